From an optimization exercise on the open Yosys and OpenROAD flow, aimed at small area, a short achievable clock period and few clock cycles; shortcuts taken in it are not production practice.
At most, simulation tests tie the RTL to the original design; equivalence was not proved.
Order is by start time. A run may have started before the one above it ended, and the first run may already hold edits.
Not every run is shown, and edits may drop behaviour that the tests do not exercise.
Only the layout flow was run in run 1; the RTL was not checked for function there.

[flow/run.sh]
#!/bin/bash
# synth_recipe.tcl (not shown) runs the flow's synth.tcl, then flattens the netlist and writes it again
# the make line also repeats each setting of config.mk as NAME=value (left out here)
make -C /OpenROAD-flow-scripts/flow DESIGN_CONFIG=/design/flow/config.mk WORK_HOME=/design/flow/orfs CLKGATE_MAP_FILE= SYNTH_SCRIPT=/design/flow/synth_recipe.tcl finish
[flow/constraint.sdc]
create_clock -name core_clock -period 12.0 [get_ports {clk}]
set_input_delay 2.4000 -clock core_clock [delete_from_list [all_inputs] [get_ports {clk}]]
set_output_delay 2.4000 -clock core_clock [all_outputs]
set_load 0.01 [all_outputs]
[flow/config.mk]
export PLATFORM = sky130hd
export DESIGN_NAME = fbcore
export DESIGN_NICKNAME = fbcore
export VERILOG_FILES = /design/flow/design.v
export SDC_FILE = /design/flow/constraint.sdc
export NUM_CORES = 4
export LEC_CHECK = 0
export CAP_MARGIN = 20
export CORE_MARGIN = 2
export CORE_UTILIZATION = 40
export SLEW_MARGIN = 20
[flow/design.v]
module fbcore (
    input              clk,
    input              rst,             
    input              alloc_ok_mono,   
    input              alloc_ok_gray,
    input              cmd_valid,
    output             cmd_ready,
    input      [127:0] cmd,
    output reg         rsp_valid,
    output reg [39:0]  rsp,             
    output reg         mem_en,
    output reg         mem_we,
    output reg         mem_gray,        
    output reg [17:0]  mem_addr,
    output reg [7:0]   mem_wdata,
    input      [7:0]   mem_rdata,
    output reg         pd_req,
    output reg         pd_commit,       
    output reg         pd_gray,         
    input              pd_done
);
    localparam [15:0] PW = 16'd800;
    localparam [15:0] PH = 16'd600;
    localparam [7:0] ST_OK       = 8'h00;
    localparam [7:0] ST_ILLEGAL  = 8'h01;
    localparam [7:0] ST_RESERVED = 8'h02;
    localparam [7:0] ST_NOINIT   = 8'h03;
    localparam [7:0] OP_WRITE_PIXEL = 8'h01;
    localparam [7:0] OP_DRAW_PIXEL  = 8'h02;
    localparam [7:0] OP_HLINE       = 8'h03;
    localparam [7:0] OP_VLINE       = 8'h04;
    localparam [7:0] OP_FILL_RECT   = 8'h05;
    localparam [7:0] OP_LINE        = 8'h06;
    localparam [7:0] OP_START_WRITE = 8'h07;
    localparam [7:0] OP_END_WRITE   = 8'h08;
    localparam [7:0] OP_SET_ROT     = 8'h10;
    localparam [7:0] OP_GET_ROT     = 8'h11;
    localparam [7:0] OP_SET_MODE    = 8'h12;
    localparam [7:0] OP_SELECT_MODE = 8'h13;
    localparam [7:0] OP_GET_MODE    = 8'h14;
    localparam [7:0] OP_GET_WIDTH   = 8'h15;
    localparam [7:0] OP_GET_HEIGHT  = 8'h16;
    localparam [7:0] OP_SHOW        = 8'h20;
    localparam [2:0] S_IDLE   = 3'd0;
    localparam [2:0] S_DECODE = 3'd1;
    localparam [2:0] S_PIX    = 3'd2;    
    localparam [2:0] S_RD     = 3'd3;    
    localparam [2:0] S_WR     = 3'd4;    
    localparam [2:0] S_PD     = 3'd5;    
    localparam [2:0] S_RESP   = 3'd6;
    reg [2:0]   state;
    reg [1:0]   rot;
    reg [31:0]  mode;
    reg         init_ok;
    wire [15:0] lw = rot[0] ? PH : PW;
    wire [15:0] lh = rot[0] ? PW : PH;
    wire        mode_mono = (mode == 32'd1);
    wire        mode_gray = (mode == 32'd3);
    reg [127:0] cw;
    wire [7:0]  opc   = cw[127:120];
    wire [39:0] f_rsv = cw[119:80];
    wire [15:0] f_col = cw[79:64];
    wire [15:0] f3    = cw[63:48];
    wire [15:0] f2    = cw[47:32];
    wire [15:0] f1    = cw[31:16];
    wire [15:0] f0    = cw[15:0];
    wire [31:0] val   = cw[31:0];
    reg [7:0]   r_status;
    reg [31:0]  r_data;
    reg         is_line;
    reg [15:0]  color;
    reg signed [17:0] rx, ry, rx_start, rx_end, ry_end;
    reg signed [17:0] bx, by, bx_end;
    reg signed [18:0] berr;
    reg [16:0]  bdx, bdy;
    reg         bsteep, bystep_neg;
    reg [2:0]   pix_bit;    
    assign cmd_ready = (state == S_IDLE);
    reg        opc_valid;
    reg [4:0]  zero_fields;    
    always @(*) begin
        opc_valid   = 1'b1;
        zero_fields = 5'b00000;
        case (opc)
            OP_WRITE_PIXEL, OP_DRAW_PIXEL:      zero_fields = 5'b01100;
            OP_HLINE, OP_VLINE:                 zero_fields = 5'b01000;
            OP_FILL_RECT, OP_LINE:              zero_fields = 5'b00000;
            OP_START_WRITE, OP_END_WRITE,
            OP_GET_ROT, OP_GET_MODE,
            OP_GET_WIDTH, OP_GET_HEIGHT,
            OP_SHOW:                            zero_fields = 5'b11111;
            OP_SET_ROT, OP_SET_MODE,
            OP_SELECT_MODE:                     zero_fields = 5'b11100;
            default:                            opc_valid   = 1'b0;
        endcase
    end
    wire rsv_nonzero = (f_rsv != 40'd0)
                     | (zero_fields[4] & (f_col != 16'd0))
                     | (zero_fields[3] & (f3 != 16'd0))
                     | (zero_fields[2] & (f2 != 16'd0))
                     | (zero_fields[1] & (f1 != 16'd0))
                     | (zero_fields[0] & (f0 != 16'd0));
    wire signed [17:0] sx  = {{2{f0[15]}}, f0};
    wire signed [17:0] sy  = {{2{f1[15]}}, f1};
    wire signed [17:0] sf2 = {{2{f2[15]}}, f2};
    wire signed [17:0] sf3 = {{2{f3[15]}}, f3};
    wire signed [17:0] rect_w = (opc == OP_VLINE) ? 18'sd1 : sf2;
    wire signed [17:0] rect_h = (opc == OP_FILL_RECT) ? sf3 :
                                (opc == OP_VLINE)     ? sf2 : 18'sd1;
    wire signed [17:0] slw = {2'b00, lw};
    wire signed [17:0] slh = {2'b00, lh};
    wire signed [17:0] rect_xe = sx + rect_w;
    wire signed [17:0] rect_ye = sy + rect_h;
    wire signed [17:0] clip_xs = (sx < 0) ? 18'sd0 : sx;
    wire signed [17:0] clip_ys = (sy < 0) ? 18'sd0 : sy;
    wire signed [17:0] clip_xe = (rect_xe > slw) ? slw : rect_xe;
    wire signed [17:0] clip_ye = (rect_ye > slh) ? slh : rect_ye;
    wire rect_empty = (rect_w <= 0) | (rect_h <= 0)
                    | (clip_xs >= clip_xe) | (clip_ys >= clip_ye);
    wire signed [17:0] lx1 = sf2;
    wire signed [17:0] ly1 = sf3;
    wire signed [17:0] ddx = lx1 - sx;
    wire signed [17:0] ddy = ly1 - sy;
    wire [16:0] adx = ddx[17] ? -ddx[16:0] : ddx[16:0];
    wire [16:0] ady = ddy[17] ? -ddy[16:0] : ddy[16:0];
    wire        steep = ady > adx;
    wire signed [17:0] txa = steep ? sy  : sx;
    wire signed [17:0] tya = steep ? sx  : sy;
    wire signed [17:0] txb = steep ? ly1 : lx1;
    wire signed [17:0] tyb = steep ? lx1 : ly1;
    wire        lswap = txa > txb;
    wire signed [17:0] lxa = lswap ? txb : txa;
    wire signed [17:0] lya = lswap ? tyb : tya;
    wire signed [17:0] lxb = lswap ? txa : txb;
    wire signed [17:0] lyb = lswap ? tya : tyb;
    wire [16:0] l_dx = steep ? ady : adx;
    wire [16:0] l_dy = steep ? adx : ady;
    wire signed [17:0] px = is_line ? (bsteep ? by : bx) : rx;
    wire signed [17:0] py = is_line ? (bsteep ? bx : by) : ry;
    wire in_bounds = (px >= 0) & (px < slw) & (py >= 0) & (py < slh);
    wire [9:0] lpx = px[9:0];
    wire [9:0] lpy = py[9:0];
    reg  [9:0] x0, y0;
    always @(*) begin
        case (rot)
            2'd0: begin x0 = lpx;                      y0 = lpy;                      end
            2'd1: begin x0 = PW[9:0] - 10'd1 - lpy;    y0 = lpx;                      end
            2'd2: begin x0 = PW[9:0] - 10'd1 - lpx;    y0 = PH[9:0] - 10'd1 - lpy;    end
            default: begin x0 = lpy;                   y0 = PH[9:0] - 10'd1 - lpx;    end
        endcase
    end
    wire [17:0] mono_addr = y0 * 18'd100 + {11'd0, x0[9:3]};
    wire [17:0] gray_addr = y0 * 18'd400 + {9'd0, x0[9:1]};
    wire [7:0] mono_mask = 8'h80 >> pix_bit;
    wire [7:0] mono_byte = (color != 16'd0) ? (mem_rdata | mono_mask)
                                            : (mem_rdata & ~mono_mask);
    wire [7:0] gray_byte = pix_bit[0] ? {mem_rdata[7:4], 1'b0, color[2:0]}
                                      : {1'b0, color[2:0], mem_rdata[3:0]};
    wire        rect_last = (rx == rx_end - 1) & (ry == ry_end - 1);
    wire        line_last = (bx == bx_end);
    wire        prim_last = is_line ? line_last : rect_last;
    wire signed [18:0] berr_dec = berr - $signed({2'b00, bdy});
    task step_iter;
        begin
            if (is_line) begin
                bx <= bx + 18'sd1;
                if (berr_dec < 0) begin
                    by   <= bystep_neg ? by - 18'sd1 : by + 18'sd1;
                    berr <= berr_dec + $signed({2'b00, bdx});
                end else begin
                    berr <= berr_dec;
                end
            end else begin
                if (rx == rx_end - 1) begin
                    rx <= rx_start;
                    ry <= ry + 18'sd1;
                end else begin
                    rx <= rx + 18'sd1;
                end
            end
        end
    endtask
    always @(posedge clk) begin
        if (rst) begin
            state      <= S_IDLE;
            rot        <= 2'd0;
            mode       <= 32'hFFFF_FFFF;
            init_ok    <= alloc_ok_mono & alloc_ok_gray;
            rsp_valid  <= 1'b0;
            rsp        <= 40'd0;
            mem_en     <= 1'b0;
            mem_we     <= 1'b0;
            mem_gray   <= 1'b0;
            mem_addr   <= 18'd0;
            mem_wdata  <= 8'd0;
            pd_req     <= 1'b0;
            pd_commit  <= 1'b0;
            pd_gray    <= 1'b0;
            cw         <= 128'd0;
            r_status   <= ST_OK;
            r_data     <= 32'd0;
            is_line    <= 1'b0;
            color      <= 16'd0;
            rx         <= 18'sd0;
            ry         <= 18'sd0;
            rx_start   <= 18'sd0;
            rx_end     <= 18'sd0;
            ry_end     <= 18'sd0;
            bx         <= 18'sd0;
            by         <= 18'sd0;
            bx_end     <= 18'sd0;
            berr       <= 19'sd0;
            bdx        <= 17'd0;
            bdy        <= 17'd0;
            bsteep     <= 1'b0;
            bystep_neg <= 1'b0;
            pix_bit    <= 3'd0;
        end else begin
            rsp_valid <= 1'b0;
            mem_en    <= 1'b0;
            mem_we    <= 1'b0;
            case (state)
                S_IDLE: begin
                    if (cmd_valid) begin
                        cw    <= cmd;
                        state <= S_DECODE;
                    end
                end
                S_DECODE: begin
                    r_status <= ST_OK;
                    r_data   <= 32'd0;
                    state    <= S_RESP;
                    color    <= f_col;
                    if (!init_ok) begin
                        r_status <= ST_NOINIT;
                    end else if (!opc_valid) begin
                        r_status <= ST_ILLEGAL;
                        r_data   <= {24'd0, opc};
                    end else if (rsv_nonzero) begin
                        r_status <= ST_RESERVED;
                    end else begin
                        case (opc)
                            OP_WRITE_PIXEL, OP_DRAW_PIXEL,
                            OP_HLINE, OP_VLINE, OP_FILL_RECT: begin
                                is_line <= 1'b0;
                                if (opc == OP_WRITE_PIXEL || opc == OP_DRAW_PIXEL) begin
                                    rx       <= sx;
                                    ry       <= sy;
                                    rx_start <= sx;
                                    rx_end   <= sx + 18'sd1;
                                    ry_end   <= sy + 18'sd1;
                                    if ((mode_mono | mode_gray) && sx >= 0 && sx < slw
                                        && sy >= 0 && sy < slh)
                                        state <= S_PIX;
                                end else begin
                                    rx       <= clip_xs;
                                    ry       <= clip_ys;
                                    rx_start <= clip_xs;
                                    rx_end   <= clip_xe;
                                    ry_end   <= clip_ye;
                                    if ((mode_mono | mode_gray) && !rect_empty)
                                        state <= S_PIX;
                                end
                            end
                            OP_LINE: begin
                                is_line    <= 1'b1;
                                bx         <= lxa;
                                by         <= lya;
                                bx_end     <= lxb;
                                berr       <= $signed({3'b000, l_dx[16:1]});
                                bdx        <= l_dx;
                                bdy        <= l_dy;
                                bsteep     <= steep;
                                bystep_neg <= !(lya < lyb);
                                if (mode_mono | mode_gray)
                                    state <= S_PIX;
                            end
                            OP_SET_ROT: begin
                                rot <= val[1:0];
                            end
                            OP_GET_ROT: begin
                                r_data <= {30'd0, rot};
                            end
                            OP_SET_MODE: begin
                                mode <= val;
                            end
                            OP_SELECT_MODE: begin
                                if (val != mode) begin
                                    mode      <= val;
                                    pd_req    <= 1'b1;
                                    pd_commit <= 1'b0;
                                    pd_gray   <= (val != 32'd1);
                                    state     <= S_PD;
                                end
                            end
                            OP_GET_MODE: begin
                                r_data <= mode;
                            end
                            OP_GET_WIDTH: begin
                                r_data <= {16'd0, lw};
                            end
                            OP_GET_HEIGHT: begin
                                r_data <= {16'd0, lh};
                            end
                            OP_SHOW: begin
                                pd_req    <= 1'b1;
                                pd_commit <= 1'b1;
                                pd_gray   <= !mode_mono;
                                state     <= S_PD;
                            end
                            default: ;   
                        endcase
                    end
                end
                S_PIX: begin
                    if (in_bounds) begin
                        mem_en   <= 1'b1;
                        mem_we   <= 1'b0;
                        mem_gray <= mode_gray;
                        mem_addr <= mode_gray ? gray_addr : mono_addr;
                        pix_bit  <= mode_gray ? {2'b00, x0[0]} : x0[2:0];
                        state    <= S_RD;
                    end else begin
                        step_iter;
                        if (prim_last)
                            state <= S_RESP;
                    end
                end
                S_RD: begin
                    state <= S_WR;
                end
                S_WR: begin
                    mem_en    <= 1'b1;
                    mem_we    <= 1'b1;
                    mem_wdata <= mem_gray ? gray_byte : mono_byte;
                    step_iter;
                    state     <= prim_last ? S_RESP : S_PIX;
                end
                S_PD: begin
                    if (pd_done) begin
                        pd_req <= 1'b0;
                        state  <= S_RESP;
                    end
                end
                S_RESP: begin
                    rsp_valid <= 1'b1;
                    rsp       <= {r_status, r_data};
                    state     <= S_IDLE;
                end
                default: state <= S_IDLE;
            endcase
        end
    end
endmodule
==> impl_metrics.yaml, run 1 <==
outcome:
  status: "complete, no violations"
route:
  wirelength_um: 150000
  ant_nets: 0
  drt_iter0_markers: 4085
  num_vias: 38300
  routedWlPerCell_um: 23.4
  via_per_inst: 5.99
  dr.pass1.iters: 8
  route.detailed.drc: 0
sta:
  clock-skew-final_ns: 0.0616
  layout_min_cycle_time_ns: 10.84
  fmax_mhz: 92.2
  grt_setup_unrepaired: "no"
  post-route-period-util_pct: 90.3
  slew_headroom_pct: 16.7
  worst_slew_pin_slew_ns: 1.25
  finalHoldViolCount: 0
  setup_viol: 0
  fin_ws_ns: 1.16
  final-max-slew-violation-count: 0
  tns_ns: 0
final_layout:
  final_common_cell: "nand2_1"
  syn_to_final_growth_pct: 13.7
  drive_gt1_share_pct: 5.75
  final_cell_mix: "nand2_1 (818), a21oi_1 (498), dfxtp_1 (484)"
  nets: 5535
  finish.utilization_pct: 46.0
  final_cell_area_um2: 42400
run:
  max_cap_violations: 0
global_routing:
  grt_pass1_wl_um: 223000
  gr-total-overflow: 0
  grtUsageTotal_pct: 30.4
  grt_pass1_vias: 35100
  antenna_found_initial: 7
  grt_max_degree: 145
logic_synthesis:
  synth_cells: 5088
  yosysWarnings: 1
  seq_area_frac_synth_pct: 26.2
  ys_ff_latch: 487
  synth_area_um2: 37300
  syn_avg_cell_area_um2: 7.33
  synth_ff_type: "dfxtp_1"
  ys_types: 99
  synth-edff-count: 1
  synthArstFlopShare_pct: 0
cts:
  cts-root-buf: "clkbuf_16"
  insertion_delay_ns: 0.69
  holdBufCountCts: 0
  cts_tree: "built"
  cts_setup_buffers: 0
  htree_levels: 2
  cts_resized: 0
  numClockSinks: 487
  cts_max_path_buffers: 3
  cts.clk_slew.worst_paths_ns: 0.06
  numCtsBuffers: 58
critical_path:
  cp_common_cell: "ha_1"
  crit_arrival_ns: 11.39
  slowest_stage: "o211a_1"
  required_ns: 12.55
  cp_top_family: "compound AO/OA/AOI/OAI gates"
  cp_num_buf_inv: 4
  endpoint_kind: "flop"
  critPathKind: "flop to flop"
  cp_slowest_stage_delay_ns: 1.01
  cp-start-kind: "flop"
  cp_max_fo: 46
placed_design:
  dp_slack_ns: 1.63
  hpwl_um: 111000
  io_buffers: 209
  gp_congestion: 1.01
  placed_area_um2: 40400
floorplan:
  fp-row-count: 111
  die_h_um: 309
  coreArea_um2: 92100
  initial_core_util_pct: 40.5
  die-area_um2: 95700
  die_w_um: 309
  pin_count: 216
hold_path:
  hp-class: "flop to flop"
-- layer usage --
| metal | wire length [um] | GRT usage (%) |
|---|---|---|
| met5 | 27 | 0 |
| met1 | 66800 | 42.2 |
| met4 | 5760 | 10.4 |
| met2 | 63600 | 46.0 |
| met3 | 13800 | 6.85 |
-- flip-flops by register name, indices dropped and copies added (netlist names), 19 cells and up, named ones only --
register / flops
cw: 128
r_data: 32
mode: 32
rsp: 34
berr: 19
-- worst paths after layout --
| kind | startpoint | endpoint | slack, ns | depth (start not counted) |
|---|---|---|---|---|
| max | cw[5] | bystep_neg | 1.16 | 36 |
| max reg2reg | cw[5] | bystep_neg | 1.16 | 36 |
| min reg2reg | mem_addr[15] | mem_addr[15] | 0.44 | 2 |
| min | mem_addr[15] | mem_addr[15] | 0.44 | 2 |
-- cells in the mapped netlist (all sizes together), types with 11 or more instances --
| master | number | area share [%] |
|---|---|---|
| a2111oi | 15 | 0.36 |
| a211o | 16 | 0.38 |
| a211oi | 89 | 1.8 |
| a21o | 69 | 1.4 |
| a21oi | 502 | 6.8 |
| a221oi | 30 | 0.70 |
| a22oi | 40 | 0.81 |
| a311oi | 11 | 0.26 |
| a31oi | 56 | 0.96 |
| and2 | 30 | 0.50 |
| and3 | 50 | 0.84 |
| buf | 59 | 0.84 |
| clkbuf | 291 | 2.9 |
| dfxtp | 486 | 26 |
| fa | 13 | 0.70 |
| ha | 274 | 9.2 |
| inv | 172 | 1.7 |
| mux2 | 27 | 0.82 |
| mux2i | 112 | 3.0 |
| nand2 | 821 | 8.3 |
| nand2b | 30 | 0.50 |
| nand3 | 175 | 2.4 |
| nand3b | 12 | 0.24 |
| nand4 | 62 | 1.1 |
| nor2 | 457 | 4.6 |
| nor2b | 43 | 0.72 |
| nor3 | 129 | 1.8 |
| nor3b | 18 | 0.36 |
| nor4 | 68 | 1.2 |
| o211ai | 84 | 1.7 |
| o21a | 43 | 0.87 |
| o21ai | 241 | 3.2 |
| o21bai | 17 | 0.34 |
| o31a | 14 | 0.33 |
| o31ai | 35 | 0.70 |
| or2 | 18 | 0.30 |
| or3 | 31 | 0.53 |
| or4 | 18 | 0.37 |
| xnor2 | 188 | 4.4 |
| xor2 | 82 | 1.9 |
-- stage by stage --
stage                     hold slack, ns  std cells
final                              0.444       6396
after global routing               0.451       6393
after global placement             0.428       6288
after CTS                          0.442       6392
after detailed placement           0.432       6288
after floorplan                    0.429       5093
-- logic make-up (layout without fill, tap and decap cells) --
logic type                 Yosys count  count (layout)  share of synthesized area, %
AOI/OAI and AO/OA                 1386            1386                          23.7
xor gates and xnor gates           270             270                          6.34
adders and majority gates          287             287                          9.89
buffers and inverters              525             582                          5.53
DFF                                487             487                          26.2
muxes                              139             139                          3.82
other                                1               9                        0.0101
and+or+nand+nor                   1993            1993                          24.5
-- final cells by class --
| type | instances | area, um2 |
|---|---|---|
| Clock buffer | 69 | 1550 |
| Antenna cell | 3 | 7.51 |
| Inverter | 175 | 657 |
| Tap cell | 1243 | 1560 |
| Clock inverter | 35 | 434 |
| Fill cell | 9278 | 49700 |
| Sequential cell | 487 | 9760 |
| Timing Repair Buffer | 303 | 2820 |
| Multi-Input combinational cell | 4081 | 25600 |
-- worst min-delay path: stages (launching register included) --
cell and delay [ns]:
dfxtp_1 0.30, nand2_1 0.06, nand2_1 0.04
Power of run 1 is left out: the tool's default activity adds up to more than one toggle a clock period on the data nets, which glitch-free logic cannot reach.
==> run 2, diff against run 1 <==
==> flow/design.v (replaced) <==
module fbcore (
    input              clk,
    input              rst,             
    input              alloc_ok_mono,   
    input              alloc_ok_gray,
    input              cmd_valid,
    output reg         cmd_ready,
    input      [127:0] cmd,
    output reg         rsp_valid,
    output     [39:0]  rsp,             
    output reg         mem_en,
    output reg         mem_we,
    output reg         mem_gray,        
    output reg [17:0]  mem_addr,
    output reg [7:0]   mem_wdata,
    input      [7:0]   mem_rdata,
    output reg         pd_req,
    output reg         pd_commit,       
    output reg         pd_gray,         
    input              pd_done
);
    localparam [3:0] S_IDLE = 4'd0;    
    localparam [3:0] S_ACC  = 4'd1;    
    localparam [3:0] S_CLIP = 4'd2;    
    localparam [3:0] S_ROT  = 4'd3;    
    localparam [3:0] S_CALC = 4'd4;    
    localparam [3:0] S_RECT = 4'd5;    
    localparam [3:0] S_L1   = 4'd6;    
    localparam [3:0] S_L2   = 4'd7;    
    localparam [3:0] S_L3   = 4'd8;    
    localparam [3:0] S_LINE = 4'd9;    
    localparam [3:0] S_FIN  = 4'd10;   
    localparam [3:0] S_PD   = 4'd11;   
    reg [3:0]   state;
    reg [1:0]   rot;
    reg [31:0]  mode;
    reg         init_ok;
    reg         mmono, mgray;        
    wire [7:0]  opc   = cmd[127:120];
    wire [15:0] f3    = cmd[63:48];
    wire [15:0] f2    = cmd[47:32];
    wire [15:0] f1    = cmd[31:16];
    wire [15:0] f0    = cmd[15:0];
    wire [31:0] val   = cmd[31:0];
    wire op_pix   = (opc == 8'h01) | (opc == 8'h02);
    wire op_hline = (opc == 8'h03);
    wire op_vline = (opc == 8'h04);
    wire op_fill  = (opc == 8'h05);
    wire op_line  = (opc == 8'h06);
    wire op_rect  = op_pix | op_hline | op_vline | op_fill;
    reg  [1:0]  st;         
    reg  [1:0]  rsel;       
    reg         cnz;        
    reg  [2:0]  col;        
    wire [7:0]  pat = mgray ? {1'b0, col, 1'b0, col} : {8{cnz}};
    reg  [15:0] X, Y;       
    reg  [16:0] err;        
    reg  [16:0] dy;         
    reg  [15:0] dxy;        
    reg  [15:0] cnt;        
    reg  [17:0] waddr;      
    reg  [7:0]  macc;       
    reg         majX;       
    reg         sMaj, sMin; 
    reg         aval;       
    reg         steep, lswap, yneg;
    reg         first, dir; 
    wire [15:0] rdat = cnt;
    assign rsp = {6'd0, st, (rsel[1] ? mode : {16'd0, rsel[0] ? rdat : 16'd0})};
    reg         prd;        
    reg  [17:0] pa;         
    reg  [7:0]  rmask, pm;  
    wire        pipe_rdy = !prd;
    reg         push;
    reg  [7:0]  push_mask;
    wire        push_full = &push_mask;
    reg        opc_valid;
    reg [4:0]  zero_fields;    
    always @(*) begin
        opc_valid   = 1'b1;
        zero_fields = 5'b00000;
        case (opc)
            8'h01, 8'h02:                       zero_fields = 5'b01100;
            8'h03, 8'h04:                       zero_fields = 5'b01000;
            8'h05, 8'h06:                       zero_fields = 5'b00000;
            8'h07, 8'h08, 8'h11, 8'h14,
            8'h15, 8'h16, 8'h20:                zero_fields = 5'b11111;
            8'h10, 8'h12, 8'h13:                zero_fields = 5'b11100;
            default:                            opc_valid   = 1'b0;
        endcase
    end
    wire rsv_nonzero = (cmd[119:80] != 40'd0)
                     | (zero_fields[4] & (cmd[79:64] != 16'd0))
                     | (zero_fields[3] & (f3 != 16'd0))
                     | (zero_fields[2] & (f2 != 16'd0))
                     | (zero_fields[1] & (f1 != 16'd0))
                     | (zero_fields[0] & (f0 != 16'd0));
    wire [1:0]  d_st = !init_ok   ? 2'd3 :
                       !opc_valid ? 2'd1 :
                       rsv_nonzero ? 2'd2 : 2'd0;
    wire        draw_on = mmono | mgray;
    wire [15:0] lw = rot[0] ? 16'd600 : 16'd800;
    wire [15:0] lh = rot[0] ? 16'd800 : 16'd600;
    wire signed [16:0] sx = {f0[15], f0};
    wire signed [16:0] sy = {f1[15], f1};
    wire signed [16:0] sf2 = {f2[15], f2};
    wire signed [16:0] sf3 = {f3[15], f3};
    wire signed [16:0] rw = (op_pix | op_vline) ? 17'sd1 : sf2;
    wire signed [16:0] rh = op_fill ? sf3 : op_vline ? sf2 : 17'sd1;
    wire signed [16:0] xe = err;
    wire signed [16:0] ye = dy;
    wire ex = (rw <= 0) | (sx >= $signed({1'b0, lw})) | (xe <= 0);
    wire ey = (rh <= 0) | (sy >= $signed({1'b0, lh})) | (ye <= 0);
    wire [9:0] lxs = f0[15] ? 10'd0 : f0[9:0];
    wire [9:0] lys = f1[15] ? 10'd0 : f1[9:0];
    wire [9:0] lxe = (xe > $signed({1'b0, lw})) ? lw[9:0] - 10'd1 : xe[9:0] - 10'd1;
    wire [9:0] lye = (ye > $signed({1'b0, lh})) ? lh[9:0] - 10'd1 : ye[9:0] - 10'd1;
    wire [9:0] uxl = rot[0] ? X[9:0]   : cnt[9:0];
    wire [9:0] uxh = rot[0] ? Y[9:0]   : dxy[9:0];
    wire [9:0] uyl = rot[0] ? cnt[9:0] : X[9:0];
    wire [9:0] uyh = rot[0] ? dxy[9:0] : Y[9:0];
    wire       negx = rot[0] ^ rot[1];
    wire       negy = rot[1];
    wire [9:0] pxl = negx ? 10'd799 - uxh : uxl;
    wire [9:0] pxh = negx ? 10'd799 - uxl : uxh;
    wire [9:0] pyl = negy ? 10'd599 - uyh : uyl;
    wire [9:0] pyh = negy ? 10'd599 - uyl : uyh;
    wire [16:0] y100 = ({7'd0, Y[9:0]} << 6) + ({7'd0, Y[9:0]} << 5) + ({7'd0, Y[9:0]} << 2);
    wire [17:0] calc_addr = mgray ? ({y100, 2'b00} + {9'd0, X[9:1]})
                                  : ({1'b0, y100} + {11'd0, X[9:3]});
    wire [8:0] blo = mgray ? X[9:1]   : {2'b00, X[9:3]};
    wire [8:0] bhi = mgray ? cnt[9:1] : {2'b00, cnt[9:3]};
    wire [7:0] lomask = mgray ? (X[0] ? 8'h0f : 8'hff) : (8'hff >> X[2:0]);
    wire [7:0] himask = mgray ? (Y[0] ? 8'hff : 8'hf0) : ~(8'h7f >> Y[2:0]);
    wire       rlast  = (cnt[8:0] == 9'd0);
    wire       at_l   = dir ? rlast : first;
    wire       at_r   = dir ? first : rlast;
    wire [7:0] rmask_c = (at_l ? lomask : 8'hff) & (at_r ? himask : 8'hff);
    wire [17:0] stride = mgray ? 18'd400 : 18'd100;
    wire        inb   = (X < 16'd800) & (Y < 16'd600);
    wire [7:0]  pbit  = mgray ? (X[0] ? 8'h0f : 8'hf0) : (8'h80 >> X[2:0]);
    wire [7:0]  fm    = macc | (inb ? pbit : 8'h00);
    wire        llast = (cnt == 16'd0);
    wire [16:0] e1    = err - dy;
    wire [16:0] e2    = err + {1'b0, dxy};
    wire        minor = e1[16];
    wire        xneg  = majX ? sMaj : sMin;
    wire        yneg_p = majX ? sMin : sMaj;
    wire        xedge = xneg ? (mgray ? !X[0] : (X[2:0] == 3'd0))
                             : (mgray ?  X[0] : (X[2:0] == 3'd7));
    wire        xmov  = majX | minor;
    wire        ymov  = !majX | minor;
    wire        bc    = ymov | (xmov & xedge);
    wire        lpush = bc & (fm != 8'h00);
    wire [17:0] dX    = xneg ? 18'h3ffff : 18'd1;
    wire [17:0] dY    = yneg_p ? (18'd0 - stride) : stride;
    wire [17:0] a_nm  = waddr + (majX ? (xedge ? dX : 18'd0) : dY);
    wire [17:0] a_mn  = waddr + (xedge ? dX : 18'd0) + dY;
    wire [15:0] adx   = err[16] ? (16'd0 - err[15:0]) : err[15:0];
    wire [15:0] ady   = dy[16]  ? (16'd0 - dy[15:0])  : dy[15:0];
    wire        l_steep = dxy > cnt;                        
    wire        l_swap  = l_steep ? sMin : sMaj;            
    wire        l_dmneg = l_steep ? sMaj : sMin;            
    wire        l_dmpos = !l_dmneg & ((l_steep ? cnt : dxy) != 16'd0);
    wire [15:0] ls_x  = X;   
    wire [15:0] ls_y  = Y;
    reg  [15:0] ps_x, ps_y;
    always @(*) begin
        case (rot)
            2'd0: begin ps_x = ls_x;             ps_y = ls_y;             end
            2'd1: begin ps_x = 16'd799 - ls_y;   ps_y = ls_x;             end
            2'd2: begin ps_x = 16'd799 - ls_x;   ps_y = 16'd599 - ls_y;   end
            default: begin ps_x = ls_y;          ps_y = 16'd599 - ls_x;   end
        endcase
    end
    always @(*) begin
        push      = 1'b0;
        push_mask = rmask_c;
        if (state == S_RECT) begin
            push      = pipe_rdy;
            push_mask = rmask_c;
        end else if (state == S_LINE) begin
            push_mask = fm;
            if (aval & inb) begin
                if (llast) push = pipe_rdy & (fm != 8'h00);
                else       push = pipe_rdy & lpush;
            end
        end
    end
    always @(posedge clk) begin
        if (rst) begin
            state     <= S_IDLE;
            rot       <= 2'd0;
            mode      <= 32'hFFFF_FFFF;
            mmono     <= 1'b0;
            mgray     <= 1'b0;
            init_ok   <= alloc_ok_mono & alloc_ok_gray;
            cmd_ready <= 1'b0;
            rsp_valid <= 1'b0;
            pd_req    <= 1'b0;
            mem_en    <= 1'b0;
            prd       <= 1'b0;
        end else begin
            rsp_valid <= 1'b0;
            cmd_ready <= 1'b0;
            prd <= mem_en & !mem_we;
            pa  <= mem_addr;
            pm  <= rmask;
            if (prd) begin
                mem_en    <= 1'b1;
                mem_we    <= 1'b1;
                mem_addr  <= pa;
                mem_wdata <= (mem_rdata & ~pm) | (pat & pm);
            end else if (push) begin
                mem_en    <= 1'b1;
                mem_we    <= push_full;
                mem_addr  <= waddr;
                mem_wdata <= pat;
                rmask     <= push_mask;
            end else begin
                mem_en    <= 1'b0;
            end
            case (state)
                S_IDLE: begin
                    if (cmd_valid) begin
                        st    <= d_st;
                        rsel  <= 2'd0;
                        cnz   <= (cmd[79:64] != 16'd0);
                        col   <= cmd[66:64];
                        if (op_line) begin
                            err <= {f2[15], f2} - {f0[15], f0};
                            dy  <= {f3[15], f3} - {f1[15], f1};
                        end else begin
                            err <= sx + rw;
                            dy  <= sy + rh;
                        end
                        if (d_st == 2'd1) begin
                            rsel <= 2'd1;
                            cnt  <= {8'd0, opc};
                        end else if (d_st == 2'd0) begin
                            case (opc)
                                8'h11: begin rsel <= 2'd1; cnt <= {14'd0, rot}; end
                                8'h14: rsel <= 2'd2;
                                8'h15: begin rsel <= 2'd1; cnt <= lw; end
                                8'h16: begin rsel <= 2'd1; cnt <= lh; end
                                default: ;
                            endcase
                        end
                        if (d_st == 2'd0 && draw_on && op_rect) begin
                            state     <= S_CLIP;
                            cmd_ready <= 1'b1;
                        end else if (d_st == 2'd0 && draw_on && op_line) begin
                            state     <= S_L1;
                        end else begin
                            state     <= S_ACC;
                            cmd_ready <= 1'b1;
                        end
                    end
                end
                S_ACC: begin
                    state     <= S_IDLE;
                    rsp_valid <= 1'b1;
                    if (st == 2'd0) begin
                        case (opc)
                            8'h10: rot <= val[1:0];
                            8'h12: begin
                                mode  <= val;
                                mmono <= (val == 32'd1);
                                mgray <= (val == 32'd3);
                            end
                            8'h13: begin
                                if (val != mode) begin
                                    mode      <= val;
                                    mmono     <= (val == 32'd1);
                                    mgray     <= (val == 32'd3);
                                    pd_req    <= 1'b1;
                                    pd_commit <= 1'b0;
                                    pd_gray   <= (val != 32'd1);
                                    state     <= S_PD;
                                    rsp_valid <= 1'b0;
                                end
                            end
                            8'h20: begin
                                pd_req    <= 1'b1;
                                pd_commit <= 1'b1;
                                pd_gray   <= !mmono;
                                state     <= S_PD;
                                rsp_valid <= 1'b0;
                            end
                            default: ;
                        endcase
                    end
                end
                S_PD: begin
                    if (pd_done) begin
                        pd_req    <= 1'b0;
                        rsp_valid <= 1'b1;
                        state     <= S_IDLE;
                    end
                end
                S_CLIP: begin
                    mem_gray <= mgray;
                    if (ex | ey) begin
                        rsp_valid <= 1'b1;
                        state     <= S_IDLE;
                    end else begin
                        cnt[9:0] <= lxs;
                        dxy[9:0] <= lxe;
                        X[9:0]   <= lys;
                        Y[9:0]   <= lye;
                        state    <= S_ROT;
                    end
                end
                S_ROT: begin
                    X[9:0]   <= pxl;
                    cnt[9:0] <= pxh;
                    Y[9:0]   <= pyl;
                    dxy[9:0] <= pyh;
                    state    <= S_CALC;
                end
                S_CALC: begin
                    waddr      <= calc_addr;
                    cnt[8:0]   <= bhi - blo;
                    dy[8:0]    <= bhi - blo;
                    err[9:0]   <= dxy[9:0] - Y[9:0];
                    Y[2:0]     <= cnt[2:0];
                    first      <= 1'b1;
                    dir        <= 1'b0;
                    state      <= S_RECT;
                end
                S_RECT: begin
                    if (pipe_rdy) begin
                        if (rlast) begin
                            if (err[9:0] == 10'd0) begin
                                state <= S_FIN;
                            end else begin
                                err[9:0] <= err[9:0] - 10'd1;
                                cnt[8:0] <= dy[8:0];
                                dir      <= !dir;
                                first    <= 1'b1;
                                waddr    <= waddr + stride;
                            end
                        end else begin
                            cnt[8:0] <= cnt[8:0] - 9'd1;
                            first    <= 1'b0;
                            waddr    <= dir ? waddr - 18'd1 : waddr + 18'd1;
                        end
                    end
                end
                S_L1: begin
                    sMaj     <= err[16];     
                    sMin     <= dy[16];      
                    cnt      <= adx;
                    dxy      <= ady;
                    state    <= S_L2;
                    cmd_ready <= 1'b1;
                end
                S_L2: begin
                    mem_gray <= mgray;
                    steep    <= l_steep;
                    lswap    <= l_swap;
                    yneg     <= l_swap ? !l_dmneg : !l_dmpos;
                    cnt      <= l_steep ? dxy : cnt;
                    dy       <= {1'b0, l_steep ? cnt : dxy};
                    X        <= l_swap ? f2 : f0;
                    Y        <= l_swap ? f3 : f1;
                    state    <= S_L3;
                end
                S_L3: begin
                    dxy   <= cnt - dy[15:0];
                    err   <= {2'b00, cnt[15:1]};
                    X     <= ps_x;
                    Y     <= ps_y;
                    majX  <= steep ? rot[0] : !rot[0];
                    sMaj  <= steep ? (rot[0] ^ rot[1]) : rot[1];
                    sMin  <= yneg ^ (steep ? rot[1] : (rot[0] ^ rot[1]));
                    aval  <= 1'b0;
                    macc  <= 8'h00;
                    state <= S_LINE;
                end
                S_LINE: begin
                    if (!aval & inb) begin
                        waddr <= calc_addr;
                        aval  <= 1'b1;
                    end else if (aval & !inb) begin
                        state <= S_FIN;
                    end else if (llast) begin
                        if (push | (fm == 8'h00))
                            state <= S_FIN;
                    end else if (!lpush | pipe_rdy) begin
                        cnt  <= cnt - 16'd1;
                        err  <= minor ? e2 : e1;
                        macc <= bc ? 8'h00 : fm;
                        if (xmov) X <= xneg ? X - 16'd1 : X + 16'd1;
                        if (ymov) Y <= yneg_p ? Y - 16'd1 : Y + 16'd1;
                        if (aval) waddr <= minor ? a_mn : a_nm;
                    end
                end
                S_FIN: begin
                    if (!prd & !(mem_en & !mem_we)) begin
                        rsp_valid <= 1'b1;
                        state     <= S_IDLE;
                    end
                end
                default: state <= S_IDLE;
            endcase
        end
    end
endmodule
==> impl_metrics.yaml, run 2 <==
outcome:
  status: "complete, no violations"
sta:
  finalHoldViolCount: 0
  final-max-slew-violation-count: 0
  layout_min_cycle_time_ns: 7.42
  tns_ns: 0
  fin_ws_ns: 4.58
  clock-skew-final_ns: 0.0401
  grt_setup_unrepaired: "no"
  setup_viol: 0
  fmax_mhz: 135
  post-route-period-util_pct: 61.8
  worst_slew_pin_slew_ns: 1.08
  slew_headroom_pct: 27.7
route:
  routedWlPerCell_um: 26.8
  num_vias: 31200
  route.detailed.drc: 0
  via_per_inst: 6.32
  drt_iter0_markers: 3518
  dr.pass1.iters: 6
  ant_nets: 0
  wirelength_um: 132000
critical_path:
  r2r_end: "cnt[15]"
  worst-r2r-setup-slack_ns: 6.19
  cp_slowest_stage_delay_ns: 0.65
  critPathKind: "input port to flop"
  cp-endpoint: "err[16]"
  crit_arrival_ns: 7.82
  cp_max_fo: 17
  cp-startpoint: "cmd[120]"
  slowest_stage: "a2111oi_0"
  endpoint_kind: "flop"
  path_cells: "clkdlybuf4s50_1, inv_1, ha_1, inv_1, nand2_1, nand4_1, and2_1, ha_1, a2111oi_0, a211oi_1, a211o_1, a31oi_1, o21ai_0, a2111oi_0, o22ai_1, o21ai_0"
  cp-start-kind: "input port"
  required_ns: 12.40
  r2r_start: "dy[0]"
  r2r_cells: 14
placed_design:
  dp_slack_ns: 4.07
  hpwl_um: 101000
  gp_congestion: 1.03
  io_buffers: 209
cts:
  cts-root-buf: "clkbuf_16"
  holdBufCountCts: 0
  htree_levels: 2
  numClockSinks: 250
  insertion_delay_ns: 0.59
  cts_resized: 0
  cts_tree: "built"
  cts_max_path_buffers: 3
  cts.clk_slew.worst_paths_ns: 0.06
  numCtsBuffers: 35
  cts_setup_buffers: 0
logic_synthesis:
  synth.most_common_cell: "nand2_1"
  synthArstFlopShare_pct: 0
  ys_ff_latch: 250
  ys_types: 92
  synth_top_area_share_pct: 20.2
  synthTopCellsByCount: "nand2_1 (395), nor2_1 (312), a21oi_1 (310)"
  synth-edff-count: 205
  synth_ff_type: "edfxtp_1"
  synth_cells: 3792
  seq_area_frac_synth_pct: 23.2
  syn_avg_cell_area_um2: 8.03
  synth_area_um2: 30400
  synth_area_leader_cell: "edfxtp_1"
  ys_top_cells_by_area: "edfxtp_1 (20%), ha_1 (12%), xnor2_1 (5.7%)"
  yosysWarnings: 1
floorplan:
  coreArea_um2: 75700
  pin_count: 216
  initial_core_util_pct: 40.2
  die_h_um: 280
  die_w_um: 280
  fp-row-count: 101
  die-area_um2: 78300
final_layout:
  nets: 4410
  final_cell_mix: "nand2_1 (395), a21oi_1 (308), nor2_1 (308)"
  final_common_cell: "nand2_1"
  drive_gt1_share_pct: 5.78
  largest-register: "mode"
  largest_reg_flops: 32
  syn_to_final_growth_pct: 14.6
global_routing:
  grt_pass1_wl_um: 192000
  gr-total-overflow: 0
  grt_max_degree: 62
  antenna_found_initial: 5
  grtUsageTotal_pct: 32.7
  grt_pass1_vias: 28700
run:
  max_cap_violations: 0
hold_path:
  hp-class: "flop to flop"
  hp-start: "rmask[5]"
  worstHoldPathCells: 0
[run 2: cell count changes after synthesis, sizes merged, moves of 115 or more]
cell,previous run,this run
dfxtp,486,45
nand2,821,395
edfxtp,1,205
a21oi,502,310
nor2,457,312
clkbuf,291,158
nand3,175,60
[run 2: worst min-delay path by stage]
stage,endpoint,slack (ns)
floorplan,pm[0],0.40
global placement,pm[3],0.40
detailed placement,pm[0],0.40
CTS,pm[0],0.42
global route,pm[7],0.42
finish,pm[5],0.42
[run 2: layout make-up]
class | count | area, um2
Antenna cell | 1 | 2.50
Multi-Input combinational cell | 3165 | 22000
Clock buffer | 42 | 923
Tap cell | 978 | 1220
Sequential cell | 250 | 7060
Timing Repair Buffer | 293 | 2720
Inverter | 188 | 706
Fill cell | 7539 | 40800
Clock inverter | 22 | 191
[run 2: cells by family (layout without fill, tap and decap cells)]
family	Yosys count	in the layout	synth area share, %
flip-flops	250	250	23.2
buffers and inverters	382	545	4.82
other	1	7	0.0123
AO/OA/AOI/OAI	1181	1181	25.2
AND/OR/NAND/NOR	1203	1203	18.6
adder cells (fa/ha/maj)	335	335	14.7
XOR/XNOR	322	322	9.29
multiplexers	118	118	4.26
[run 2: per-stage QoR]
step                utilization (%)  hold WS, ns  std cells  instance area, um2
detailed placement             44.6        0.405       4874               33700
global route                   46.1        0.416       4938               34900
CTS                            46.1        0.415       4938               34900
finish                         46.1        0.418       4939               34900
floorplan                         -        0.400       3797               30500
global placement               44.6        0.402       4873               33700
[run 2: critical path, delay by kind of cell]
family          cells  cell delay [ns]
fa+ha+maj           2             0.97
compound gates      8             2.34
simple gates        3             1.09
buf+inv             3             1.01
[run 2: per-layer routing]
layer  up-vias  global-route usage, %  wire (um)
met5         -                      0         22
met4         4                   17.1       7750
met2      1735                   50.0      56800
met1     14700                   43.4      53700
li1      14300                      -          -
met3       391                   6.85      13900
Testbench counts for the RTL of run 2, summed over its fixed seeds: cycles 619,815.
Power of run 2 is not shown: the default activity estimate is doubtful for this run.
==> run 3, diff against run 2 <==
==> flow/design.v (replaced) <==
module fbcore (
    input              clk,
    input              rst,             
    input              alloc_ok_mono,   
    input              alloc_ok_gray,
    input              cmd_valid,
    output reg         cmd_ready,
    input      [127:0] cmd,
    output reg         rsp_valid,
    output     [39:0]  rsp,             
    output reg         mem_en,
    output reg         mem_we,
    output reg         mem_gray,        
    output reg [17:0]  mem_addr,
    output reg [7:0]   mem_wdata,
    input      [7:0]   mem_rdata,
    output reg         pd_req,
    output reg         pd_commit,       
    output reg         pd_gray,         
    input              pd_done
);
    localparam [3:0] S_IDLE = 4'd0;    
    localparam [3:0] S_EXEC = 4'd1;    
    localparam [3:0] S_PD   = 4'd2;    
    localparam [3:0] S_CLIP = 4'd3;    
    localparam [3:0] S_ROT  = 4'd4;    
    localparam [3:0] S_A1   = 4'd5;    
    localparam [3:0] S_A2   = 4'd6;    
    localparam [3:0] S_A3   = 4'd7;    
    localparam [3:0] S_RECT = 4'd8;    
    localparam [3:0] S_L1   = 4'd9;    
    localparam [3:0] S_L2   = 4'd10;   
    localparam [3:0] S_L3   = 4'd11;   
    localparam [3:0] S_L4   = 4'd12;   
    localparam [3:0] S_L5   = 4'd13;   
    localparam [3:0] S_LINE = 4'd14;   
    localparam [3:0] S_FIN  = 4'd15;   
    reg [3:0]   state;
    reg [1:0]   rot;
    reg [31:0]  mode;
    reg         init_ok;
    reg         mmono, mgray;        
    wire [7:0]  opc   = cmd[127:120];
    reg  [1:0]  st;         
    reg  [1:0]  rsel;       
    reg         x_setrot, x_setmode, x_select, x_show;
    reg         w_one, h_f3, h_f2;
    reg         is_line;
    reg         cnz;        
    reg  [2:0]  col;        
    wire [7:0]  pat = mgray ? {1'b0, col, 1'b0, col} : {8{cnz}};
    reg  [15:0] X, Y;       
    reg  [15:0] C, Q;       
    reg  [16:0] E, D;       
    reg  [17:0] W;          
    reg  [7:0]  M;          
    reg         majX;       
    reg         sMaj, sMin; 
    reg         aval;       
    reg         steep;
    reg         first, dir; 
    wire [15:0] rdat = D[15:0];
    assign rsp = {6'd0, st, (rsel[1] ? mode : {16'd0, rsel[0] ? rdat : 16'd0})};
    reg         prd;        
    reg  [17:0] pa;         
    reg  [7:0]  rmask, pm;  
    wire        pipe_rdy = !prd;
    reg         push;
    reg  [7:0]  push_mask;
    wire        push_full = &push_mask;
    reg        opc_valid;
    reg [4:0]  zero_fields;    
    always @(*) begin
        opc_valid   = 1'b1;
        zero_fields = 5'b00000;
        case (opc)
            8'h01, 8'h02:                       zero_fields = 5'b01100;
            8'h03, 8'h04:                       zero_fields = 5'b01000;
            8'h05, 8'h06:                       zero_fields = 5'b00000;
            8'h07, 8'h08, 8'h11, 8'h14,
            8'h15, 8'h16, 8'h20:                zero_fields = 5'b11111;
            8'h10, 8'h12, 8'h13:                zero_fields = 5'b11100;
            default:                            opc_valid   = 1'b0;
        endcase
    end
    wire rsv_nonzero = (cmd[119:80] != 40'd0)
                     | (zero_fields[4] & (cmd[79:64] != 16'd0))
                     | (zero_fields[3] & (cmd[63:48] != 16'd0))
                     | (zero_fields[2] & (cmd[47:32] != 16'd0))
                     | (zero_fields[1] & (cmd[31:16] != 16'd0))
                     | (zero_fields[0] & (cmd[15:0]  != 16'd0));
    wire [1:0]  d_st = !init_ok    ? 2'd3 :
                       !opc_valid  ? 2'd1 :
                       rsv_nonzero ? 2'd2 : 2'd0;
    wire        draw_on = mmono | mgray;
    wire        op_rect = (opc == 8'h01) | (opc == 8'h02) | (opc == 8'h03)
                        | (opc == 8'h04) | (opc == 8'h05);
    wire        op_line = (opc == 8'h06);
    wire [9:0]  lw = rot[0] ? 10'd600 : 10'd800;
    wire [9:0]  lh = rot[0] ? 10'd800 : 10'd600;
    reg  [17:0] ax_a, ax_b, ay_a, ay_b;
    reg         ax_c, ay_c;
    wire [17:0] AX = ax_a + ax_b + {17'd0, ax_c};
    wire [16:0] AY = ay_a[16:0] + ay_b[16:0] + {16'd0, ay_c};
    wire [16:0] rw = w_one ? 17'd1 : {C[15], C};
    wire [16:0] rh = h_f3 ? {Q[15], Q} : h_f2 ? {C[15], C} : 17'd1;
    wire [8:0]  blo = mgray ? X[9:1] : {2'b00, X[9:3]};
    wire [8:0]  bhi = mgray ? C[9:1] : {2'b00, C[9:3]};
    wire [15:0] lux = rot[0] ? Y : X;
    wire [15:0] luy = rot[0] ? X : Y;
    wire        negx = rot[0] ^ rot[1];
    wire        negy = rot[1];
    always @(*) begin
        ax_a = 18'd0; ax_b = 18'd0; ax_c = 1'b0;
        ay_a = 18'd0; ay_b = 18'd0; ay_c = 1'b0;
        case (state)
            S_CLIP: begin
                ax_a = {{2{X[15]}}, X};  ax_b = {rw[16], rw};
                ay_a = {{2{Y[15]}}, Y};  ay_b = {rh[16], rh};
            end
            S_A1: begin    
                ax_a = mgray ? {Y[9:0], 8'd0} : {2'd0, Y[9:0], 6'd0};
                ax_b = mgray ? {1'b0, Y[9:0], 7'd0} : {3'd0, Y[9:0], 5'd0};
            end
            S_A2: begin    
                ax_a = {9'd0, bhi};  ax_b = {9'h1ff, ~blo};  ax_c = 1'b1;
                ay_a = {8'd0, Q[9:0]}; ay_b = {8'hff, ~Y[9:0]}; ay_c = 1'b1;
            end
            S_L1: begin    
                ax_a = {{2{C[15]}}, C};  ax_b = ~{{2{X[15]}}, X};  ax_c = 1'b1;
                ay_a = {{2{Q[15]}}, Q};  ay_b = ~{{2{Y[15]}}, Y};  ay_c = 1'b1;
            end
            S_L2: begin    
                ax_a = {1'b0, E ^ {17{E[16]}}};  ax_c = E[16];
                ay_a = {1'b0, D ^ {17{D[16]}}};  ay_c = D[16];
            end
            S_L3: begin    
                ax_a = {1'b0, E};  ax_b = ~{1'b0, D};  ax_c = 1'b1;
            end
            S_L5: begin    
                ax_a = {2'd0, ~lux};  ax_b = 18'd800;
                ay_a = {2'd0, ~luy};  ay_b = 18'd600;
            end
            default: ;
        endcase
    end
    wire [16:0] xe = AX[16:0];
    wire [16:0] ye = AY;
    wire ex = rw[16] | (rw == 17'd0) | (!X[15] & (X[14:0] >= {5'd0, lw}))
            | xe[16] | (xe == 17'd0);
    wire ey = rh[16] | (rh == 17'd0) | (!Y[15] & (Y[14:0] >= {5'd0, lh}))
            | ye[16] | (ye == 17'd0);
    wire [9:0] lxs = X[15] ? 10'd0 : X[9:0];
    wire [9:0] lys = Y[15] ? 10'd0 : Y[9:0];
    wire [9:0] lxe = (xe[15:10] != 6'd0 || xe[9:0] > lw) ? lw : xe[9:0];
    wire [9:0] lye = (ye[15:10] != 6'd0 || ye[9:0] > lh) ? lh : ye[9:0];
    wire [9:0] uxl = rot[0] ? Y[9:0] : X[9:0];
    wire [9:0] uxe = rot[0] ? Q[9:0] : C[9:0];
    wire [9:0] uyl = rot[0] ? X[9:0] : Y[9:0];
    wire [9:0] uye = rot[0] ? C[9:0] : Q[9:0];
    wire [9:0] txh = uxe - 10'd1;
    wire [9:0] tyh = uye - 10'd1;
    wire [9:0] mx_a = negx ? txh : uxl;
    wire [9:0] mx_b = negx ? uxl : txh;
    wire [9:0] my_a = negy ? tyh : uyl;
    wire [9:0] my_b = negy ? uyl : tyh;
    wire [9:0] pxl = negx ? 10'd799 - mx_a : mx_a;
    wire [9:0] pxh = negx ? 10'd799 - mx_b : mx_b;
    wire [9:0] pyl = negy ? 10'd599 - my_a : my_a;
    wire [9:0] pyh = negy ? 10'd599 - my_b : my_b;
    wire [7:0] lomask = mgray ? (X[0] ? 8'h0f : 8'hff) : (8'hff >> X[2:0]);
    wire [7:0] himask = mgray ? (Q[0] ? 8'hff : 8'hf0) : ~(8'h7f >> Q[2:0]);
    wire       rlast  = (C[8:0] == 9'd0);
    wire       at_l   = dir ? rlast : first;
    wire       at_r   = dir ? first : rlast;
    wire [7:0] rmask_c = (at_l ? lomask : 8'hff) & (at_r ? himask : 8'hff);
    wire        inb   = (X < 16'd800) & (Y < 16'd600);
    wire [7:0]  pbit  = mgray ? (X[0] ? 8'h0f : 8'hf0) : (8'h80 >> X[2:0]);
    wire [7:0]  fm    = M | (inb ? pbit : 8'h00);
    wire        llast = (C == 16'd0);
    wire [16:0] e1    = E - D;
    wire [16:0] e2    = E + {1'b0, Q};
    wire        minor = e1[16];
    wire        xneg  = majX ? sMaj : sMin;
    wire        yneg  = majX ? sMin : sMaj;
    wire        xedge = xneg ? (mgray ? !X[0] : (X[2:0] == 3'd0))
                             : (mgray ?  X[0] : (X[2:0] == 3'd7));
    wire        xmov  = majX | minor;
    wire        ymov  = !majX | minor;
    wire        bc    = ymov | (xmov & xedge);
    wire        lpush = bc & (fm != 8'h00);
    reg         wx, wxn, wy, wyn;    
    always @(*) begin
        if (state == S_RECT) begin
            wx = !rlast;  wxn = dir;  wy = rlast;  wyn = 1'b0;
        end else begin
            wx = xmov & xedge;  wxn = xneg;  wy = ymov;  wyn = yneg;
        end
    end
    reg  [17:0] wdelta;
    always @(*) begin
        casez ({mgray, wy, wyn, wx, wxn})
            5'b00?10: wdelta = 18'd1;
            5'b00?11: wdelta = 18'h3ffff;
            5'b01000, 5'b01001: wdelta = 18'd100;
            5'b01010: wdelta = 18'd101;
            5'b01011: wdelta = 18'd99;
            5'b01100, 5'b01101: wdelta = 18'h3ff9c;    
            5'b01110: wdelta = 18'h3ff9d;               
            5'b01111: wdelta = 18'h3ff9b;               
            5'b10?10: wdelta = 18'd1;
            5'b10?11: wdelta = 18'h3ffff;
            5'b11000, 5'b11001: wdelta = 18'd400;
            5'b11010: wdelta = 18'd401;
            5'b11011: wdelta = 18'd399;
            5'b11100, 5'b11101: wdelta = 18'h3fe70;    
            5'b11110: wdelta = 18'h3fe71;               
            5'b11111: wdelta = 18'h3fe6f;               
            default:  wdelta = 18'd0;
        endcase
    end
    wire [17:0] wa_b = (state == S_A2) ? (mgray ? {4'd0, Y[9:0], 4'd0} : {6'd0, Y[9:0], 2'd0})
                     : (state == S_A3) ? (mgray ? {9'd0, X[9:1]} : {11'd0, X[9:3]})
                     : wdelta;
    wire [17:0] WA = W + wa_b;
    wire [15:0] xstep = X + {{15{xneg}}, 1'b1};
    wire [15:0] ystep = Y + {{15{yneg | (state == S_RECT)}}, 1'b1};
    wire [15:0] cdec  = C - 16'd1;
    always @(*) begin
        push      = 1'b0;
        push_mask = rmask_c;
        if (state == S_RECT) begin
            push      = pipe_rdy;
        end else if (state == S_LINE) begin
            push_mask = fm;
            if (aval & inb) begin
                if (llast) push = pipe_rdy & (fm != 8'h00);
                else       push = pipe_rdy & lpush;
            end
        end
    end
    always @(posedge clk) begin
        if (rst) begin
            state     <= S_IDLE;
            rot       <= 2'd0;
            mode      <= 32'hFFFF_FFFF;
            mmono     <= 1'b0;
            mgray     <= 1'b0;
            init_ok   <= alloc_ok_mono & alloc_ok_gray;
            cmd_ready <= 1'b1;
            rsp_valid <= 1'b0;
            pd_req    <= 1'b0;
            mem_en    <= 1'b0;
            prd       <= 1'b0;
        end else begin
            rsp_valid <= 1'b0;
            prd <= mem_en & !mem_we;
            pa  <= mem_addr;
            pm  <= rmask;
            if (prd) begin
                mem_en    <= 1'b1;
                mem_we    <= 1'b1;
                mem_addr  <= pa;
                mem_wdata <= (mem_rdata & ~pm) | (pat & pm);
            end else if (push) begin
                mem_en    <= 1'b1;
                mem_we    <= push_full;
                mem_addr  <= W;
                mem_wdata <= pat;
                rmask     <= push_mask;
            end else begin
                mem_en    <= 1'b0;
            end
            case (state)
                S_IDLE: begin
                    if (cmd_valid) begin
                        cmd_ready <= 1'b0;
                        X     <= cmd[15:0];
                        Y     <= cmd[31:16];
                        C     <= cmd[47:32];
                        Q     <= cmd[63:48];
                        cnz   <= (cmd[79:64] != 16'd0);
                        col   <= cmd[66:64];
                        st    <= d_st;
                        rsel  <= 2'd0;
                        x_setrot  <= (opc == 8'h10);
                        x_setmode <= (opc == 8'h12);
                        x_select  <= (opc == 8'h13);
                        x_show    <= (opc == 8'h20);
                        w_one     <= (opc == 8'h01) | (opc == 8'h02) | (opc == 8'h04);
                        h_f3      <= (opc == 8'h05);
                        h_f2      <= (opc == 8'h04);
                        is_line   <= op_line;
                        if (d_st == 2'd1) begin
                            rsel <= 2'd1;
                            D    <= {9'd0, opc};
                        end else if (d_st == 2'd0) begin
                            case (opc)
                                8'h11: begin rsel <= 2'd1; D <= {15'd0, rot}; end
                                8'h14: rsel <= 2'd2;
                                8'h15: begin rsel <= 2'd1; D <= {7'd0, lw}; end
                                8'h16: begin rsel <= 2'd1; D <= {7'd0, lh}; end
                                default: ;
                            endcase
                        end
                        if (d_st == 2'd0 && draw_on && op_rect)
                            state <= S_CLIP;
                        else if (d_st == 2'd0 && draw_on && op_line)
                            state <= S_L1;
                        else
                            state <= S_EXEC;
                    end
                end
                S_EXEC: begin
                    state     <= S_IDLE;
                    rsp_valid <= 1'b1;
                    cmd_ready <= 1'b1;
                    if (st == 2'd0) begin
                        if (x_setrot) rot <= X[1:0];
                        if (x_setmode | (x_select & ({Y, X} != mode))) begin
                            mode  <= {Y, X};
                            mmono <= ({Y, X} == 32'd1);
                            mgray <= ({Y, X} == 32'd3);
                        end
                        if ((x_select & ({Y, X} != mode)) | x_show) begin
                            pd_req    <= 1'b1;
                            pd_commit <= x_show;
                            pd_gray   <= x_show ? !mmono : ({Y, X} != 32'd1);
                            state     <= S_PD;
                            rsp_valid <= 1'b0;
                            cmd_ready <= 1'b0;
                        end
                    end
                end
                S_PD: begin
                    if (pd_done) begin
                        pd_req    <= 1'b0;
                        rsp_valid <= 1'b1;
                        cmd_ready <= 1'b1;
                        state     <= S_IDLE;
                    end
                end
                S_CLIP: begin
                    mem_gray <= mgray;
                    if (ex | ey) begin
                        rsp_valid <= 1'b1;
                        cmd_ready <= 1'b1;
                        state     <= S_IDLE;
                    end else begin
                        X[9:0] <= lxs;
                        C[9:0] <= lxe;
                        Y[9:0] <= lys;
                        Q[9:0] <= lye;
                        state  <= S_ROT;
                    end
                end
                S_ROT: begin
                    X[9:0] <= pxl;
                    C[9:0] <= pxh;
                    Y[9:0] <= pyl;
                    Q[9:0] <= pyh;
                    state  <= S_A1;
                end
                S_A1: begin
                    W     <= AX;
                    state <= S_A2;
                end
                S_A2: begin
                    W <= WA;
                    if (!is_line) begin
                        C[8:0] <= AX[8:0];
                        D[8:0] <= AX[8:0];
                        Y[9:0] <= AY[9:0];
                        Q[2:0] <= C[2:0];
                    end
                    state <= S_A3;
                end
                S_A3: begin
                    W     <= WA;
                    first <= 1'b1;
                    dir   <= 1'b0;
                    aval  <= 1'b1;
                    state <= is_line ? S_LINE : S_RECT;
                end
                S_RECT: begin
                    if (pipe_rdy) begin
                        W <= WA;
                        if (rlast) begin
                            if (Y[9:0] == 10'd0) begin
                                state <= S_FIN;
                            end else begin
                                Y[9:0] <= ystep[9:0];
                                C[8:0] <= D[8:0];
                                dir    <= !dir;
                                first  <= 1'b1;
                            end
                        end else begin
                            C[8:0] <= cdec[8:0];
                            first  <= 1'b0;
                        end
                    end
                end
                S_L1: begin
                    mem_gray <= mgray;
                    E <= AX[16:0];
                    D <= AY;
                    state <= S_L2;
                end
                S_L2: begin
                    sMaj  <= E[16];     
                    sMin  <= D[16];     
                    E     <= AX[16:0];
                    D     <= AY;
                    state <= S_L3;
                end
                S_L3: begin
                    steep <= AX[17];    
                    state <= S_L4;
                end
                S_L4: begin
                    if (steep ? sMin : sMaj) begin
                        X <= C;
                        Y <= Q;
                    end
                    if (steep ? sMin : sMaj)
                        sMin <= !(steep ? sMaj : sMin);
                    else
                        sMin <= !(!(steep ? sMaj : sMin) & ((steep ? E : D) != 17'd0));
                    E     <= steep ? D : E;      
                    D     <= steep ? E : D;      
                    C     <= steep ? D[15:0] : E[15:0];
                    state <= S_L5;
                end
                S_L5: begin
                    X     <= negx ? AX[15:0] : lux;
                    Y     <= negy ? AY[15:0] : luy;
                    Q     <= e1[15:0];                   
                    E     <= {2'b00, C[15:1]};           
                    majX  <= steep ? rot[0] : !rot[0];
                    sMaj  <= steep ? (rot[0] ^ rot[1]) : rot[1];
                    sMin  <= sMin ^ (steep ? rot[1] : (rot[0] ^ rot[1]));
                    aval  <= 1'b0;
                    M     <= 8'h00;
                    state <= S_LINE;
                end
                S_LINE: begin
                    if (!aval & inb) begin
                        state <= S_A1;
                    end else if (aval & !inb) begin
                        state <= S_FIN;
                    end else if (llast) begin
                        if (push | (fm == 8'h00))
                            state <= S_FIN;
                    end else if (!lpush | pipe_rdy) begin
                        C <= cdec;
                        E <= minor ? e2 : e1;
                        M <= bc ? 8'h00 : fm;
                        if (xmov) X <= xstep;
                        if (ymov) Y <= ystep;
                        if (aval) W <= WA;
                    end
                end
                S_FIN: begin
                    if (!prd & !(mem_en & !mem_we)) begin
                        rsp_valid <= 1'b1;
                        cmd_ready <= 1'b1;
                        state     <= S_IDLE;
                    end
                end
                default: state <= S_IDLE;
            endcase
        end
    end
endmodule
--- a/flow/config.mk
+++ b/flow/config.mk
@@ -5,6 +5,7 @@
 export SDC_FILE = /design/flow/constraint.sdc
 export NUM_CORES = 4
 export LEC_CHECK = 0
+export ABC_AREA = 1
 export CAP_MARGIN = 20
 export CORE_MARGIN = 2
 export CORE_UTILIZATION = 40
==> impl_metrics.yaml, run 3 <==
outcome:
  status: "complete, no violations"
cts:
  htree_levels: 2
  holdBufCountCts: 0
  cts_max_path_buffers: 3
  cts_tree: "built"
  cts.clk_slew.worst_paths_ns: 0.06
  insertion_delay_ns: 0.59
  cts-root-buf: "clkbuf_16"
  cts_resized: 0
  numCtsBuffers: 34
  numClockSinks: 257
  cts_setup_buffers: 0
final_layout:
  syn_to_final_growth_pct: 16.2
  final_common_cell: "nand2_1"
  final_cell_mix: "nand2_1 (1013), inv_1 (425), nor2_1 (395)"
  largest_reg_flops: 32
  largest-register: "mode"
  nets: 4360
  drive_gt1_share_pct: 5.60
  finish.utilization_pct: 46.8
logic_synthesis:
  seq_area_frac_synth_pct: 28.1
  synth-edff-count: 212
  yosysWarnings: 1
  synth_top_area_share_pct: 24.6
  ys_ff_latch: 257
  synth.most_common_cell: "nand2_1"
  synth_ff_type: "edfxtp_1"
  synth_area_um2: 25900
  synthArstFlopShare_pct: 0
  synth_cells: 3894
  ys_types: 69
  ys_top_cells_by_area: "edfxtp_1 (25%), nand2_1 (15%), ha_1 (6.9%)"
  synth_area_leader_cell: "edfxtp_1"
  syn_avg_cell_area_um2: 6.65
  synthTopCellsByCount: "nand2_1 (1015), inv_1 (428), nor2_1 (397)"
critical_path:
  cp_common_cell: "nand2_1"
  slowest_stage: "nor2_1"
  endpoint_kind: "flop"
  cp.depth: 26
  critPathKind: "flop to flop"
  cp_slowest_stage_delay_ns: 0.64
  required_ns: 12.20
  crit_arrival_ns: 6.49
  r2r_start: "state[3]"
  cp_top_family: "simple AND/OR/NAND/NOR gates"
  r2r_cells: 26
  cp-start-kind: "flop"
  cp_max_fo: 44
  cp_num_buf_inv: 6
  cp-startpoint: "state[3]"
sta:
  clock-skew-final_ns: 0.0273
  setup_viol: 0
  post-route-period-util_pct: 52.4
  slew_headroom_pct: 21.9
  grt_setup_unrepaired: "no"
  tns_ns: 0
  finalHoldViolCount: 0
  final-max-slew-violation-count: 0
  layout_min_cycle_time_ns: 6.29
  fmax_mhz: 159
  worst_slew_pin_slew_ns: 1.16
global_routing:
  grt_pass1_vias: 28500
  grtUsageTotal_pct: 42.2
  grt_max_degree: 63
  antenna_found_initial: 12
  grt_pass1_wl_um: 203000
  gr-total-overflow: 0
run:
  max_cap_violations: 0
floorplan:
  coreArea_um2: 64200
  die_h_um: 258
  die_w_um: 258
  initial_core_util_pct: 40.3
  fp-row-count: 93
  die-area_um2: 66800
  pin_count: 216
route:
  ant_nets: 0
  via_per_inst: 6.23
  num_vias: 30800
  route.detailed.drc: 0
  routedWlPerCell_um: 29.3
  wirelength_um: 145000
  dr.pass1.iters: 8
  drt_iter0_markers: 4429
placed_design:
  io_buffers: 209
  gp_congestion: 1.12
  hpwl_um: 113000
hold_path:
  worstHoldPathCells: 0
  hp-start: "rmask[0]"
  hp-class: "flop to flop"
[run 3: routing by layer]
layer | vias to the layer above | share of wire, % | track usage (%)
li1 | 13800 | - | -
met1 | 14400 | 38 | 53.6
met2 | 2132 | 41 | 60.9
met3 | 570 | 12 | 11.5
met4 | 6 | 8.8 | 31.9
met5 | - | 0.028 | 0
[run 3: worst paths after layout]
check / end / slack [ns]
max: X[8] / 5.71
min: pm[0] / 0.42
max reg2reg: X[8] / 5.71
min reg2reg: pm[0] / 0.42
[run 3: cell type report]
| cell class | instances | area (um2) |
|---|---|---|
| clock buffers | 43 | 906 |
| diodes | 6 | 15.0 |
| repair buffers | 282 | 2640 |
| clock inverters | 19 | 158 |
| fillers | 6789 | 34200 |
| well taps | 855 | 1070 |
| flip-flops and latches | 257 | 7270 |
| multi-input cells | 3034 | 16300 |
| inverters | 457 | 1720 |
[run 3: cell families after synthesis]
family	Yosys count	share of synthesized area [%]
adder cells (fa/ha/maj)	152	7.61
AND/OR/NAND/NOR	1866	30.3
other	1	0.0145
buffers and inverters	608	9.21
XOR/XNOR	90	3.04
AO/OA/AOI/OAI	912	21.4
multiplexers	8	0.387
flip-flops	257	28.1
[run 3: stage by stage]
step,area (um2),hold slack (ns),worst slack (ns),instances
floorplan,25900,0.400,7.26,3899
global placement,29000,0.401,6.10,4885
detailed placement,29000,0.405,6.04,4885
CTS,30100,0.421,5.98,4947
global route,30100,0.431,5.43,4948
finish,30100,0.420,5.71,4953
Testbench counts for the RTL of run 3, summed over its fixed seeds: cycles 627,966.
Power of run 3 is not shown: the default activity estimate is doubtful for this run.
==> run 4, diff against run 3 <==
==> flow/design.v (replaced) <==
module fbcore (
    input              clk,
    input              rst,             
    input              alloc_ok_mono,   
    input              alloc_ok_gray,
    input              cmd_valid,
    output reg         cmd_ready,
    input      [127:0] cmd,
    output reg         rsp_valid,
    output     [39:0]  rsp,             
    output reg         mem_en,
    output reg         mem_we,
    output reg         mem_gray,        
    output reg [17:0]  mem_addr,
    output reg [7:0]   mem_wdata,
    input      [7:0]   mem_rdata,
    output reg         pd_req,
    output reg         pd_commit,       
    output reg         pd_gray,         
    input              pd_done
);
    localparam [4:0] S_IDLE = 5'd0;    
    localparam [4:0] S_EXEC = 5'd1;    
    localparam [4:0] S_PD   = 5'd2;    
    localparam [4:0] S_CL1  = 5'd3;    
    localparam [4:0] S_CL2  = 5'd4;    
    localparam [4:0] S_ROT  = 5'd5;    
    localparam [4:0] S_A1   = 5'd6;    
    localparam [4:0] S_A2   = 5'd7;    
    localparam [4:0] S_A3   = 5'd8;    
    localparam [4:0] S_RECT = 5'd9;    
    localparam [4:0] S_L1   = 5'd10;   
    localparam [4:0] S_L2   = 5'd11;   
    localparam [4:0] S_L3   = 5'd12;   
    localparam [4:0] S_L4   = 5'd13;   
    localparam [4:0] S_L5   = 5'd14;   
    localparam [4:0] S_L6   = 5'd15;   
    localparam [4:0] S_L7   = 5'd16;   
    localparam [4:0] S_LINE = 5'd17;   
    localparam [4:0] S_FIN  = 5'd18;   
    reg [4:0]   state;
    reg [1:0]   rot;
    reg [31:0]  mode;
    reg         init_ok;
    reg         mmono, mgray;        
    wire [7:0]  opc   = cmd[127:120];
    reg  [1:0]  st;         
    reg  [1:0]  rsel;       
    reg         x_setrot, x_setmode, x_select, x_show;
    reg         w_one, h_f3, h_f2;
    reg         is_line;
    reg         cnz;        
    reg  [2:0]  col;        
    wire [7:0]  pat = mgray ? {1'b0, col, 1'b0, col} : {8{cnz}};
    reg  [15:0] X, Y;       
    reg  [15:0] C, Q;       
    reg  [16:0] E, D;       
    reg  [17:0] W;          
    reg  [7:0]  M;          
    reg         majX;       
    reg         sMaj, sMin; 
    reg         aval;       
    reg         first, dir; 
    wire [15:0] rdat = D[15:0];
    assign rsp = {6'd0, st, (rsel[1] ? mode : {16'd0, rsel[0] ? rdat : 16'd0})};
    reg         prd;        
    reg  [17:0] pa;         
    reg  [7:0]  rmask, pm;  
    wire        pipe_rdy = !prd;
    reg         push;
    reg  [7:0]  push_mask;
    wire        push_full = &push_mask;
    reg        opc_valid;
    reg [4:0]  zero_fields;    
    always @(*) begin
        opc_valid   = 1'b1;
        zero_fields = 5'b00000;
        case (opc)
            8'h01, 8'h02:                       zero_fields = 5'b01100;
            8'h03, 8'h04:                       zero_fields = 5'b01000;
            8'h05, 8'h06:                       zero_fields = 5'b00000;
            8'h07, 8'h08, 8'h11, 8'h14,
            8'h15, 8'h16, 8'h20:                zero_fields = 5'b11111;
            8'h10, 8'h12, 8'h13:                zero_fields = 5'b11100;
            default:                            opc_valid   = 1'b0;
        endcase
    end
    wire rsv_nonzero = (cmd[119:80] != 40'd0)
                     | (zero_fields[4] & (cmd[79:64] != 16'd0))
                     | (zero_fields[3] & (cmd[63:48] != 16'd0))
                     | (zero_fields[2] & (cmd[47:32] != 16'd0))
                     | (zero_fields[1] & (cmd[31:16] != 16'd0))
                     | (zero_fields[0] & (cmd[15:0]  != 16'd0));
    wire [1:0]  d_st = !init_ok    ? 2'd3 :
                       !opc_valid  ? 2'd1 :
                       rsv_nonzero ? 2'd2 : 2'd0;
    wire        draw_on = mmono | mgray;
    wire        op_rect = (opc == 8'h01) | (opc == 8'h02) | (opc == 8'h03)
                        | (opc == 8'h04) | (opc == 8'h05);
    wire        op_line = (opc == 8'h06);
    wire        go_rect = (d_st == 2'd0) & draw_on & op_rect;
    wire        go_line = (d_st == 2'd0) & draw_on & op_line;
    wire [9:0]  lw = rot[0] ? 10'd600 : 10'd800;
    wire [9:0]  lh = rot[0] ? 10'd800 : 10'd600;
    wire [16:0] rw = w_one ? 17'd1 : {C[15], C};
    wire [16:0] rh = h_f3 ? {Q[15], Q} : h_f2 ? {C[15], C} : 17'd1;
    wire [8:0]  blo = mgray ? X[9:1] : {2'b00, X[9:3]};
    wire [8:0]  bhi = mgray ? C[9:1] : {2'b00, C[9:3]};
    wire [15:0] lux = rot[0] ? Y : X;
    wire [15:0] luy = rot[0] ? X : Y;
    wire        negx = rot[0] ^ rot[1];
    wire        negy = rot[1];
    reg  [17:0] ax_a, ax_b;
    reg         ax_c;
    always @(*) begin
        ax_a = 18'd0; ax_b = 18'd0; ax_c = 1'b0;
        case (state)
            S_CL1: begin ax_a = {{2{X[15]}}, X}; ax_b = {rw[16], rw}; end
            S_CL2: begin ax_a = {{2{Y[15]}}, Y}; ax_b = {rh[16], rh}; end
            S_A1: begin    
                ax_a = mgray ? {Y[9:0], 8'd0} : {2'd0, Y[9:0], 6'd0};
                ax_b = mgray ? {1'b0, Y[9:0], 7'd0} : {3'd0, Y[9:0], 5'd0};
            end
            S_A2: begin ax_a = {9'd0, bhi}; ax_b = {9'h1ff, ~blo}; ax_c = 1'b1; end
            S_L1: begin ax_a = {{2{C[15]}}, C}; ax_b = ~{{2{X[15]}}, X}; ax_c = 1'b1; end
            S_L2: begin ax_a = {{2{Q[15]}}, Q}; ax_b = ~{{2{Y[15]}}, Y}; ax_c = 1'b1; end
            S_L3: begin ax_a = {1'b0, E ^ {17{E[16]}}}; ax_c = E[16]; end
            S_L4: begin ax_a = {1'b0, D ^ {17{D[16]}}}; ax_c = D[16]; end
            S_L6: begin ax_a = {2'd0, ~lux}; ax_b = 18'd800; end
            S_L7: begin ax_a = {2'd0, ~luy}; ax_b = 18'd600; end
            default: ;
        endcase
    end
    wire [17:0] AX = ax_a + ax_b + {17'd0, ax_c};
    wire [16:0] xe = E;
    wire [16:0] ye = AX[16:0];
    wire ex = rw[16] | (rw == 17'd0) | (!X[15] & (X[14:0] >= {5'd0, lw}))
            | xe[16] | (xe == 17'd0);
    wire ey = rh[16] | (rh == 17'd0) | (!Y[15] & (Y[14:0] >= {5'd0, lh}))
            | ye[16] | (ye == 17'd0);
    wire [9:0] lxs = X[15] ? 10'd0 : X[9:0];
    wire [9:0] lys = Y[15] ? 10'd0 : Y[9:0];
    wire [9:0] lxe = (xe[15:10] != 6'd0 || xe[9:0] > lw) ? lw : xe[9:0];
    wire [9:0] lye = (ye[15:10] != 6'd0 || ye[9:0] > lh) ? lh : ye[9:0];
    wire [9:0] uxl = rot[0] ? Y[9:0] : X[9:0];
    wire [9:0] uxe = rot[0] ? Q[9:0] : C[9:0];
    wire [9:0] uyl = rot[0] ? X[9:0] : Y[9:0];
    wire [9:0] uye = rot[0] ? C[9:0] : Q[9:0];
    wire [9:0] txh = uxe - 10'd1;
    wire [9:0] tyh = uye - 10'd1;
    wire [9:0] mx_a = negx ? txh : uxl;
    wire [9:0] mx_b = negx ? uxl : txh;
    wire [9:0] my_a = negy ? tyh : uyl;
    wire [9:0] my_b = negy ? uyl : tyh;
    wire [9:0] pxl = negx ? 10'd799 - mx_a : mx_a;
    wire [9:0] pxh = negx ? 10'd799 - mx_b : mx_b;
    wire [9:0] pyl = negy ? 10'd599 - my_a : my_a;
    wire [9:0] pyh = negy ? 10'd599 - my_b : my_b;
    wire [7:0] lomask = mgray ? (X[0] ? 8'h0f : 8'hff) : (8'hff >> X[2:0]);
    wire [7:0] himask = mgray ? (E[0] ? 8'hff : 8'hf0) : ~(8'h7f >> E[2:0]);
    wire       rlast  = (C[8:0] == 9'd0);
    wire       ylast  = (Y[9:0] == Q[9:0]);
    wire       at_l   = dir ? rlast : first;
    wire       at_r   = dir ? first : rlast;
    wire [7:0] rmask_c = (at_l ? lomask : 8'hff) & (at_r ? himask : 8'hff);
    wire        inb   = (X < 16'd800) & (Y < 16'd600);
    wire [7:0]  pbit  = mgray ? (X[0] ? 8'h0f : 8'hf0) : (8'h80 >> X[2:0]);
    wire [7:0]  fm    = M | (inb ? pbit : 8'h00);
    wire        llast = (C == 16'd0);
    wire        minor = (E < D);
    wire        esel  = minor & (state == S_LINE);
    wire [16:0] enext = E + (esel ? {1'b0, Q} : ~D) + {16'd0, !esel};
    wire        xneg  = majX ? sMaj : sMin;
    wire        yneg  = majX ? sMin : sMaj;
    wire        xedge = xneg ? (mgray ? !X[0] : (X[2:0] == 3'd0))
                             : (mgray ?  X[0] : (X[2:0] == 3'd7));
    wire        xmov  = majX | minor;
    wire        ymov  = !majX | minor;
    wire        bc    = ymov | (xmov & xedge);
    wire        lpush = bc & (fm != 8'h00);
    reg         wx, wxn, wy, wyn;    
    always @(*) begin
        if (state == S_RECT) begin
            wx = !rlast;  wxn = dir;  wy = rlast;  wyn = 1'b0;
        end else begin
            wx = xmov & xedge;  wxn = xneg;  wy = ymov;  wyn = yneg;
        end
    end
    reg  [17:0] wdelta;
    always @(*) begin
        casez ({mgray, wy, wyn, wx, wxn})
            5'b00?10: wdelta = 18'd1;
            5'b00?11: wdelta = 18'h3ffff;
            5'b01000, 5'b01001: wdelta = 18'd100;
            5'b01010: wdelta = 18'd101;
            5'b01011: wdelta = 18'd99;
            5'b01100, 5'b01101: wdelta = 18'h3ff9c;    
            5'b01110: wdelta = 18'h3ff9d;               
            5'b01111: wdelta = 18'h3ff9b;               
            5'b10?10: wdelta = 18'd1;
            5'b10?11: wdelta = 18'h3ffff;
            5'b11000, 5'b11001: wdelta = 18'd400;
            5'b11010: wdelta = 18'd401;
            5'b11011: wdelta = 18'd399;
            5'b11100, 5'b11101: wdelta = 18'h3fe70;    
            5'b11110: wdelta = 18'h3fe71;               
            5'b11111: wdelta = 18'h3fe6f;               
            default:  wdelta = 18'd0;
        endcase
    end
    wire [17:0] wa_b = (state == S_A2) ? (mgray ? {4'd0, Y[9:0], 4'd0} : {6'd0, Y[9:0], 2'd0})
                     : (state == S_A3) ? (mgray ? {9'd0, X[9:1]} : {11'd0, X[9:3]})
                     : wdelta;
    wire [17:0] WA = W + wa_b;
    function automatic [15:0] step1;
        input [15:0] v;
        input        down;
        reg   [15:0] t;
        reg          c;
        integer i;
        begin
            c = 1'b1;
            for (i = 0; i < 16; i = i + 1) begin
                step1[i] = v[i] ^ c;
                c = c & (v[i] ^ down);
            end
        end
    endfunction
    wire        ydown = yneg & (state != S_RECT);
    wire [15:0] xstep = step1(X, xneg);
    wire [15:0] ystep = step1(Y, ydown);
    wire [15:0] cdec  = C - 16'd1;
    always @(*) begin
        push      = 1'b0;
        push_mask = rmask_c;
        if (state == S_RECT) begin
            push      = pipe_rdy;
        end else if (state == S_LINE) begin
            push_mask = fm;
            if (aval & inb) begin
                if (llast) push = pipe_rdy & (fm != 8'h00);
                else       push = pipe_rdy & lpush;
            end
        end
    end
    wire lstep = (state == S_LINE) & !(!aval & inb) & !(aval & !inb) & !llast
               & (!lpush | pipe_rdy);
    wire rstep = (state == S_RECT) & pipe_rdy;
    wire        l_steep = minor;                
    wire        l_swap  = l_steep ? sMin : sMaj;
    wire        l_dmneg = l_steep ? sMaj : sMin;
    wire        l_dmnz  = (l_steep ? E : D) != 17'd0;
    wire        l_yneg  = l_swap ? !l_dmneg : !(!l_dmneg & l_dmnz);
    always @(posedge clk) begin
        if (rst) begin
            state     <= S_IDLE;
            rot       <= 2'd0;
            mode      <= 32'hFFFF_FFFF;
            mmono     <= 1'b0;
            mgray     <= 1'b0;
            init_ok   <= alloc_ok_mono & alloc_ok_gray;
            cmd_ready <= 1'b1;
            rsp_valid <= 1'b0;
            pd_req    <= 1'b0;
            mem_en    <= 1'b0;
            prd       <= 1'b0;
        end else begin
            rsp_valid <= 1'b0;
            prd       <= mem_en & !mem_we;
            mem_en    <= prd | push;
            case (state)
                S_IDLE: begin
                    if (cmd_valid) begin
                        cmd_ready <= 1'b0;
                        state     <= go_rect ? S_CL1 : go_line ? S_L1 : S_EXEC;
                    end
                end
                S_EXEC: begin
                    state     <= S_IDLE;
                    rsp_valid <= 1'b1;
                    cmd_ready <= 1'b1;
                    if (st == 2'd0) begin
                        if (x_setrot) rot <= X[1:0];
                        if (x_setmode | (x_select & ({Y, X} != mode))) begin
                            mode  <= {Y, X};
                            mmono <= ({Y, X} == 32'd1);
                            mgray <= ({Y, X} == 32'd3);
                        end
                        if ((x_select & ({Y, X} != mode)) | x_show) begin
                            pd_req    <= 1'b1;
                            state     <= S_PD;
                            rsp_valid <= 1'b0;
                            cmd_ready <= 1'b0;
                        end
                    end
                end
                S_PD: begin
                    if (pd_done) begin
                        pd_req    <= 1'b0;
                        rsp_valid <= 1'b1;
                        cmd_ready <= 1'b1;
                        state     <= S_IDLE;
                    end
                end
                S_CL1: state <= S_CL2;
                S_CL2: begin
                    if (ex | ey) begin
                        rsp_valid <= 1'b1;
                        cmd_ready <= 1'b1;
                        state     <= S_IDLE;
                    end else begin
                        state     <= S_ROT;
                    end
                end
                S_ROT: state <= S_A1;
                S_A1:  state <= S_A2;
                S_A2:  state <= S_A3;
                S_A3:  state <= is_line ? S_LINE : S_RECT;
                S_RECT: if (rstep & rlast & ylast) state <= S_FIN;
                S_L1: state <= S_L2;
                S_L2: state <= S_L3;
                S_L3: state <= S_L4;
                S_L4: state <= S_L5;
                S_L5: state <= S_L6;
                S_L6: state <= S_L7;
                S_L7: state <= S_LINE;
                S_LINE: begin
                    if (!aval & inb)
                        state <= S_A1;     
                    else if (aval & !inb)
                        state <= S_FIN;    
                    else if (llast & (push | (fm == 8'h00)))
                        state <= S_FIN;
                end
                S_FIN: begin
                    if (!prd & !(mem_en & !mem_we)) begin
                        rsp_valid <= 1'b1;
                        cmd_ready <= 1'b1;
                        state     <= S_IDLE;
                    end
                end
                default: state <= S_IDLE;
            endcase
        end
    end
    always @(posedge clk) begin
        pa <= mem_addr;
        pm <= rmask;
        if (prd) begin
            mem_we    <= 1'b1;
            mem_addr  <= pa;
            mem_wdata <= (mem_rdata & ~pm) | (pat & pm);
        end else begin
            mem_we    <= push_full;
            mem_addr  <= W;
            mem_wdata <= pat;
            rmask     <= push_mask;
        end
        case (state)
            S_IDLE: begin
                X     <= cmd[15:0];
                Y     <= cmd[31:16];
                C     <= cmd[47:32];
                Q     <= cmd[63:48];
                cnz   <= (cmd[79:64] != 16'd0);
                col   <= cmd[66:64];
                st    <= d_st;
                rsel  <= 2'd0;
                x_setrot  <= (opc == 8'h10);
                x_setmode <= (opc == 8'h12);
                x_select  <= (opc == 8'h13);
                x_show    <= (opc == 8'h20);
                w_one     <= (opc == 8'h01) | (opc == 8'h02) | (opc == 8'h04);
                h_f3      <= (opc == 8'h05);
                h_f2      <= (opc == 8'h04);
                is_line   <= op_line;
                mem_gray  <= mgray;
                if (d_st == 2'd1) begin
                    rsel <= 2'd1;
                    D    <= {9'd0, opc};
                end else if (d_st == 2'd0) begin
                    case (opc)
                        8'h11: begin rsel <= 2'd1; D <= {15'd0, rot}; end
                        8'h14: rsel <= 2'd2;
                        8'h15: begin rsel <= 2'd1; D <= {7'd0, lw}; end
                        8'h16: begin rsel <= 2'd1; D <= {7'd0, lh}; end
                        default: ;
                    endcase
                end
            end
            S_EXEC: begin
                pd_commit <= x_show;
                pd_gray   <= x_show ? !mmono : ({Y, X} != 32'd1);
            end
            S_CL1: E <= AX[16:0];
            S_CL2: begin
                X[9:0] <= lxs;
                C[9:0] <= lxe;
                Y[9:0] <= lys;
                Q[9:0] <= lye;
            end
            S_ROT: begin
                X[9:0] <= pxl;
                C[9:0] <= pxh;
                Y[9:0] <= pyl;
                Q[9:0] <= pyh;
            end
            S_A1: W <= AX;
            S_A2: begin
                W <= WA;
                if (!is_line) begin
                    C[8:0] <= AX[8:0];
                    D[8:0] <= AX[8:0];
                    E[2:0] <= C[2:0];
                end
            end
            S_A3: begin
                W     <= WA;
                first <= 1'b1;
                dir   <= 1'b0;
                aval  <= 1'b1;
            end
            S_RECT: begin
                if (rstep) begin
                    W <= WA;
                    if (rlast) begin
                        Y[9:0] <= ystep[9:0];
                        C[8:0] <= D[8:0];
                        dir    <= !dir;
                        first  <= 1'b1;
                    end else begin
                        C[8:0] <= cdec[8:0];
                        first  <= 1'b0;
                    end
                end
            end
            S_L1: E <= AX[16:0];
            S_L2: begin D <= AX[16:0]; sMaj <= E[16]; end     
            S_L3: begin E <= AX[16:0]; sMin <= D[16]; end     
            S_L4: D <= AX[16:0];
            S_L5: begin
                if (l_swap) begin
                    X <= C;
                    Y <= Q;
                end
                sMin <= l_yneg;        
                majX <= l_steep ? rot[0] : !rot[0];
                sMaj <= l_steep ? (rot[0] ^ rot[1]) : rot[1];
                E    <= l_steep ? D : E;      
                D    <= l_steep ? E : D;      
                C    <= l_steep ? D[15:0] : E[15:0];
                first <= l_steep;             
            end
            S_L6: begin
                Q    <= enext[15:0];          
                E    <= {1'b0, negx ? AX[15:0] : lux};
                sMin <= sMin ^ (first ? rot[1] : (rot[0] ^ rot[1]));
            end
            S_L7: begin
                Y    <= negy ? AX[15:0] : luy;
                X    <= E[15:0];
                E    <= {2'b00, C[15:1]};     
                aval <= 1'b0;
                M    <= 8'h00;
            end
            S_LINE: begin
                if (lstep) begin
                    C <= cdec;
                    E <= enext;
                    M <= bc ? 8'h00 : fm;
                    if (xmov) X <= xstep;
                    if (ymov) Y <= ystep;
                    if (aval) W <= WA;
                end
            end
            default: ;
        endcase
    end
endmodule
==> impl_metrics.yaml, run 4 <==
global_routing:
  grt_pass1_vias: 25200
  grtUsageTotal_pct: 41.9
  gr-total-overflow: 0
  grt_max_degree: 75
  grt_pass1_wl_um: 181000
  antenna_found_initial: 10
sta:
  clock-skew-final_ns: 0.0201
  fmax_mhz: 162
  tns_ns: 0
  worst_slew_pin_slew_ns: 1.17
  post-route-period-util_pct: 51.3
  final-max-slew-violation-count: 0
  finalHoldViolCount: 0
  grt_setup_unrepaired: "no"
  slew_headroom_pct: 21.4
  layout_min_cycle_time_ns: 6.15
  setup_viol: 0
route:
  route.detailed.drc: 0
  routedWlPerCell_um: 29.6
  drt-met1-wl_um: 49700
  dr.pass1.iters: 8
  wirelength_um: 129000
  dr_wl_met2_um: 51800
  wl_met3_um: 17700
  via_per_inst: 6.35
  top_layer_used: "met5"
  num_vias: 27700
  ant_nets: 0
  drt_iter0_markers: 4193
cts:
  numCtsBuffers: 34
  insertion_delay_ns: 0.58
  cts-root-buf: "clkbuf_16"
  cts.clk_slew.worst_paths_ns: 0.06
  cts_resized: 0
  cts_max_path_buffers: 3
  cts_tree: "built"
  cts_setup_buffers: 0
  numClockSinks: 257
  holdBufCountCts: 0
  htree_levels: 2
floorplan:
  coreArea_um2: 57500
  die_h_um: 245
  die-area_um2: 59900
  die_w_um: 245
  initial_core_util_pct: 40.3
  fp-row-count: 88
  pin_count: 216
critical_path:
  cp_common_cell: "nand2_1"
  cp_slowest_stage_delay_ns: 0.80
  cp-start-kind: "flop"
  critPathKind: "flop to flop"
  endpoint_kind: "flop"
  cp_max_fo: 39
  crit_arrival_ns: 6.54
  slowest_stage: "edfxtp_1"
  required_ns: 12.39
final_layout:
  drive_gt1_share_pct: 6.59
  final_common_cell: "nand2_1"
  largest-register: "mode"
  final_cell_mix: "nand2_1 (863), inv_1 (331), nor2_1 (297)"
  n_fill_cell: 6053
  largest_reg_flops: 32
  nets: 3815
  syn_to_final_growth_pct: 17.5
logic_synthesis:
  synthArstFlopShare_pct: 0
  synth_area_um2: 23200
  ys_top_cells_by_area: "edfxtp_1 (20%), nand2_1 (14%), dfxtp_1 (8.6%)"
  synth.most_common_cell: "nand2_1"
  synthTopCellsByCount: "nand2_1 (864), inv_1 (331), nor2_1 (304)"
  ys_types: 75
  ys_ff_latch: 257
  seq_area_frac_synth_pct: 29.0
  synth_ff_type: "edfxtp_1"
  synth_top_area_share_pct: 20.5
  yosysWarnings: 1
  synth_cells: 3428
  syn_avg_cell_area_um2: 6.76
  synth-edff-count: 158
  synth_area_leader_cell: "edfxtp_1"
outcome:
  status: "complete, no violations"
placed_design:
  gp_congestion: 1.08
  hpwl_um: 99300
  io_buffers: 209
hold_path:
  hp-class: "flop to flop"
run:
  max_cap_violations: 0
-- run 4: cell types whose count changed after synthesis, moves of 22 or more --
cell,change
xnor2_1,+22
ha_1,-47
o21ai_0,-39
buf_2,+25
a21oi_1,-52
nor2_1,-93
nand2_1,-151
edfxtp_1,-54
inv_1,-97
nand3_1,-47
dfxtp_1,+54
-- run 4: area by class of cell --
cell class | count | area, um2 | share of cell area [%]
multi-input cells | 2625 | 14300 | 52.6
flip-flops and latches | 257 | 6730 | 24.7
repair buffers | 276 | 2590 | 9.53
inverters | 378 | 1420 | 5.22
well taps | 765 | 957 | 3.52
clock buffers | 42 | 933 | 3.43
clock inverters | 20 | 272 | 0.997
diodes | 4 | 10.0 | 0.0368
-- run 4: final timing paths --
path                               start  endpoint  slack [ns]  cells past startpoint
worst min register to register  rmask[1]     pm[1]        0.34                      0
worst max register to register      D[6]     E[16]        5.85                     28
worst max-delay path                D[6]     E[16]        5.85                     28
worst min-delay path            rmask[1]     pm[1]        0.34                      0
-- run 4: metal layers --
metal / global-route usage, % / vias up
met5: 0 / -
met4: 26.9 / 16
met3: 13.7 / 509
met2: 59.1 / 2114
li1: - / 12100
met1: 54.6 / 13000
-- run 4: worst max-delay path: cells and delay by family (launching register included) --
kind	cells	cell delay, ns
DFF	1	0.80
and+or+nand+nor	13	1.29
AOI/OAI and AO/OA	8	1.43
adders and majority gates	3	1.28
buffers and inverters	4	1.15
-- run 4: cell families (layout without fill, tap and decap cells) --
family	Yosys count	count (layout)	synth area share, %
other	1	10	0.0162
multiplexers	8	8	0.378
XOR/XNOR	128	128	4.87
AND/OR/NAND/NOR	1559	1559	28.9
AO/OA/AOI/OAI	823	823	21.7
buffers and inverters	551	716	9.45
adder cells (fa/ha/maj)	101	101	5.62
flip-flops	257	257	29.0
-- run 4: through the flow --
step	utilization, %	instances	instance area, um2	hold WS (ns)	worst slack, ns
after floorplan	-	3433	23200	0.323	7.19
after global placement	45.3	4301	26000	0.327	5.59
after detailed placement	45.3	4301	26000	0.328	6.02
after CTS	47.4	4363	27200	0.343	6.06
after global routing	47.4	4363	27200	0.349	5.51
final	47.4	4367	27200	0.340	5.85
Testbench counts for the RTL of run 4, summed over its fixed seeds: cycles 633,313.
Power of run 4 is not shown: the default activity estimate is doubtful for this run.
==> run 5, diff against run 4 <==
--- a/flow/design.v
+++ b/flow/design.v
@@ -10,13 +10,13 @@
     output     [39:0]  rsp,             
     output reg         mem_en,
     output reg         mem_we,
-    output reg         mem_gray,        
+    output             mem_gray,        
     output reg [17:0]  mem_addr,
     output reg [7:0]   mem_wdata,
     input      [7:0]   mem_rdata,
     output reg         pd_req,
-    output reg         pd_commit,       
-    output reg         pd_gray,         
+    output             pd_commit,       
+    output             pd_gray,         
     input              pd_done
 );
     localparam [4:0] S_IDLE = 5'd0;    
@@ -24,6 +24,8 @@
     localparam [4:0] S_PD   = 5'd2;    
     localparam [4:0] S_CL1  = 5'd3;    
     localparam [4:0] S_CL2  = 5'd4;    
+    localparam [4:0] S_CL3  = 5'd19;   
+    localparam [4:0] S_L8   = 5'd20;   
     localparam [4:0] S_ROT  = 5'd5;    
     localparam [4:0] S_A1   = 5'd6;    
     localparam [4:0] S_A2   = 5'd7;    
@@ -45,7 +47,7 @@
     reg         mmono, mgray;        
     wire [7:0]  opc   = cmd[127:120];
     reg  [1:0]  st;         
-    reg  [1:0]  rsel;       
+    reg         x_get16, x_getmode;   
     reg         x_setrot, x_setmode, x_select, x_show;
     reg         w_one, h_f3, h_f2;
     reg         is_line;
@@ -56,13 +58,15 @@
     reg  [15:0] C, Q;       
     reg  [16:0] E, D;       
     reg  [17:0] W;          
-    reg  [7:0]  M;          
+    reg         fresh;      
     reg         majX;       
     reg         sMaj, sMin; 
     reg         aval;       
     reg         first, dir; 
-    wire [15:0] rdat = D[15:0];
-    assign rsp = {6'd0, st, (rsel[1] ? mode : {16'd0, rsel[0] ? rdat : 16'd0})};
+    assign mem_gray  = mgray;
+    assign pd_commit = x_show;
+    assign pd_gray   = !mmono;
+    assign rsp = {6'd0, st, Q, D[15:0]};
     reg         prd;        
     reg  [17:0] pa;         
     reg  [7:0]  rmask, pm;  
@@ -98,8 +102,6 @@
     wire        op_rect = (opc == 8'h01) | (opc == 8'h02) | (opc == 8'h03)
                         | (opc == 8'h04) | (opc == 8'h05);
     wire        op_line = (opc == 8'h06);
-    wire        go_rect = (d_st == 2'd0) & draw_on & op_rect;
-    wire        go_line = (d_st == 2'd0) & draw_on & op_line;
     wire [9:0]  lw = rot[0] ? 10'd600 : 10'd800;
     wire [9:0]  lh = rot[0] ? 10'd800 : 10'd600;
     wire [16:0] rw = w_one ? 17'd1 : {C[15], C};
@@ -108,46 +110,51 @@
     wire [8:0]  bhi = mgray ? C[9:1] : {2'b00, C[9:3]};
     wire [15:0] lux = rot[0] ? Y : X;
     wire [15:0] luy = rot[0] ? X : Y;
-    wire        negx = rot[0] ^ rot[1];
-    wire        negy = rot[1];
+    reg         negx, negy;    
+    reg         ax_cl1, ax_cl2, ax_a1, ax_a2, ax_l1, ax_l2, ax_l3, ax_l4, ax_l6, ax_l7;
     reg  [17:0] ax_a, ax_b;
     reg         ax_c;
     always @(*) begin
-        ax_a = 18'd0; ax_b = 18'd0; ax_c = 1'b0;
-        case (state)
-            S_CL1: begin ax_a = {{2{X[15]}}, X}; ax_b = {rw[16], rw}; end
-            S_CL2: begin ax_a = {{2{Y[15]}}, Y}; ax_b = {rh[16], rh}; end
-            S_A1: begin    
-                ax_a = mgray ? {Y[9:0], 8'd0} : {2'd0, Y[9:0], 6'd0};
-                ax_b = mgray ? {1'b0, Y[9:0], 7'd0} : {3'd0, Y[9:0], 5'd0};
-            end
-            S_A2: begin ax_a = {9'd0, bhi}; ax_b = {9'h1ff, ~blo}; ax_c = 1'b1; end
-            S_L1: begin ax_a = {{2{C[15]}}, C}; ax_b = ~{{2{X[15]}}, X}; ax_c = 1'b1; end
-            S_L2: begin ax_a = {{2{Q[15]}}, Q}; ax_b = ~{{2{Y[15]}}, Y}; ax_c = 1'b1; end
-            S_L3: begin ax_a = {1'b0, E ^ {17{E[16]}}}; ax_c = E[16]; end
-            S_L4: begin ax_a = {1'b0, D ^ {17{D[16]}}}; ax_c = D[16]; end
-            S_L6: begin ax_a = {2'd0, ~lux}; ax_b = 18'd800; end
-            S_L7: begin ax_a = {2'd0, ~luy}; ax_b = 18'd600; end
-            default: ;
-        endcase
+        ax_a = ({18{ax_cl1}} & {{2{X[15]}}, X})
+             | ({18{ax_cl2}} & {{2{Y[15]}}, Y})
+             | ({18{ax_a1}}  & (mgray ? {Y[9:0], 8'd0} : {2'd0, Y[9:0], 6'd0}))
+             | ({18{ax_a2}}  & {9'd0, bhi})
+             | ({18{ax_l1}}  & {{2{C[15]}}, C})
+             | ({18{ax_l2}}  & {{2{Q[15]}}, Q})
+             | ({18{ax_l3}}  & {1'b0, E ^ {17{E[16]}}})
+             | ({18{ax_l4}}  & {1'b0, D ^ {17{D[16]}}})
+             | ({18{ax_l6}}  & {2'd0, ~lux})
+             | ({18{ax_l7}}  & {2'd0, ~luy});
+        ax_b = ({18{ax_cl1}} & {rw[16], rw})
+             | ({18{ax_cl2}} & {rh[16], rh})
+             | ({18{ax_a1}}  & (mgray ? {1'b0, Y[9:0], 7'd0} : {3'd0, Y[9:0], 5'd0}))
+             | ({18{ax_a2}}  & {9'h1ff, ~blo})
+             | ({18{ax_l1}}  & ~{{2{X[15]}}, X})
+             | ({18{ax_l2}}  & ~{{2{Y[15]}}, Y})
+             | ({18{ax_l6}}  & 18'd800)
+             | ({18{ax_l7}}  & 18'd600);
+        ax_c = ax_a2 | ax_l1 | ax_l2 | (ax_l3 & E[16]) | (ax_l4 & D[16]);
     end
-    wire [17:0] AX = ax_a + ax_b + {17'd0, ax_c};
+    wire [18:0] ax_s = {ax_a, 1'b1} + {ax_b, ax_c};    
+    wire [17:0] AX = ax_s[18:1];
     wire [16:0] xe = E;
-    wire [16:0] ye = AX[16:0];
-    wire ex = rw[16] | (rw == 17'd0) | (!X[15] & (X[14:0] >= {5'd0, lw}))
-            | xe[16] | (xe == 17'd0);
-    wire ey = rh[16] | (rh == 17'd0) | (!Y[15] & (Y[14:0] >= {5'd0, lh}))
-            | ye[16] | (ye == 17'd0);
+    wire [16:0] ye = D;
+    wire ex = rw[16] | (rw == 17'd0) | xe[16] | (xe == 17'd0)
+            | (!X[15] & (rot[0] ? (X[14:0] >= 15'd600) : (X[14:0] >= 15'd800)));
+    wire ey = rh[16] | (rh == 17'd0) | ye[16] | (ye == 17'd0)
+            | (!Y[15] & (rot[0] ? (Y[14:0] >= 15'd800) : (Y[14:0] >= 15'd600)));
     wire [9:0] lxs = X[15] ? 10'd0 : X[9:0];
     wire [9:0] lys = Y[15] ? 10'd0 : Y[9:0];
-    wire [9:0] lxe = (xe[15:10] != 6'd0 || xe[9:0] > lw) ? lw : xe[9:0];
-    wire [9:0] lye = (ye[15:10] != 6'd0 || ye[9:0] > lh) ? lh : ye[9:0];
+    wire       xe_big = (xe[15:10] != 6'd0) | (rot[0] ? (xe[9:0] > 10'd600) : (xe[9:0] > 10'd800));
+    wire       ye_big = (ye[15:10] != 6'd0) | (rot[0] ? (ye[9:0] > 10'd800) : (ye[9:0] > 10'd600));
+    wire [9:0] lxe = xe_big ? lw - 10'd1 : xe[9:0] - 10'd1;    
+    wire [9:0] lye = ye_big ? lh - 10'd1 : ye[9:0] - 10'd1;
     wire [9:0] uxl = rot[0] ? Y[9:0] : X[9:0];
     wire [9:0] uxe = rot[0] ? Q[9:0] : C[9:0];
     wire [9:0] uyl = rot[0] ? X[9:0] : Y[9:0];
     wire [9:0] uye = rot[0] ? C[9:0] : Q[9:0];
-    wire [9:0] txh = uxe - 10'd1;
-    wire [9:0] tyh = uye - 10'd1;
+    wire [9:0] txh = uxe;
+    wire [9:0] tyh = uye;
     wire [9:0] mx_a = negx ? txh : uxl;
     wire [9:0] mx_b = negx ? uxl : txh;
     wire [9:0] my_a = negy ? tyh : uyl;
@@ -165,11 +172,12 @@
     wire [7:0] rmask_c = (at_l ? lomask : 8'hff) & (at_r ? himask : 8'hff);
     wire        inb   = (X < 16'd800) & (Y < 16'd600);
     wire [7:0]  pbit  = mgray ? (X[0] ? 8'h0f : 8'hf0) : (8'h80 >> X[2:0]);
-    wire [7:0]  fm    = M | (inb ? pbit : 8'h00);
+    wire [7:0]  fm    = (fresh ? 8'h00 : rmask) | (inb ? pbit : 8'h00);
     wire        llast = (C == 16'd0);
-    wire        minor = (E < D);
-    wire        esel  = minor & (state == S_LINE);
-    wire [16:0] enext = E + (esel ? {1'b0, Q} : ~D) + {16'd0, !esel};
+    wire [16:0] e1    = E - D;
+    wire [16:0] e2    = E + {1'b0, Q};
+    wire        minor = E[16];          
+    wire [16:0] enext = (minor & (state == S_LINE)) ? e2 : e1;
     wire        xneg  = majX ? sMaj : sMin;
     wire        yneg  = majX ? sMin : sMaj;
     wire        xedge = xneg ? (mgray ? !X[0] : (X[2:0] == 3'd0))
@@ -179,13 +187,6 @@
     wire        bc    = ymov | (xmov & xedge);
     wire        lpush = bc & (fm != 8'h00);
     reg         wx, wxn, wy, wyn;    
-    always @(*) begin
-        if (state == S_RECT) begin
-            wx = !rlast;  wxn = dir;  wy = rlast;  wyn = 1'b0;
-        end else begin
-            wx = xmov & xedge;  wxn = xneg;  wy = ymov;  wyn = yneg;
-        end
-    end
     reg  [17:0] wdelta;
     always @(*) begin
         casez ({mgray, wy, wyn, wx, wxn})
@@ -246,7 +247,7 @@
     wire lstep = (state == S_LINE) & !(!aval & inb) & !(aval & !inb) & !llast
                & (!lpush | pipe_rdy);
     wire rstep = (state == S_RECT) & pipe_rdy;
-    wire        l_steep = minor;                
+    wire        l_steep = e1[16];               
     wire        l_swap  = l_steep ? sMin : sMaj;
     wire        l_dmneg = l_steep ? sMaj : sMin;
     wire        l_dmnz  = (l_steep ? E : D) != 17'd0;
@@ -255,6 +256,9 @@
         if (rst) begin
             state     <= S_IDLE;
             rot       <= 2'd0;
+            negx      <= 1'b0;
+            negy      <= 1'b0;
+            {ax_cl1, ax_cl2, ax_a1, ax_a2, ax_l1, ax_l2, ax_l3, ax_l4, ax_l6, ax_l7} <= 10'd0;
             mode      <= 32'hFFFF_FFFF;
             mmono     <= 1'b0;
             mgray     <= 1'b0;
@@ -268,11 +272,21 @@
             rsp_valid <= 1'b0;
             prd       <= mem_en & !mem_we;
             mem_en    <= prd | push;
+            ax_cl1 <= (state == S_IDLE) & cmd_valid & op_rect;
+            ax_cl2 <= (state == S_CL1) & (st == 2'd0) & draw_on;
+            ax_a1  <= (state == S_ROT) | ((state == S_LINE) & !aval & inb);
+            ax_a2  <= (state == S_A1);
+            ax_l1  <= (state == S_IDLE) & cmd_valid & op_line;
+            ax_l2  <= (state == S_L1) & (st == 2'd0) & draw_on;
+            ax_l3  <= (state == S_L2);
+            ax_l4  <= (state == S_L3);
+            ax_l6  <= (state == S_L5);
+            ax_l7  <= (state == S_L6);
             case (state)
                 S_IDLE: begin
                     if (cmd_valid) begin
                         cmd_ready <= 1'b0;
-                        state     <= go_rect ? S_CL1 : go_line ? S_L1 : S_EXEC;
+                        state     <= op_rect ? S_CL1 : op_line ? S_L1 : S_EXEC;
                     end
                 end
                 S_EXEC: begin
@@ -280,7 +294,11 @@
                     rsp_valid <= 1'b1;
                     cmd_ready <= 1'b1;
                     if (st == 2'd0) begin
-                        if (x_setrot) rot <= X[1:0];
+                        if (x_setrot) begin
+                            rot  <= X[1:0];
+                            negx <= X[0] ^ X[1];
+                            negy <= X[1];
+                        end
                         if (x_setmode | (x_select & ({Y, X} != mode))) begin
                             mode  <= {Y, X};
                             mmono <= ({Y, X} == 32'd1);
@@ -302,8 +320,9 @@
                         state     <= S_IDLE;
                     end
                 end
-                S_CL1: state <= S_CL2;
-                S_CL2: begin
+                S_CL1: state <= (st != 2'd0 || !draw_on) ? S_EXEC : S_CL2;
+                S_CL2: state <= S_CL3;
+                S_CL3: begin
                     if (ex | ey) begin
                         rsp_valid <= 1'b1;
                         cmd_ready <= 1'b1;
@@ -317,13 +336,14 @@
                 S_A2:  state <= S_A3;
                 S_A3:  state <= is_line ? S_LINE : S_RECT;
                 S_RECT: if (rstep & rlast & ylast) state <= S_FIN;
-                S_L1: state <= S_L2;
+                S_L1: state <= (st != 2'd0 || !draw_on) ? S_EXEC : S_L2;
                 S_L2: state <= S_L3;
                 S_L3: state <= S_L4;
                 S_L4: state <= S_L5;
                 S_L5: state <= S_L6;
                 S_L6: state <= S_L7;
-                S_L7: state <= S_LINE;
+                S_L7: state <= S_L8;
+                S_L8: state <= S_LINE;
                 S_LINE: begin
                     if (!aval & inb)
                         state <= S_A1;     
@@ -352,9 +372,19 @@
             mem_wdata <= (mem_rdata & ~pm) | (pat & pm);
         end else begin
             mem_we    <= push_full;
-            mem_addr  <= W;
+            mem_addr  <= WA;
             mem_wdata <= pat;
-            rmask     <= push_mask;
+        end
+        if (push)
+            rmask <= push_mask;
+        else if (lstep & !bc)
+            rmask <= fm;
+        if (rstep) begin
+            wx <= !rlast;  wxn <= dir;  wy <= rlast;  wyn <= 1'b0;
+        end else if (lstep) begin
+            wx <= xmov & xedge;  wxn <= xneg;  wy <= ymov;  wyn <= yneg;
+        end else if (state == S_A3) begin
+            wx <= 1'b0;  wy <= 1'b0;
         end
         case (state)
             S_IDLE: begin
@@ -365,7 +395,6 @@
                 cnz   <= (cmd[79:64] != 16'd0);
                 col   <= cmd[66:64];
                 st    <= d_st;
-                rsel  <= 2'd0;
                 x_setrot  <= (opc == 8'h10);
                 x_setmode <= (opc == 8'h12);
                 x_select  <= (opc == 8'h13);
@@ -374,30 +403,35 @@
                 h_f3      <= (opc == 8'h05);
                 h_f2      <= (opc == 8'h04);
                 is_line   <= op_line;
-                mem_gray  <= mgray;
-                if (d_st == 2'd1) begin
-                    rsel <= 2'd1;
-                    D    <= {9'd0, opc};
-                end else if (d_st == 2'd0) begin
-                    case (opc)
-                        8'h11: begin rsel <= 2'd1; D <= {15'd0, rot}; end
-                        8'h14: rsel <= 2'd2;
-                        8'h15: begin rsel <= 2'd1; D <= {7'd0, lw}; end
-                        8'h16: begin rsel <= 2'd1; D <= {7'd0, lh}; end
-                        default: ;
-                    endcase
-                end
+                D <= (opc == 8'h11) ? {15'd0, rot} :
+                     (opc == 8'h15) ? {7'd0, lw} :
+                     (opc == 8'h16) ? {7'd0, lh} : {9'd0, opc};
+                x_get16   <= (opc == 8'h11) | (opc == 8'h15) | (opc == 8'h16);
+                x_getmode <= (opc == 8'h14);
             end
             S_EXEC: begin
-                pd_commit <= x_show;
-                pd_gray   <= x_show ? !mmono : ({Y, X} != 32'd1);
+                Q <= (st == 2'd0 && x_getmode) ? mode[31:16] : 16'd0;
+                if (st == 2'd0 && x_getmode)
+                    D[15:0] <= mode[15:0];
+                else if (!(st == 2'd1 || (st == 2'd0 && x_get16)))
+                    D[15:0] <= 16'd0;
+            end
+            S_FIN: begin
+                Q <= 16'd0;
+                D[15:0] <= 16'd0;
             end
             S_CL1: E <= AX[16:0];
-            S_CL2: begin
+            S_CL2: D <= AX[16:0];
+            S_CL3: begin
                 X[9:0] <= lxs;
                 C[9:0] <= lxe;
                 Y[9:0] <= lys;
-                Q[9:0] <= lye;
+                if (ex | ey) begin
+                    Q <= 16'd0;
+                    D[15:0] <= 16'd0;
+                end else begin
+                    Q[9:0] <= lye;
+                end
             end
             S_ROT: begin
                 X[9:0] <= pxl;
@@ -461,13 +495,14 @@
                 X    <= E[15:0];
                 E    <= {2'b00, C[15:1]};     
                 aval <= 1'b0;
-                M    <= 8'h00;
+                fresh <= 1'b1;
             end
+            S_L8: E <= e1;                    
             S_LINE: begin
                 if (lstep) begin
                     C <= cdec;
                     E <= enext;
-                    M <= bc ? 8'h00 : fm;
+                    fresh <= bc;
                     if (xmov) X <= xstep;
                     if (ymov) Y <= ystep;
                     if (aval) W <= WA;
==> flow/flow/run.sh (new file) <==
#!/bin/bash
set -euo pipefail
bash standard.sh "SETUP_SLACK_MARGIN=8" "BUFFER_PORTS_ARGS=-buffer_cell sky130_fd_sc_hd__buf_1" finish > standard_flow.log 2>&1
==> flow/standard.sh (new file) <==
#!/bin/bash
# synth_recipe.tcl (not shown) runs the flow's synth.tcl, then flattens the netlist and writes it again
# the make line also repeats each setting of config.mk as NAME=value (left out here)
make -C /OpenROAD-flow-scripts/flow DESIGN_CONFIG=/design/flow/config.mk WORK_HOME=/design/flow/orfs CLKGATE_MAP_FILE= SYNTH_SCRIPT=/design/flow/synth_recipe.tcl "${@:-finish}"
--- a/flow/config.mk
+++ b/flow/config.mk
@@ -8,5 +8,6 @@
 export ABC_AREA = 1
 export CAP_MARGIN = 20
 export CORE_MARGIN = 2
-export CORE_UTILIZATION = 40
+export CORE_UTILIZATION = 45
+export PLACE_DENSITY = 0.6
 export SLEW_MARGIN = 20
removed: flow/run.sh
==> impl_metrics.yaml, run 5 <==
critical_path:
  slowest_stage: "edfxtp_1"
  cp_slowest_stage_delay_ns: 0.67
  r2r_start: "D[8]"
  cp-start-kind: "flop"
  endpoint_kind: "flop"
  cp_common_cell: "nand2_1"
  worst-r2r-setup-slack_ns: 7.89
  crit_arrival_ns: 4.41
  path_cells: "o21ai_0, o2111ai_1, a21oi_1, o21ai_0, ha_1, nand2_1, nor2_1, nand3_1, o21ai_2, nand2_1, nand2_1, nand2_1, nand2_4, inv_2, o21ai_0, nand4_1"
  cp_max_fo: 8
  r2r_end: "E[14]"
  r2r_cells: 16
  required_ns: 12.31
  critPathKind: "flop to flop"
route:
  via_per_inst: 6.65
  wirelength_um: 147000
  drt_iter0_markers: 5139
  num_vias: 30700
  ant_nets: 0
  routedWlPerCell_um: 31.9
  route.detailed.drc: 0
  dr.pass1.iters: 7
floorplan:
  initial_core_util_pct: 45.3
  fp-row-count: 85
  die-area_um2: 55700
  pin_count: 216
  coreArea_um2: 53500
  die_h_um: 236
  die_w_um: 236
logic_synthesis:
  synth_area_leader_cell: "edfxtp_1"
  synth_cells: 3635
  yosysWarnings: 1
  syn_avg_cell_area_um2: 6.66
  synthTopCellsByCount: "nand2_1 (860), o21ai_0 (349), inv_1 (322)"
  seq_area_frac_synth_pct: 27.9
  ys_top_cells_by_area: "edfxtp_1 (19%), nand2_1 (13%), dfxtp_1 (9.2%)"
  synth_top_area_share_pct: 18.7
  synthArstFlopShare_pct: 0
  synth-edff-count: 151
  synth_area_um2: 24200
  ys_types: 77
  synth.most_common_cell: "nand2_1"
  ys_ff_latch: 262
  synth_ff_type: "edfxtp_1"
cts:
  insertion_delay_ns: 0.58
  cts_tree: "built"
  cts-root-buf: "clkbuf_16"
  htree_levels: 2
  numCtsBuffers: 35
  cts_max_path_buffers: 3
  numClockSinks: 262
  cts.clk_slew.worst_paths_ns: 0.07
placed_design:
  dp_slack_ns: 7.02
  hpwl_um: 110000
  dp_cells: 4409
  io_buffers: 209
  placed_area_um2: 25400
  gp_congestion: 1.16
hold_path:
  hp-start: "mem_addr[15]"
  holdPathEnd: "pa[15]"
  worstHoldPathCells: 0
  hp-class: "flop to flop"
sta:
  grt_setup_unrepaired: "yes"
  clock-skew-final_ns: 0.0297
  setup_viol: 0
  tns_ns: 0
  worst_slew_pin_slew_ns: 1.27
  slew_headroom_pct: 15.4
  layout_min_cycle_time_ns: 4.11
  fmax_mhz: 244
  finalHoldViolCount: 0
  fin_ws_ns: 7.89
  final-max-slew-violation-count: 0
  post-route-period-util_pct: 34.2
final_layout:
  fin_cells: 4613
  largest_reg_flops: 32
  nets: 4109
  n_fill_cell: 5542
  drive_gt1_share_pct: 14.2
  largest-register: "mode"
  final_cell_area_um2: 28400
  final_common_cell: "nand2_1"
  syn_to_final_growth_pct: 17.2
  regArea_um2: 6780
  multi_input_area_um2: 15500
  final_cell_mix: "nand2_1 (849), o21ai_0 (320), inv_1 (295)"
global_routing:
  gr-total-overflow: 0
  grtUsageTotal_pct: 50.6
  grt_pass1_vias: 27300
  grt_pass1_wl_um: 202000
  grt_max_degree: 69
  antenna_found_initial: 13
run:
  max_cap_violations: 0
outcome:
  status: "complete, no violations"
-- run 5: cell count changes in the layout (fill, tap and decap cells not counted), sizes merged, moves of 39 or more --
cell / before / now
buf: 67 / 388
clkdlybuf4s50: 209 / 0
o21ai: 307 / 401
a21oi: 182 / 225
nand3: 190 / 229
-- run 5: cell families (layout without fill, tap and decap cells) --
family / count (synthesis) / in the layout / share of synthesized area [%]
xor gates and xnor gates: 92 / 92 / 3.36
and+or+nand+nor: 1664 / 1664 / 30.6
AOI/OAI and AO/OA: 941 / 941 / 23.2
muxes: 6 / 6 / 0.279
DFF: 262 / 262 / 27.9
adders and majority gates: 87 / 87 / 4.62
other: 1 / 16 / 0.0155
buffers and inverters: 582 / 849 / 10.0
-- run 5: worst max-delay path: cells and delay by family (launching register included) --
kind                     cells  cell delay [ns]
flip-flops                   1             0.67
adder cells (fa/ha/maj)      1             0.40
AND/OR/NAND/NOR              8             0.97
buffers and inverters        1             0.11
AO/OA/AOI/OAI                6             1.67
-- run 5: metal layers --
layer | share of wire [%] | global-route usage [%] | wire (um) | vias to the layer above
li1 | - | - | - | 13100
met1 | 35 | 62.1 | 52200 | 14100
met2 | 38 | 69.2 | 55800 | 2765
met3 | 17 | 22.5 | 24400 | 753
met4 | 9.9 | 38.3 | 14600 | 10
met5 | 0.088 | 0.0866 | 129 | -
-- run 5: worst max path at each step --
stage | startpoint | to | slack (ns) | cells past startpoint
finish | D[8] | E[14] | 7.89 | 16
CTS | mgray | E[9] | 7.92 | 18
global route | C[3] | E[6] | 7.83 | 18
detailed placement | cmd[60] | st[1] | 7.02 | 7
floorplan | cmd[120] | st[1] | 8.07 | 12
global placement | cmd[60] | st[1] | 6.97 | 7
-- run 5: area by class of cell --
class,count,area share [%]
Antenna cell,10,0.0882
Clock buffer,49,3.64
Tap cell,696,3.07
Inverter,389,5.48
Sequential cell,262,23.9
Timing Repair inverter,1,0.0265
Multi-Input combinational cell,2796,54.7
Timing Repair Buffer,395,8.68
Clock inverter,15,0.392
-- run 5: timing repair --
action | CTS | global route
resized for setup | 89 | 105
endpoints found under the hold margin | 0 | 0
setup buffers | 69 | 56
pin swaps | 4 | 19
setup endpoints to repair | 104 | 99
cloned | 1 | 4
hold buffers | 0 | 0
-- run 5: per-stage QoR --
stage               util (%)  hold slack, ns
finish                  53.1           0.344
detailed placement      47.5           0.334
global route            53.0           0.353
floorplan                  -           0.348
global placement        47.5           0.334
CTS                     51.3           0.344
Testbench counts for the RTL of run 5, summed over its fixed seeds: cycles 639,734.
Power of run 5 is not shown: the default activity estimate is doubtful for this run.
==> run 6, diff against run 5 <==
==> flow/flow/run.sh (replaced) <==
#!/bin/bash
set -euo pipefail
bash standard.sh "SETUP_SLACK_MARGIN=8.5" "BUFFER_PORTS_ARGS=-buffer_cell sky130_fd_sc_hd__buf_1" finish > standard_flow.log 2>&1
--- a/flow/config.mk
+++ b/flow/config.mk
@@ -11,3 +11,4 @@
 export CORE_UTILIZATION = 45
 export PLACE_DENSITY = 0.6
 export SLEW_MARGIN = 20
+export TNS_END_PERCENT = 10
==> impl_metrics.yaml, run 6 <==
outcome:
  status: "complete, no violations"
global_routing:
  use_met3_pct: 22.2
  antenna_found_initial: 8
  grtUsageTotal_pct: 50.1
  grt_pass1_vias: 27700
  global_route.usage.met2_pct: 68.3
  grt_pass1_wl_um: 200000
  grt.busiest_layer: "met2"
  met1_usage_pct: 61.6
  grt_max_degree: 69
  gr-total-overflow: 0
placed_design:
  io_buffers: 209
  hpwl_um: 104000
  dp_cells: 4402
  gp_congestion: 1.13
final_layout:
  n_fill_cell: 5272
  nets: 4255
  final_cell_mix: "nand2_1 (813), buf_4 (277), o21ai_0 (275)"
  largest-register: "mode"
  final_common_cell: "nand2_1"
  drive_gt1_share_pct: 21.7
  multi_input_area_um2: 16500
  fin_cells: 4755
  regArea_um2: 6780
  syn_to_final_growth_pct: 27.2
  largest_reg_flops: 32
critical_path:
  r2r_cells: 9
  cp-start-kind: "flop"
  cp-startpoint: "E[10]"
  cp_max_fo: 7
  slowest_stage: "a21oi_2"
  cp_top_family: "simple AND/OR/NAND/NOR gates"
  cp_common_cell: "nand3_1"
  crit_arrival_ns: 4.09
  cp_num_buf_inv: 1
  required_ns: 12.19
  endpoint_kind: "flop"
  cp.depth: 9
  r2r_start: "E[10]"
  path_cells: "inv_1, nand3_1, nor3_2, nand3_1, nand4_1, a21oi_1, nand3_2, o31ai_1, a21oi_2"
  critPathKind: "flop to flop"
  cp_slowest_stage_delay_ns: 0.70
route:
  ant_nets: 0
  via_per_inst: 6.63
  drt_iter0_markers: 5705
  num_vias: 31500
  wirelength_um: 147000
  route.detailed.drc: 0
  routedWlPerCell_um: 31.0
  dr.pass1.iters: 14
sta:
  slew_headroom_pct: 5.28
  final-max-slew-violation-count: 0
  finalHoldViolCount: 0
  clock-skew-final_ns: 0.0407
  layout_min_cycle_time_ns: 3.90
  post-route-period-util_pct: 32.5
  worst_slew_pin_slew_ns: 1.41
  setup_viol: 0
  grt_setup_unrepaired: "yes"
  tns_ns: 0
  fmax_mhz: 256
cts:
  cts-root-buf: "clkbuf_16"
  cts_tree: "built"
  holdBufCountCts: 0
  numClockSinks: 262
  cts_max_path_buffers: 3
  htree_levels: 2
  insertion_delay_ns: 0.60
  cts.clk_slew.worst_paths_ns: 0.06
  numCtsBuffers: 35
hold_path:
  hp-start: "mem_addr[3]"
  worstHoldPathCells: 0
  hp-class: "flop to flop"
logic_synthesis:
  synth_ff_type: "edfxtp_1"
  synth_area_um2: 24200
  synthTopCellsByCount: "nand2_1 (860), o21ai_0 (349), inv_1 (322)"
  yosysWarnings: 1
  ys_top_cells_by_area: "edfxtp_1 (19%), nand2_1 (13%), dfxtp_1 (9.2%)"
  ys_types: 77
  seq_area_frac_synth_pct: 27.9
  synth_area_leader_cell: "edfxtp_1"
  synth.most_common_cell: "nand2_1"
  synthArstFlopShare_pct: 0
  synth_top_area_share_pct: 18.7
  ys_ff_latch: 262
  synth-edff-count: 151
  synth_cells: 3635
  syn_avg_cell_area_um2: 6.66
floorplan:
  pin_count: 216
  fp-row-count: 85
  die_h_um: 236
  initial_core_util_pct: 45.3
  die-area_um2: 55700
  die_w_um: 236
  coreArea_um2: 53500
run:
  max_cap_violations: 0
==> run 6: cell counts after synthesis <==
No cell type changed its count.
==> run 6: what timing repair did <==
action,CTS,global route
pin swaps,44,104
cloned,5,6
setup buffers,157,115
resized for setup,259,256
endpoints found under the setup margin,255,288
==> run 6: cell families after synthesis <==
kind of cell / Yosys count / share of synthesized area [%]
buf+inv: 582 / 10.0
flops: 262 / 27.9
xor+xnor: 92 / 3.36
fa+ha+maj: 87 / 4.62
other cells: 1 / 0.0155
simple gates: 1664 / 30.6
mux: 6 / 0.279
compound gates: 941 / 23.2
==> run 6: worst paths after layout <==
check,end,slack (ns)
max,D[10],8.10
min,pa[3],0.34
max reg2reg,D[10],8.10
min reg2reg,pa[3],0.34
==> run 6: area by class of cell <==
class / count / area share (%)
tap: 696 / 2.83
clock buffer: 44 / 3.16
timing repair buffer: 540 / 12.4
timing repair inverter: 2 / 0.0609
antenna: 6 / 0.0487
multi-input combinational: 2796 / 53.7
inverter: 389 / 5.39
sequential: 262 / 22.0
clock inverter: 20 / 0.439
==> run 6: layer usage <==
metal,vias up,part of all wire [%]
li1,13400,-
met1,14600,35
met2,2750,38
met3,800,16
met4,12,9.9
met5,-,0.096
==> run 6: stage by stage <==
| stage | setup WS, ns | area (um2) | util, % | hold WS (ns) |
|---|---|---|---|---|
| after floorplan | 8.28 | 24300 | - | 0.348 |
| after global placement | 7.05 | 25400 | 47.5 | 0.335 |
| after detailed placement | 6.95 | 25400 | 47.6 | 0.335 |
| after CTS | 8.24 | 28800 | 53.9 | 0.350 |
| after global routing | 8.09 | 30800 | 57.6 | 0.349 |
| final | 8.10 | 30800 | 57.6 | 0.341 |
Power of run 6 is not shown: the default activity estimate is doubtful for this run.
==> run 7, diff against run 6 <==
==> flow/flow/run.sh (replaced) <==
#!/bin/bash
set -euo pipefail
bash standard.sh "SETUP_SLACK_MARGIN=8" "BUFFER_PORTS_ARGS=-buffer_cell sky130_fd_sc_hd__buf_1" finish > standard_flow.log 2>&1
==> impl_metrics.yaml, run 7 <==
route:
  wirelength_um: 146000
  route.detailed.drc: 0
  routedWlPerCell_um: 31.8
  drt_iter0_markers: 4919
  num_vias: 30400
  dr.pass1.iters: 9
  via_per_inst: 6.60
  ant_nets: 0
floorplan:
  pin_count: 216
  die-area_um2: 55700
  coreArea_um2: 53500
  die_h_um: 236
  die_w_um: 236
  initial_core_util_pct: 45.3
  fp-row-count: 85
global_routing:
  grtUsageTotal_pct: 50.5
  grt_pass1_vias: 27300
  antenna_found_initial: 8
  grt_pass1_wl_um: 201000
  gr-total-overflow: 0
  grt_max_degree: 69
sta:
  setup_viol: 0
  fmax_mhz: 234
  clock-skew-final_ns: 0.0291
  grt_setup_unrepaired: "yes"
  worst_slew_pin_slew_ns: 1.23
  finalHoldViolCount: 0
  fin_ws_ns: 7.73
  tns_ns: 0
  slew_headroom_pct: 17.1
  final-max-slew-violation-count: 0
  layout_min_cycle_time_ns: 4.27
  post-route-period-util_pct: 35.6
critical_path:
  cp_max_fo: 8
  endpoint_kind: "flop"
  crit_arrival_ns: 4.72
  cp-start-kind: "flop"
  critPathKind: "flop to flop"
  required_ns: 12.45
logic_synthesis:
  synthArstFlopShare_pct: 0
  synth.most_common_cell: "nand2_1"
  ys_types: 77
  ys_ff_latch: 262
  yosysWarnings: 1
  synth-edff-count: 151
  seq_area_frac_synth_pct: 27.9
  synth_top_area_share_pct: 18.7
  synth_area_um2: 24200
  synth_ff_type: "edfxtp_1"
  synth_area_leader_cell: "edfxtp_1"
  syn_avg_cell_area_um2: 6.66
  synthTopCellsByCount: "nand2_1 (860), o21ai_0 (349), inv_1 (322)"
  ys_top_cells_by_area: "edfxtp_1 (19%), nand2_1 (13%), dfxtp_1 (9.2%)"
  synth_cells: 3635
cts:
  numCtsBuffers: 35
  cts_max_path_buffers: 3
  htree_levels: 2
  numClockSinks: 262
  cts.clk_slew.worst_paths_ns: 0.06
  holdBufCountCts: 0
  cts_tree: "built"
  cts-root-buf: "clkbuf_16"
  insertion_delay_ns: 0.59
final_layout:
  multi_input_area_um2: 15400
  final_cell_mix: "nand2_1 (850), o21ai_0 (326), inv_1 (298)"
  syn_to_final_growth_pct: 15.9
  final_cell_area_um2: 28100
  drive_gt1_share_pct: 13.4
  final_common_cell: "nand2_1"
  largest-register: "mode"
  regArea_um2: 6780
  largest_reg_flops: 32
  n_fill_cell: 5560
  nets: 4094
placed_design:
  hpwl_um: 110000
  gp_congestion: 1.16
  dp_slack_ns: 7.02
  placed_area_um2: 25400
  io_buffers: 209
hold_path:
  hp-class: "flop to flop"
run:
  max_cap_violations: 0
outcome:
  status: "complete, no violations"
## run 7: worst max-delay path: stages, from the launching register on
cell and delay (ns):
edfxtp_1 0.67, o21ai_0 0.76, o2111ai_1 0.22, a21oi_1 0.18, o21ai_0 0.16, ha_1 0.42, nand2_1 0.15, nor2_1 0.16
nand3_1 0.10, o21ai_2 0.23, xor2_2 0.64, o21ai_0 0.19, nand2_1 0.10, o22ai_1 0.07, inv_1 0.08
## run 7: per-stage QoR
stage               hold slack (ns)  std cells  util (%)
floorplan                     0.348       3640         -
global placement              0.334       4409      47.5
detailed placement            0.334       4409      47.5
CTS                           0.344       4538      51.0
global route                  0.353       4588      52.4
finish                        0.343       4596      52.5
## run 7: cells by family (layout without fill, tap and decap cells)
logic type / Yosys count / count (layout) / share of synthesized area, %
compound gates: 941 / 941 / 23.2
xor+xnor: 92 / 92 / 3.36
fa+ha+maj: 87 / 87 / 4.62
buf+inv: 582 / 834 / 10.0
flops: 262 / 262 / 27.9
mux: 6 / 6 / 0.279
other cells: 1 / 14 / 0.0155
simple gates: 1664 / 1664 / 30.6
## run 7: final timing paths
check,start,to,slack [ns],depth (start not counted)
setup / recovery,D[8],E[10],7.73,14
hold reg to reg,mem_addr[15],pa[15],0.34,0
setup reg to reg,D[8],E[10],7.73,14
hold / removal,mem_addr[15],pa[15],0.34,0
## run 7: final cells by class
type	count	share of cell area [%]
multi-input cells	2796	54.9
flip-flops and latches	262	24.1
repair buffers	380	8.20
inverters	389	5.52
clock buffers	49	3.68
well taps	696	3.10
clock inverters	15	0.397
diodes	8	0.0713
repair inverters	1	0.0267
## run 7: what timing repair did
action | CTS | global route
setup buffers | 64 | 47
gates cloned | 1 | 3
endpoints found under the hold margin | 0 | 0
gates resized for setup | 72 | 87
setup endpoints to repair | 104 | 112
pin swaps | 2 | 12
## run 7: layer usage
layer,up-vias,part of all wire [%],GRT usage (%)
met5,-,0.023,0.260
met4,6,9.7,38.8
met3,712,16,22.8
met2,2633,38,68.9
met1,14000,36,61.5
li1,13000,-,-
Power of run 7 is not shown: the default activity estimate is doubtful for this run.

what the ideal ports hide:
The flow's constraints put no driver on any port. The routed layouts listed below were extracted and timed again, unchanged, in two steps.
Step 1 assumes that a clkbuf_16 drives the clock port and a buf_2 every other input.
Step 2 adds t to the input delays and takes it off the output delays; t is the mean of the earliest and latest rising clock arrival at the registers after step 1. Input paths then give back, and output paths get back, about the clock's delay inside the block.
Slacks: ideal ports / drivers / drivers and shift; pairs: ideal ports / drivers.
run	t (ns)	slack for setup (ns)	worst setup path after step 2	worst data-port slew with drivers (ns)
run 1	0.730	1.159 / 1.159 / 1.159	register to register	0.10
run 2	0.642	4.584 / 4.635 / 3.993	input to register	0.04
run 3	0.645	5.710 / 5.710 / 5.710	register to register	0.05
run 4	0.639	5.845 / 5.845 / 5.845	register to register	0.05
run 5	0.636	7.894 / 7.894 / 7.439	input to register	0.04
run 6	0.652	8.098 / 8.098 / 7.605	input to register	0.06
run 7	0.642	7.730 / 7.723 / 7.205	input to register	0.05
After both steps setup and hold are still met in every run listed. For run 2, which loses most, drivers alone change the setup slack by +0.051 ns; drivers and shift together by -0.591 ns.
